This is an optimization exercise on Yosys and OpenROAD, whose aim is small area, not a production implementation. At most, simulation tests tie the RTL to the original design; equivalence was not proved. The runs stand in the order in which they began. Some may have run side by side, so a run need not build on the results above it, and the first need not be the original design. Not every run is shown, and edits may drop behaviour that the tests do not exercise. No functional check of the RTL was part of runs 3 to 5.

## constraint.sdc

```tcl
create_clock -name core_clock -period 10.0 [get_ports {clk}]
set_input_delay 2.0000 -clock core_clock [delete_from_list [all_inputs] [get_ports {clk}]]
set_output_delay 2.0000 -clock core_clock [all_outputs]
set_load 0.01 [all_outputs]
```

## config.mk

```make
export PLATFORM = sky130hd
export DESIGN_NAME = nixie_core
export DESIGN_NICKNAME = nixie_core
export VERILOG_FILES = /design/flow/design.v
export SDC_FILE = /design/flow/constraint.sdc
export NUM_CORES = 4
export LEC_CHECK = 0
export CAP_MARGIN = 20
export CORE_MARGIN = 2
export CORE_UTILIZATION = 40
export SLEW_MARGIN = 20
```

## design.v

```verilog
module nixie_mux (
    input  wire       clk,
    input  wire       rst,
    input  wire       tick_in,
    input  wire       db_we,
    input  wire [1:0] db_pair,    
    input  wire [7:0] db_tens,
    input  wire [7:0] db_units,
    output reg  [5:0] anode_out,
    output reg  [7:0] cathode_out
);
    localparam [7:0] T_ON    = 8'd0;
    localparam [7:0] T_BLANK = 8'd30;
    localparam [7:0] T_STAGE = 8'd35;
    localparam [7:0] T_WRAP  = 8'd40;
    reg [7:0] db [0:5];
    reg [7:0] frame_tick;
    reg [2:0] tube_index;
    wire [2:0] next_tube = (tube_index == 3'd5) ? 3'd0 : tube_index + 3'd1;
    wire [7:0] next_digit = db[next_tube];
    function [7:0] cathode_table;
        input [7:0] d;
        begin
            case (d)
                8'd0: cathode_table = 8'h3F;
                8'd1: cathode_table = 8'h06;
                8'd2: cathode_table = 8'h5B;
                8'd3: cathode_table = 8'h4F;
                8'd4: cathode_table = 8'h66;
                8'd5: cathode_table = 8'h6D;
                8'd6: cathode_table = 8'h7D;
                8'd7: cathode_table = 8'h07;
                8'd8: cathode_table = 8'h7F;
                8'd9: cathode_table = 8'h6F;
                default: cathode_table = 8'h00;
            endcase
        end
    endfunction
    integer i;
    always @(posedge clk) begin
        if (rst) begin
            for (i = 0; i < 6; i = i + 1)
                db[i] <= 8'd0;
        end else if (db_we) begin
            db[{db_pair, 1'b0}] <= db_tens;
            db[{db_pair, 1'b1}] <= db_units;
        end
    end
    always @(posedge clk) begin
        if (rst) begin
            frame_tick  <= 8'd0;
            tube_index  <= 3'd0;
            anode_out   <= 6'b000000;
            cathode_out <= 8'h00;
        end else if (tick_in) begin
            if (frame_tick == T_ON)
                anode_out <= 6'b000001 << tube_index;
            else if (frame_tick == T_BLANK)
                anode_out <= 6'b000000;
            else if (frame_tick == T_STAGE) begin
                tube_index  <= next_tube;
                cathode_out <= cathode_table(next_digit);
            end
            if (frame_tick == T_WRAP)
                frame_tick <= 8'd0;
            else
                frame_tick <= frame_tick + 8'd1;
        end
    end
endmodule
module i2c_symbol #(
    parameter integer QUARTER = 5
) (
    input  wire       clk,
    input  wire       rst,
    input  wire       cmd_valid,    
    input  wire [2:0] cmd,
    input  wire [7:0] tx_byte,
    input  wire       rx_nack,      
    input  wire       scl_in,       
    input  wire       sda_in,
    output reg        scl_oe,       
    output reg        sda_oe,       
    output reg        done,         
    output reg        ack_n,        
    output reg  [7:0] rx_byte
);
    localparam [2:0] CMD_START  = 3'd0;
    localparam [2:0] CMD_RSTART = 3'd1;
    localparam [2:0] CMD_STOP   = 3'd2;
    localparam [2:0] CMD_TX     = 3'd3;
    localparam [2:0] CMD_RX     = 3'd4;
    reg       busy;
    reg [2:0] cur;
    reg [2:0] phase;
    reg [3:0] bitn;        
    reg [7:0] shreg;
    reg [7:0] timer;
    localparam [7:0] QLOAD = QUARTER - 1;
    wire drive_bit = (cur == CMD_TX) ? ((bitn == 4'd8) ? 1'b1 : shreg[7])
                                     : ((bitn == 4'd8) ? rx_nack : 1'b1);
    always @(posedge clk) begin
        if (rst) begin
            busy    <= 1'b0;
            cur     <= CMD_START;
            phase   <= 3'd0;
            bitn    <= 4'd0;
            shreg   <= 8'h00;
            timer   <= 8'd0;
            scl_oe  <= 1'b0;
            sda_oe  <= 1'b0;
            done    <= 1'b0;
            ack_n   <= 1'b0;
            rx_byte <= 8'h00;
        end else begin
            done <= 1'b0;
            if (!busy) begin
                if (cmd_valid) begin
                    busy  <= 1'b1;
                    cur   <= cmd;
                    phase <= 3'd0;
                    bitn  <= 4'd0;
                    shreg <= tx_byte;
                    timer <= 8'd0;
                end
            end else if (timer != 8'd0) begin
                timer <= timer - 8'd1;
            end else begin
                case (cur)
                    CMD_START: begin
                        case (phase)
                            3'd0: if (scl_in && sda_in) begin
                                sda_oe <= 1'b1;
                                phase  <= 3'd1;
                                timer  <= QLOAD;
                            end
                            3'd1: begin
                                scl_oe <= 1'b1;
                                phase  <= 3'd2;
                                timer  <= QLOAD;
                            end
                            default: begin
                                busy <= 1'b0;
                                done <= 1'b1;
                            end
                        endcase
                    end
                    CMD_RSTART: begin
                        case (phase)
                            3'd0: begin
                                sda_oe <= 1'b0;
                                phase  <= 3'd1;
                                timer  <= QLOAD;
                            end
                            3'd1: begin
                                scl_oe <= 1'b0;
                                phase  <= 3'd2;
                                timer  <= QLOAD;
                            end
                            3'd2: if (scl_in) begin
                                sda_oe <= 1'b1;
                                phase  <= 3'd3;
                                timer  <= QLOAD;
                            end
                            3'd3: begin
                                scl_oe <= 1'b1;
                                phase  <= 3'd4;
                                timer  <= QLOAD;
                            end
                            default: begin
                                busy <= 1'b0;
                                done <= 1'b1;
                            end
                        endcase
                    end
                    CMD_STOP: begin
                        case (phase)
                            3'd0: begin
                                sda_oe <= 1'b1;
                                phase  <= 3'd1;
                                timer  <= QLOAD;
                            end
                            3'd1: begin
                                scl_oe <= 1'b0;
                                phase  <= 3'd2;
                                timer  <= QLOAD;
                            end
                            3'd2: if (scl_in) begin
                                sda_oe <= 1'b0;
                                phase  <= 3'd3;
                                timer  <= QLOAD;
                            end
                            default: begin
                                busy <= 1'b0;
                                done <= 1'b1;
                            end
                        endcase
                    end
                    default: begin  
                        case (phase)
                            3'd0: begin
                                sda_oe <= ~drive_bit;
                                phase  <= 3'd1;
                                timer  <= QLOAD;
                            end
                            3'd1: begin
                                scl_oe <= 1'b0;
                                phase  <= 3'd2;
                                timer  <= QLOAD;
                            end
                            3'd2: if (scl_in) begin
                                if (bitn == 4'd8) begin
                                    if (cur == CMD_TX)
                                        ack_n <= sda_in;
                                end else begin
                                    if (cur == CMD_RX)
                                        rx_byte <= {rx_byte[6:0], sda_in};
                                    shreg <= {shreg[6:0], 1'b0};
                                end
                                phase <= 3'd3;
                                timer <= QLOAD;
                            end
                            3'd3: begin
                                scl_oe <= 1'b1;
                                timer  <= QLOAD;
                                if (bitn == 4'd8)
                                    phase <= 3'd4;
                                else begin
                                    bitn  <= bitn + 4'd1;
                                    phase <= 3'd0;
                                end
                            end
                            default: begin
                                sda_oe <= 1'b0;
                                busy   <= 1'b0;
                                done   <= 1'b1;
                            end
                        endcase
                    end
                endcase
            end
        end
    end
endmodule
module rtc_txn (
    input  wire       clk,
    input  wire       rst,
    input  wire       go,           
    input  wire       is_write,
    input  wire [7:0] addr,
    input  wire [7:0] wdata,
    output reg        done,         
    output reg  [7:0] rdata,
    output reg        sym_valid,
    output reg  [2:0] sym_cmd,
    output reg  [7:0] sym_tx,
    input  wire       sym_done,
    input  wire       sym_ack_n,
    input  wire [7:0] sym_rx
);
    localparam [7:0] ADDR_W = 8'hD0;
    localparam [7:0] ADDR_R = 8'hD1;
    localparam [2:0] CMD_START  = 3'd0;
    localparam [2:0] CMD_RSTART = 3'd1;
    localparam [2:0] CMD_STOP   = 3'd2;
    localparam [2:0] CMD_TX     = 3'd3;
    localparam [2:0] CMD_RX     = 3'd4;
    localparam [3:0] T_IDLE   = 4'd0;
    localparam [3:0] T_START  = 4'd1;
    localparam [3:0] T_ADW    = 4'd2;
    localparam [3:0] T_RETRY  = 4'd3;
    localparam [3:0] T_REG    = 4'd4;
    localparam [3:0] T_DATA   = 4'd5;
    localparam [3:0] T_RS     = 4'd6;
    localparam [3:0] T_ADR    = 4'd7;
    localparam [3:0] T_RX     = 4'd8;
    localparam [3:0] T_STOP   = 4'd9;
    localparam [3:0] T_HANG   = 4'd10;
    reg [3:0] state;
    reg       issued;      
    reg       wr;
    reg [7:0] reg_addr;
    reg [7:0] reg_data;
    always @(*) begin
        sym_cmd = CMD_START;
        sym_tx  = 8'h00;
        case (state)
            T_START: sym_cmd = CMD_START;
            T_ADW:   begin sym_cmd = CMD_TX; sym_tx = ADDR_W;   end
            T_RETRY: sym_cmd = CMD_STOP;
            T_REG:   begin sym_cmd = CMD_TX; sym_tx = reg_addr; end
            T_DATA:  begin sym_cmd = CMD_TX; sym_tx = reg_data; end
            T_RS:    sym_cmd = CMD_RSTART;
            T_ADR:   begin sym_cmd = CMD_TX; sym_tx = ADDR_R;   end
            T_RX:    sym_cmd = CMD_RX;
            T_STOP:  sym_cmd = CMD_STOP;
            default: sym_cmd = CMD_START;
        endcase
        sym_valid = (state != T_IDLE) && (state != T_HANG) && !issued;
    end
    always @(posedge clk) begin
        if (rst) begin
            state    <= T_IDLE;
            issued   <= 1'b0;
            wr       <= 1'b0;
            reg_addr <= 8'h00;
            reg_data <= 8'h00;
            rdata    <= 8'h00;
            done     <= 1'b0;
        end else begin
            done <= 1'b0;
            if (state == T_IDLE) begin
                if (go) begin
                    wr       <= is_write;
                    reg_addr <= addr;
                    reg_data <= wdata;
                    state    <= T_START;
                    issued   <= 1'b0;
                end
            end else if (state != T_HANG) begin
                if (sym_valid)
                    issued <= 1'b1;
                if (sym_done) begin
                    issued <= 1'b0;
                    case (state)
                        T_START: state <= T_ADW;
                        T_ADW:   state <= sym_ack_n ? T_RETRY : T_REG;
                        T_RETRY: state <= T_START;
                        T_REG:   state <= sym_ack_n ? T_HANG : (wr ? T_DATA : T_RS);
                        T_DATA:  state <= sym_ack_n ? T_HANG : T_STOP;
                        T_RS:    state <= T_ADR;
                        T_ADR:   state <= sym_ack_n ? T_HANG : T_RX;
                        T_RX: begin
                            rdata <= sym_rx;
                            state <= T_STOP;
                        end
                        T_STOP: begin
                            state <= T_IDLE;
                            done  <= 1'b1;
                        end
                        default: state <= T_IDLE;
                    endcase
                end
            end
        end
    end
endmodule
module nixie_fg #(
    parameter integer DEBOUNCE_INTERVAL = 1000
) (
    input  wire       clk,
    input  wire       rst,
    input  wire [7:0] btn_port,      
    output reg        txn_go,
    output reg        txn_write,
    output reg  [7:0] txn_addr,
    output reg  [7:0] txn_wdata,
    input  wire       txn_done,
    input  wire [7:0] txn_rdata,
    output reg        db_we,
    output reg  [1:0] db_pair,
    output reg  [7:0] db_tens,
    output reg  [7:0] db_units
);
    localparam [7:0] RTC_CTRL_INIT = 8'h12;
    localparam [7:0] BTN_MASK      = 8'h07;
    localparam [2:0] DEBOUNCE_COUNT = 3'd5;
    localparam [4:0] F_INIT_RD   = 5'd0;
    localparam [4:0] F_INIT_WR0  = 5'd1;
    localparam [4:0] F_INIT_WR7  = 5'd2;
    localparam [4:0] F_UPD_S     = 5'd3;
    localparam [4:0] F_UPD_M     = 5'd4;
    localparam [4:0] F_UPD_H     = 5'd5;
    localparam [4:0] F_DEB_FIRST = 5'd6;
    localparam [4:0] F_DEB_WAIT  = 5'd7;
    localparam [4:0] F_CHK_SEC   = 5'd8;
    localparam [4:0] F_RSEC_WR   = 5'd9;
    localparam [4:0] F_CHK_MIN   = 5'd10;
    localparam [4:0] F_MIN_RD    = 5'd11;
    localparam [4:0] F_MIN_WR    = 5'd12;
    localparam [4:0] F_MIN_RD2   = 5'd13;
    localparam [4:0] F_CHK_HR    = 5'd14;
    localparam [4:0] F_HR_RD     = 5'd15;
    localparam [4:0] F_HR_WR     = 5'd16;
    localparam [4:0] F_HR_RD2    = 5'd17;
    localparam [4:0] F_POLL_END  = 5'd18;
    reg [4:0]  state;
    reg        started;         
    reg [7:0]  rbyte;           
    reg [7:0]  btn_confirmed;
    reg [7:0]  btn_cand;
    reg [7:0]  btn_new;
    reg [7:0]  rise;
    reg [2:0]  stab_count;
    reg [15:0] wait_cnt;
    localparam [15:0] WLOAD = DEBOUNCE_INTERVAL - 1;
    wire [7:0] sample = (~btn_port) & BTN_MASK;
    reg [7:0] mu, mt, inc_min;
    always @(*) begin
        mu = {4'h0, rbyte[3:0]} + 8'd1;
        mt = {5'h00, rbyte[6:4]};
        if (mu == 8'd10) begin
            mu = 8'd0;
            mt = mt + 8'd1;
        end
        if (mt == 8'd6)
            mt = 8'd0;
        inc_min = (mt << 4) | mu;
    end
    reg [7:0] hu, ht, inc_hr;
    always @(*) begin
        hu = {4'h0, rbyte[3:0]} + 8'd1;
        ht = {6'h00, rbyte[5:4]};
        if (hu == 8'd10) begin
            hu = 8'd0;
            ht = ht + 8'd1;
        end
        if (ht == 8'd2 && hu == 8'd4) begin
            ht = 8'd0;
            hu = 8'd0;
        end
        inc_hr = (ht << 4) | hu;
    end
    always @(*) begin
        txn_write = 1'b0;
        txn_addr  = 8'h00;
        txn_wdata = 8'h00;
        case (state)
            F_INIT_RD:  begin txn_addr = 8'h00; end
            F_INIT_WR0: begin txn_write = 1'b1; txn_addr = 8'h00; txn_wdata = rbyte & 8'h7F; end
            F_INIT_WR7: begin txn_write = 1'b1; txn_addr = 8'h07; txn_wdata = RTC_CTRL_INIT; end
            F_UPD_S:    begin txn_addr = 8'h00; end
            F_UPD_M:    begin txn_addr = 8'h01; end
            F_UPD_H:    begin txn_addr = 8'h02; end
            F_RSEC_WR:  begin txn_write = 1'b1; txn_addr = 8'h00; txn_wdata = 8'h00; end
            F_MIN_RD:   begin txn_addr = 8'h01; end
            F_MIN_WR:   begin txn_write = 1'b1; txn_addr = 8'h01; txn_wdata = inc_min; end
            F_MIN_RD2:  begin txn_addr = 8'h01; end
            F_HR_RD:    begin txn_addr = 8'h02; end
            F_HR_WR:    begin txn_write = 1'b1; txn_addr = 8'h02; txn_wdata = inc_hr; end
            F_HR_RD2:   begin txn_addr = 8'h02; end
            default:    begin txn_addr = 8'h00; end
        endcase
    end
    wire txn_state = (state == F_INIT_RD) || (state == F_INIT_WR0) || (state == F_INIT_WR7) ||
                     (state == F_UPD_S) || (state == F_UPD_M) || (state == F_UPD_H) ||
                     (state == F_RSEC_WR) || (state == F_MIN_RD) || (state == F_MIN_WR) ||
                     (state == F_MIN_RD2) || (state == F_HR_RD) || (state == F_HR_WR) ||
                     (state == F_HR_RD2);
    always @(*) txn_go = txn_state && !started;
    always @(posedge clk) begin
        if (rst) begin
            state         <= F_INIT_RD;
            started       <= 1'b0;
            rbyte         <= 8'h00;
            btn_confirmed <= 8'h00;
            btn_cand      <= 8'h00;
            btn_new       <= 8'h00;
            rise          <= 8'h00;
            stab_count    <= 3'd0;
            wait_cnt      <= 16'd0;
            db_we         <= 1'b0;
            db_pair       <= 2'd0;
            db_tens       <= 8'h00;
            db_units      <= 8'h00;
        end else begin
            db_we <= 1'b0;
            if (txn_go)
                started <= 1'b1;
            if (txn_state && txn_done)
                started <= 1'b0;
            case (state)
                F_INIT_RD: if (txn_done) begin
                    rbyte <= txn_rdata;
                    state <= F_INIT_WR0;
                end
                F_INIT_WR0: if (txn_done) state <= F_INIT_WR7;
                F_INIT_WR7: if (txn_done) state <= F_UPD_S;
                F_UPD_S: if (txn_done) begin
                    db_we    <= 1'b1;
                    db_pair  <= 2'd2;
                    db_tens  <= {5'h00, txn_rdata[6:4]};
                    db_units <= {4'h0, txn_rdata[3:0]};
                    state    <= F_UPD_M;
                end
                F_UPD_M: if (txn_done) begin
                    db_we    <= 1'b1;
                    db_pair  <= 2'd1;
                    db_tens  <= {5'h00, txn_rdata[6:4]};
                    db_units <= {4'h0, txn_rdata[3:0]};
                    state    <= F_UPD_H;
                end
                F_UPD_H: if (txn_done) begin
                    db_we    <= 1'b1;
                    db_pair  <= 2'd0;
                    db_tens  <= {6'h00, txn_rdata[5:4]};
                    db_units <= {4'h0, txn_rdata[3:0]};
                    state    <= F_DEB_FIRST;
                end
                F_DEB_FIRST: begin
                    btn_cand   <= sample;
                    stab_count <= 3'd0;
                    wait_cnt   <= WLOAD;
                    state      <= F_DEB_WAIT;
                end
                F_DEB_WAIT: begin
                    if (wait_cnt != 16'd0) begin
                        wait_cnt <= wait_cnt - 16'd1;
                    end else begin
                        wait_cnt <= WLOAD;
                        if (sample == btn_cand) begin
                            stab_count <= stab_count + 3'd1;
                            if (stab_count + 3'd1 == DEBOUNCE_COUNT) begin
                                btn_new <= btn_cand;
                                rise    <= btn_cand & ~btn_confirmed;
                                state   <= F_CHK_SEC;
                            end
                        end else begin
                            btn_cand   <= sample;
                            stab_count <= 3'd0;
                        end
                    end
                end
                F_CHK_SEC: state <= rise[0] ? F_RSEC_WR : F_CHK_MIN;
                F_RSEC_WR: if (txn_done) begin
                    db_we    <= 1'b1;
                    db_pair  <= 2'd2;
                    db_tens  <= 8'h00;
                    db_units <= 8'h00;
                    state    <= F_CHK_MIN;
                end
                F_CHK_MIN: state <= rise[1] ? F_MIN_RD : F_CHK_HR;
                F_MIN_RD: if (txn_done) begin
                    rbyte <= txn_rdata;
                    state <= F_MIN_WR;
                end
                F_MIN_WR: if (txn_done) state <= F_MIN_RD2;
                F_MIN_RD2: if (txn_done) begin
                    db_we    <= 1'b1;
                    db_pair  <= 2'd1;
                    db_tens  <= {5'h00, txn_rdata[6:4]};
                    db_units <= {4'h0, txn_rdata[3:0]};
                    state    <= F_CHK_HR;
                end
                F_CHK_HR: state <= rise[2] ? F_HR_RD : F_POLL_END;
                F_HR_RD: if (txn_done) begin
                    rbyte <= txn_rdata;
                    state <= F_HR_WR;
                end
                F_HR_WR: if (txn_done) state <= F_HR_RD2;
                F_HR_RD2: if (txn_done) begin
                    db_we    <= 1'b1;
                    db_pair  <= 2'd0;
                    db_tens  <= {6'h00, txn_rdata[5:4]};
                    db_units <= {4'h0, txn_rdata[3:0]};
                    state    <= F_POLL_END;
                end
                F_POLL_END: begin
                    btn_confirmed <= btn_new;
                    state         <= F_UPD_S;
                end
                default: state <= F_INIT_RD;
            endcase
        end
    end
endmodule
module nixie_core (
    input  wire       clk,
    input  wire       rst,           
    input  wire       tick_in,       
    input  wire [7:0] btn_in,        
    input  wire       scl_i,         
    input  wire       sda_i,         
    output wire       scl_oe,        
    output wire       sda_oe,        
    output wire [5:0] anode_out,
    output wire [7:0] cathode_out
);
    reg [7:0] btn_s1, btn_s2;
    reg       scl_s1, scl_s2, sda_s1, sda_s2;
    always @(posedge clk) begin
        if (rst) begin
            btn_s1 <= 8'hFF;
            btn_s2 <= 8'hFF;
            scl_s1 <= 1'b1;
            scl_s2 <= 1'b1;
            sda_s1 <= 1'b1;
            sda_s2 <= 1'b1;
        end else begin
            btn_s1 <= btn_in;
            btn_s2 <= btn_s1;
            scl_s1 <= scl_i;
            scl_s2 <= scl_s1;
            sda_s1 <= sda_i;
            sda_s2 <= sda_s1;
        end
    end
    wire       txn_go, txn_write, txn_done;
    wire [7:0] txn_addr, txn_wdata, txn_rdata;
    wire       sym_valid, sym_done, sym_ack_n;
    wire [2:0] sym_cmd;
    wire [7:0] sym_tx, sym_rx;
    wire       db_we;
    wire [1:0] db_pair;
    wire [7:0] db_tens, db_units;
    nixie_fg #(.DEBOUNCE_INTERVAL(1000)) u_fg (
        .clk(clk), .rst(rst), .btn_port(btn_s2),
        .txn_go(txn_go), .txn_write(txn_write), .txn_addr(txn_addr),
        .txn_wdata(txn_wdata), .txn_done(txn_done), .txn_rdata(txn_rdata),
        .db_we(db_we), .db_pair(db_pair), .db_tens(db_tens), .db_units(db_units)
    );
    rtc_txn u_txn (
        .clk(clk), .rst(rst), .go(txn_go), .is_write(txn_write),
        .addr(txn_addr), .wdata(txn_wdata), .done(txn_done), .rdata(txn_rdata),
        .sym_valid(sym_valid), .sym_cmd(sym_cmd), .sym_tx(sym_tx),
        .sym_done(sym_done), .sym_ack_n(sym_ack_n), .sym_rx(sym_rx)
    );
    i2c_symbol #(.QUARTER(5)) u_sym (
        .clk(clk), .rst(rst), .cmd_valid(sym_valid), .cmd(sym_cmd),
        .tx_byte(sym_tx), .rx_nack(1'b1), .scl_in(scl_s2), .sda_in(sda_s2),
        .scl_oe(scl_oe), .sda_oe(sda_oe), .done(sym_done), .ack_n(sym_ack_n),
        .rx_byte(sym_rx)
    );
    nixie_mux u_mux (
        .clk(clk), .rst(rst), .tick_in(tick_in),
        .db_we(db_we), .db_pair(db_pair), .db_tens(db_tens), .db_units(db_units),
        .anode_out(anode_out), .cathode_out(cathode_out)
    );
endmodule
```

## run.sh

```bash
#!/bin/bash
# synth_recipe.tcl (not shown) runs the flow's synth.tcl, then flattens the netlist and writes it again
# the make line also repeats each setting of config.mk as NAME=value (left out here)
make -C /OpenROAD-flow-scripts/flow DESIGN_CONFIG=/design/flow/config.mk WORK_HOME=/design/flow/orfs CLKGATE_MAP_FILE= SYNTH_SCRIPT=/design/flow/synth_recipe.tcl finish
```

==> impl_results.md, run 1 <==
- Global Route Usage Sum: 0.168
- Adder-cell share of the synthesized area: 0.0294
- Post-synthesis compound-gate area fraction: 0.181
- Input/output buffers: 22
- RSZ-0062 raised after global routing: false
- Worst r2r dst: u_mux.cathode_out[3]$_SDFFE_PP0P_
- Max-slew violation count: 0
- Syn. warnings: 5
- Congestion Overflow GR: 0
- Period utilization: 0.402
- CTS Buf Count: 17
- Final WL: ~19000 µm
- Synth cell types: about 80
- Vias/cell: 5.50
- HP Class: reg -> reg
- Ys flop type: dfxtp_1
- Worst setup path category: in -> reg
- Data arrival, critical path: 4.19 ns
- Clk buf depth: 2
- Final Skew: 0.0121 ns
- Worst R2R Start: u_mux.tube_index[1]$_SDFFE_PP0P_
- Vias in the first global route: 6685
- Dpl ws: 5.41 ns
- Clock-pin slew on the worst setup and hold paths: 0.07 ns
- Hold EP: btn_s2[0]$_SDFF_PP1_
- Worst path required time: around 10 ns
- Die Area: roughly 24000 µm²
- Layout cell share with drive strength beyond 1: 0.0773
- Flop and latch count out of synthesis: 179
- Layout Nets: 1043
- Post-Syn Instances: about 1000
- Core area: 21900 µm²
- Wire length of the first global-routing pass: 32800 µm
- Post-synth ARST share: 0
- Post-synth net total: 1058
- Worst reg2reg path depth: 10
- Critical Path Fanout Max: 73
- Slew @ Worst Pin: 1.04 ns
- Final Hold Viols: 0
- Run status: finished clean
- Largest net degree at the start of global routing: between 70 and 80
- Max-slew headroom: 0.296
- Crit start category: input pin
- WL/cell: roughly 15 µm
- Die X-Extent: 153 µm
- Antenna-violating nets left: 0
- Clk latency of the worst-skew pair: 0.44 ns
- Via count: 7159
- Setup TNS: 0 ns
- Max-Cap Viols: 0
- Htree depth: 4
- FF-to-FF setup slack: approximately 6.5 ns
- Post-CTS Setup Repair Bufs: 0
- Post-synth EDFFs: 28
- Sequential share of the synthesized area: 0.433
- Ranking of synthesized cells by area: dfxtp_1, edfxtp_1, nor2_1
- CP endpoint kind: flip-flop
- Largest family of logic cells by synthesized area: simple AND/OR/NAND/NOR gates
- # fillers: roughly 2200
- Post-CTS sizing: 0
- Clock sinks: 179
- Post-synthesis average cell area: 8.72 µm²
- Die height: 153 µm
- Initial Util: 0.408
- HPWL after DPL: roughly 13000 µm
- Antenna cells: 0
- DR DRC count: 0
- Fmax: 0.249 GHz
- Hold Path Stages: 1
- Cell taking the most area after synthesis: dfxtp_1
- Post-Syn Area: 8930 µm²
- Crit path time final: 4.02 ns
- Routability cong.: 0.852
- Core Rows: 54
- Yosys top cell area share: 0.338
- Final setup fails: 0
- Pre-Repair DR Iteration Count: 5
- Xor and xnor fraction of the mapped netlist area: 0.0206
- Area delta synth->final: 10.8%
- Hold path startpoint: btn_s1[0]$_SDFF_PP1_
- Io pins: 29
- Slack of the critical path: 5.98 ns
- CTS tree: built
- Initial antenna violation count: 0
- Root Buffer Master: clkbuf_16
- Simple-Gate Fraction of Synth Area: 0.242
- Hold_buf cts: 0
- Mux cell area share after synthesis: 0.0545
- Initial DRC count: 463
flip-flops by register name, indices dropped and copies added (netlist names), 4 cells and up:
register	count
u_fg.rbyte	7
u_txn.rdata	7
u_fg.wait_cnt	16
u_mux.frame_tick	8
u_fg.state	5
u_mux.db	28
u_fg.db_units	4
u_sym.timer	8
u_mux.anode_out	6
u_mux.cathode_out	7
u_sym.bitn	4
u_txn.state	4
u_sym.shreg	8
u_sym.rx_byte	7
u_txn.reg_data	8
metal layers:
layer	part of all wire	global-route usage	vias to the layer above
li1	-	-	3668
met1	0.50	0.233	3355
met2	0.45	0.265	110
met3	0.029	0.0298	26
met4	0.016	0.0599	0
met5	0	0	-
placed cells by master, fill, tap and decap left out, types with 26 or more instances in the layout:
cell        n
a21oi_1    76
and2_1     26
dfxtp_1   151
edfxtp_1   28
inv_1      31
mux2i_1    34
nand2_1    78
nor2_1    133
nor3_1     40
o21ai_0    33
synthesized netlist by cell type (21+ instances only):
master / n
nor3_1: 41
mux2i_1: 34
edfxtp_1: 28
nand2_1: 78
nand2b_1: 21
a21oi_1: 76
o21ai_0: 34
dfxtp_1: 151
and2_1: 26
inv_1: 31
clkbuf_1: 50
ha_1: 21
nor2_1: 133
cell families (layout without fill, tap and decap cells):
kind of cell               after synthesis  in the layout
adders and majority gates               21             21
and+or+nand+nor                        426            426
DFF                                    179            179
other                                    1              1
xor gates and xnor gates                21             21
muxes                                   44             44
AOI/OAI and AO/OA                      242            242
buffers and inverters                   90             88
worst max-delay path by stage:
| stage | start | end | cells after the start |
|---|---|---|---|
| after detailed placement | rst | u_mux.db[2][1]$_SDFFCE_PN0P_ | 5 |
| after global routing | rst | u_mux.db[1][1]$_SDFFCE_PN0P_ | 5 |
| after global placement | rst | u_mux.db[3][0]$_SDFFCE_PN0P_ | 5 |
| after CTS | rst | u_mux.db[3][1]$_SDFFCE_PN0P_ | 5 |
| final | rst | u_mux.db[1][1]$_SDFFCE_PN0P_ | 5 |
| after floorplan | tick_in | u_mux.tube_index[1]$_SDFFE_PP0P_ | 7 |
cell type report:
cell class / count / area [µm²] / area share
inverters: 31 / 116 / 0.0118
clock buffers: 19 / 454 / 0.0459
repair buffers: 25 / 240 / 0.0243
well taps: 280 / 350 / 0.0354
flip-flops and latches: 179 / 3860 / 0.390
multi-input cells: 755 / 4730 / 0.477
clock inverters: 13 / 146 / 0.0148
through the flow:
stage	utilization	std cells	instance area (µm²)	hold WS, ns
final	0.452	1302	9900	0.411
after global routing	0.452	1302	9900	0.427
after CTS	0.452	1302	9890	0.414
after detailed placement	0.424	1270	9290	0.397
after global placement	0.424	1270	9290	0.393
after floorplan	-	1024	8930	0.389
worst max-delay path, cell delays in order:
cell	delay [ns]
buf_4	0.59
buf_4	0.69
nor2b_1	0.18
nor3b_1	0.25
or2_2	0.40
Power of run 1 is not shown: the default activity estimate is doubtful for this run.
==> inputs of run 2 (changes only) <==
==> design.v (replaced) <==
module nixie_core (
    input  wire       clk,
    input  wire       rst,           
    input  wire       tick_in,       
    input  wire [7:0] btn_in,        
    input  wire       scl_i,         
    input  wire       sda_i,         
    output reg        scl_oe,        
    output reg        sda_oe,        
    output wire [5:0] anode_out,
    output wire [7:0] cathode_out
);
    reg [2:0] btn_s1, btn_s2;
    reg       scl_s1, scl_s2, sda_s1, sda_s2;
    always @(posedge clk) begin
        if (rst) begin
            btn_s1 <= 3'b111;
            btn_s2 <= 3'b111;
            scl_s1 <= 1'b1;
            scl_s2 <= 1'b1;
            sda_s1 <= 1'b1;
            sda_s2 <= 1'b1;
        end else begin
            btn_s1 <= btn_in[2:0];
            btn_s2 <= btn_s1;
            scl_s1 <= scl_i;
            scl_s2 <= scl_s1;
            sda_s1 <= sda_i;
            sda_s2 <= sda_s1;
        end
    end
    wire [2:0] sample = ~btn_s2;
    localparam [3:0] F_INIT_RD  = 4'd0;
    localparam [3:0] F_INIT_WR0 = 4'd1;
    localparam [3:0] F_INIT_WR7 = 4'd2;
    localparam [3:0] F_UPD_S    = 4'd3;
    localparam [3:0] F_UPD_M    = 4'd4;
    localparam [3:0] F_UPD_H    = 4'd5;
    localparam [3:0] F_DEB      = 4'd6;
    localparam [3:0] F_RSEC_WR  = 4'd7;
    localparam [3:0] F_MIN_RD   = 4'd8;
    localparam [3:0] F_MIN_WR   = 4'd9;
    localparam [3:0] F_MIN_RD2  = 4'd10;
    localparam [3:0] F_HR_RD    = 4'd11;
    localparam [3:0] F_HR_WR    = 4'd12;
    localparam [3:0] F_HR_RD2   = 4'd13;
    localparam [3:0] S_START = 4'd0;
    localparam [3:0] S_ADW   = 4'd1;
    localparam [3:0] S_RETRY = 4'd2;
    localparam [3:0] S_REG   = 4'd3;
    localparam [3:0] S_DATA  = 4'd4;
    localparam [3:0] S_RS    = 4'd5;
    localparam [3:0] S_ADR   = 4'd6;
    localparam [3:0] S_RX    = 4'd7;
    localparam [3:0] S_STOP  = 4'd8;
    localparam [3:0] S_HANG  = 4'd9;
    reg [3:0] fst;
    reg [3:0] sst;
    reg [2:0] ph;
    reg [3:0] bitn;       
    reg [9:0] timer;
    reg [6:0] rb;         
    reg [2:0] cand, conf, stab;
    wire [2:0] rise = cand & ~conf;
    wire is_wr = (fst == F_INIT_WR0) || (fst == F_INIT_WR7) || (fst == F_RSEC_WR) ||
                 (fst == F_MIN_WR) || (fst == F_HR_WR);
    reg [7:0] reg_addr;
    always @(*) begin
        case (fst)
            F_INIT_WR7: reg_addr = 8'h07;
            F_UPD_M, F_MIN_RD, F_MIN_WR, F_MIN_RD2: reg_addr = 8'h01;
            F_UPD_H, F_HR_RD, F_HR_WR, F_HR_RD2:    reg_addr = 8'h02;
            default: reg_addr = 8'h00;
        endcase
    end
    reg [7:0] mu, mt, inc_min;
    always @(*) begin
        mu = {4'h0, rb[3:0]} + 8'd1;
        mt = {5'h00, rb[6:4]};
        if (mu == 8'd10) begin
            mu = 8'd0;
            mt = mt + 8'd1;
        end
        if (mt == 8'd6)
            mt = 8'd0;
        inc_min = (mt << 4) | mu;
    end
    reg [7:0] hu, ht, inc_hr;
    always @(*) begin
        hu = {4'h0, rb[3:0]} + 8'd1;
        ht = {6'h00, rb[5:4]};
        if (hu == 8'd10) begin
            hu = 8'd0;
            ht = ht + 8'd1;
        end
        if (ht == 8'd2 && hu == 8'd4) begin
            ht = 8'd0;
            hu = 8'd0;
        end
        inc_hr = (ht << 4) | hu;
    end
    reg [7:0] wdata;
    always @(*) begin
        case (fst)
            F_INIT_WR0: wdata = {1'b0, rb};
            F_INIT_WR7: wdata = 8'h12;
            F_MIN_WR:   wdata = inc_min;
            F_HR_WR:    wdata = inc_hr;
            default:    wdata = 8'h00;
        endcase
    end
    reg [7:0] tx_byte;
    always @(*) begin
        case (sst)
            S_ADW:   tx_byte = 8'hD0;
            S_ADR:   tx_byte = 8'hD1;
            S_REG:   tx_byte = reg_addr;
            default: tx_byte = wdata;
        endcase
    end
    wire tx_pull = (sst != S_RX) && !bitn[3] && !tx_byte[~bitn[2:0]];
    reg        db_we;
    reg [1:0]  db_pair;
    reg        db_zero;
    always @(*) begin
        db_we   = 1'b0;
        db_pair = 2'd0;
        db_zero = 1'b0;
        case (fst)
            F_UPD_S:   begin db_we = 1'b1; db_pair = 2'd2; end
            F_UPD_M:   begin db_we = 1'b1; db_pair = 2'd1; end
            F_UPD_H:   begin db_we = 1'b1; db_pair = 2'd0; end
            F_RSEC_WR: begin db_we = 1'b1; db_pair = 2'd2; db_zero = 1'b1; end
            F_MIN_RD2: begin db_we = 1'b1; db_pair = 2'd1; end
            F_HR_RD2:  begin db_we = 1'b1; db_pair = 2'd0; end
            default: ;
        endcase
    end
    wire [3:0] db_u = db_zero ? 4'd0 : rb[3:0];
    wire [2:0] db_t = db_zero ? 3'd0 : rb[6:4];
    reg [1:0] d_ht;
    reg [2:0] d_mt, d_st;
    reg [3:0] d_hu, d_mu, d_su;
    wire end_step = (sst == S_STOP) && (ph == 3'd3) && (timer == 10'd0);
    always @(posedge clk) begin
        if (rst) begin
            fst    <= F_INIT_RD;
            sst    <= S_START;
            ph     <= 3'd0;
            timer  <= 10'd2;
            scl_oe <= 1'b0;
            sda_oe <= 1'b0;
            cand   <= 3'd0;
        end else if (fst == F_DEB) begin
            if (timer != 10'd0)
                timer <= timer - 10'd1;
            else begin
                timer <= 10'd999;
                if (sample == cand) begin
                    stab <= stab + 3'd1;
                    if (stab == 3'd4) begin
                        if (rise[0])      begin fst <= F_RSEC_WR; timer <= 10'd3; end
                        else if (rise[1]) begin fst <= F_MIN_RD;  timer <= 10'd4; end
                        else if (rise[2]) begin fst <= F_HR_RD;   timer <= 10'd5; end
                        else              begin fst <= F_UPD_S;   timer <= 10'd6; end
                    end
                end else begin
                    cand <= sample;
                    stab <= 3'd0;
                end
            end
        end else if (sst == S_HANG) begin
        end else if (timer != 10'd0) begin
            timer <= timer - 10'd1;
        end else begin
            case (sst)
                S_START: if (ph == 3'd0) begin
                    bitn <= 4'd0;
                    if (scl_s2 && sda_s2) begin
                        sda_oe <= 1'b1;
                        ph     <= 3'd1;
                        timer  <= 10'd4;
                    end
                end else begin
                    scl_oe <= 1'b1;
                    ph     <= 3'd0;
                    sst    <= S_ADW;
                    timer  <= 10'd7;
                end
                S_RS: begin
                    case (ph)
                        3'd0: sda_oe <= 1'b0;
                        3'd1: scl_oe <= 1'b0;
                        3'd2: if (scl_s2) sda_oe <= 1'b1;
                        default: scl_oe <= 1'b1;
                    endcase
                    if (ph != 3'd2 || scl_s2) begin
                        ph    <= (ph == 3'd3) ? 3'd0 : ph + 3'd1;
                        timer <= (ph == 3'd3) ? 10'd7 : 10'd4;
                        if (ph == 3'd3) sst <= S_ADR;
                    end
                end
                S_RETRY, S_STOP: begin
                    case (ph)
                        3'd0: begin
                            sda_oe <= 1'b1;
                            ph     <= 3'd1;
                            timer  <= 10'd4;
                        end
                        3'd1: begin
                            scl_oe <= 1'b0;
                            ph     <= 3'd2;
                            timer  <= 10'd4;
                        end
                        3'd2: if (scl_s2) begin
                            sda_oe <= 1'b0;
                            timer  <= 10'd7;
                            if (sst == S_RETRY) begin
                                sst <= S_START;
                                ph  <= 3'd0;
                            end else
                                ph  <= 3'd3;
                        end
                        default: begin
                            sst <= S_START;
                            ph  <= 3'd0;
                            timer <= 10'd1;
                            case (fst)
                                F_INIT_RD:  fst <= F_INIT_WR0;
                                F_INIT_WR0: fst <= F_INIT_WR7;
                                F_INIT_WR7: fst <= F_UPD_S;
                                F_UPD_S:    fst <= F_UPD_M;
                                F_UPD_M:    fst <= F_UPD_H;
                                F_UPD_H: begin
                                    fst   <= F_DEB;
                                    conf  <= cand;
                                    cand  <= sample;
                                    stab  <= 3'd0;
                                    timer <= 10'd999;
                                end
                                F_RSEC_WR: begin
                                    if (rise[1])      begin fst <= F_MIN_RD; timer <= 10'd2; end
                                    else if (rise[2]) begin fst <= F_HR_RD;  timer <= 10'd3; end
                                    else              begin fst <= F_UPD_S;  timer <= 10'd4; end
                                end
                                F_MIN_RD:   fst <= F_MIN_WR;
                                F_MIN_WR:   fst <= F_MIN_RD2;
                                F_MIN_RD2: begin
                                    if (rise[2]) begin fst <= F_HR_RD; timer <= 10'd2; end
                                    else         begin fst <= F_UPD_S; timer <= 10'd3; end
                                end
                                F_HR_RD:    fst <= F_HR_WR;
                                F_HR_WR:    fst <= F_HR_RD2;
                                default: begin fst <= F_UPD_S; timer <= 10'd2; end
                            endcase
                        end
                    endcase
                end
                default: begin  
                    case (ph)
                        3'd0: begin
                            sda_oe <= tx_pull;
                            ph     <= 3'd1;
                            timer  <= 10'd4;
                        end
                        3'd1: begin
                            scl_oe <= 1'b0;
                            ph     <= 3'd2;
                            timer  <= 10'd4;
                        end
                        3'd2: if (scl_s2) begin
                            if (bitn[3])
                                bitn <= {3'b100, sda_s2};
                            else if (sst == S_RX)
                                rb <= {rb[5:0], sda_s2};
                            ph    <= 3'd3;
                            timer <= 10'd4;
                        end
                        3'd3: begin
                            scl_oe <= 1'b1;
                            timer  <= 10'd4;
                            if (bitn[3])
                                ph <= 3'd4;
                            else begin
                                bitn <= bitn + 4'd1;
                                ph   <= 3'd0;
                            end
                        end
                        default: begin
                            sda_oe <= 1'b0;
                            ph     <= 3'd0;
                            bitn   <= 4'd0;
                            timer  <= 10'd2;
                            case (sst)
                                S_ADW:  sst <= bitn[0] ? S_RETRY : S_REG;
                                S_REG:  sst <= bitn[0] ? S_HANG : (is_wr ? S_DATA : S_RS);
                                S_DATA: sst <= bitn[0] ? S_HANG : S_STOP;
                                S_ADR:  sst <= bitn[0] ? S_HANG : S_RX;
                                default: sst <= S_STOP;
                            endcase
                        end
                    endcase
                end
            endcase
        end
    end
    always @(posedge clk) begin
        if (rst) begin
            d_ht <= 2'd0; d_hu <= 4'd0;
            d_mt <= 3'd0; d_mu <= 4'd0;
            d_st <= 3'd0; d_su <= 4'd0;
        end else if (end_step && db_we) begin
            case (db_pair)
                2'd0: begin d_ht <= db_t[1:0]; d_hu <= db_u; end
                2'd1: begin d_mt <= db_t;      d_mu <= db_u; end
                default: begin d_st <= db_t;   d_su <= db_u; end
            endcase
        end
    end
    reg [5:0] frame_tick;
    reg [2:0] tube_index;
    reg       anode_on;
    reg [3:0] cdig;        
    wire [2:0] next_tube = (tube_index == 3'd5) ? 3'd0 : tube_index + 3'd1;
    reg  [3:0] next_digit;
    always @(*) begin
        case (next_tube)
            3'd0: next_digit = {2'b00, d_ht};
            3'd1: next_digit = d_hu;
            3'd2: next_digit = {1'b0, d_mt};
            3'd3: next_digit = d_mu;
            3'd4: next_digit = {1'b0, d_st};
            default: next_digit = d_su;
        endcase
    end
    always @(posedge clk) begin
        if (rst) begin
            frame_tick <= 6'd0;
            tube_index <= 3'd0;
            anode_on   <= 1'b0;
            cdig       <= 4'hF;
        end else if (tick_in) begin
            if (frame_tick == 6'd0)
                anode_on <= 1'b1;
            else if (frame_tick == 6'd30)
                anode_on <= 1'b0;
            else if (frame_tick == 6'd35) begin
                tube_index <= next_tube;
                cdig       <= next_digit;
            end
            if (frame_tick == 6'd40)
                frame_tick <= 6'd0;
            else
                frame_tick <= frame_tick + 6'd1;
        end
    end
    assign anode_out = anode_on ? (6'b000001 << tube_index) : 6'b000000;
    reg [7:0] cath;
    always @(*) begin
        case (cdig)
            4'd0: cath = 8'h3F;
            4'd1: cath = 8'h06;
            4'd2: cath = 8'h5B;
            4'd3: cath = 8'h4F;
            4'd4: cath = 8'h66;
            4'd5: cath = 8'h6D;
            4'd6: cath = 8'h7D;
            4'd7: cath = 8'h07;
            4'd8: cath = 8'h7F;
            4'd9: cath = 8'h6F;
            default: cath = 8'h00;
        endcase
    end
    assign cathode_out = cath;
endmodule
==> impl_results.md, run 2 <==
- # fillers: 1454 (was 2159)
- Final setup fails: 0 (unchanged)
- Clk latency of the worst-skew pair: 0.36 ns (was 0.44 ns)
- Critical Path Start: tick_in (was rst)
- Max-slew headroom: 0.292 (was 0.296)
- Via count: 5369 (was 7159)
- Max FFs per register: 10 (was 28)
- Flop and latch count out of synthesis: 97 (was 179)
- RSZ-0062 raised after global routing: false (unchanged)
- Io pins: 29 (unchanged)
- Htree depth: 3 (was 4)
- Post-synth net total: 785 (was 1058)
- Layout cell share with drive strength beyond 1: 0.0647 (was 0.0773)
- Fmax: 0.237 GHz (was 0.249 GHz)
- Top-count cell post-synth: nor2_1 (was dfxtp_1)
- HPWL after DPL: 10300 µm (was 13100 µm)
- Largest net degree at the start of global routing: 78 (was 74)
- Worst R2R Start: timer[0]$_SDFFE_PP0P_ (was u_mux.tube_index[1]$_SDFFE_PP0P_)
- DR DRC count: 0 (unchanged)
- Root Buffer Master: clkbuf_16 (unchanged)
- WL/cell: 15.4 µm (was 14.9 µm)
- Max incr delay on CP: 0.66 ns (was 0.69 ns)
- Pre-Repair DR Iteration Count: 5 (unchanged)
- Leading cell type in the layout, fill and taps excluded: nor2_1 (was dfxtp_1)
- Max-slew violation count: 0 (unchanged)
- Hold_buf cts: 0 (unchanged)
- Antenna cells: 0 (unchanged)
- Clock sinks: 97 (was 179)
- Sequential share of the synthesized area: 0.346 (was 0.433)
- Initial antenna violation count: 0 (unchanged)
- Cell class contributing the biggest share of worst-path delay: simple AND/OR/NAND/NOR gates (was buffers and inverters)
- Core Rows: 45 (was 54)
- Initial DRC count: 446 (was 463)
- Worst path bufs/invs: 1 (was 2)
- Biggest register: timer (was u_mux.db)
- Clock-pin slew on the worst setup and hold paths: 0.07 ns (about the same)
- Crit path time final: 4.22 ns (was 4.02 ns)
- Post-CTS Setup Repair Bufs: 0 (unchanged)
- Crit start category: input pin (unchanged)
- Input/output buffers: 22 (unchanged)
- FF-to-FF setup slack: 6.67 ns (was 6.50 ns)
- HP Class: reg -> reg (unchanged)
- Worst reg2reg path depth: 7 (was 10)
- Vias in the first global route: 4816 (was 6685)
- Worst setup path category: in -> reg (unchanged)
- Post-synth ARST share: 0 (unchanged)
- Critical Path Stages: 7 (was 5)
- Antenna-violating nets left: 0 (unchanged)
- Post-synth EDFFs: 17 (was 28)
- CP endpoint kind: flip-flop (unchanged)
- Clk buf depth: 2 (unchanged)
- Final Hold Viols: 0 (unchanged)
- Synth cell types: 80 (was 79)
- Post-CTS sizing: 0 (unchanged)
- Top cells by count, synth: nor2_1, dfxtp_1, a21oi_1 (was dfxtp_1, nor2_1, nand2_1)
- Yosys top cell area share: 0.263 (was 0.338)
- Global Route Usage Sum: 0.179 (was 0.168)
- Slowest-stage cell, CP: clkdlybuf4s50_1 (was buf_4)
- Die X-Extent: 127 µm (was 153 µm)
- Most frequent cells in the layout: nor2_1, dfxtp_1, a21oi_1, nand2_1, o21ai_0 (was dfxtp_1, nor2_1, nand2_1, a21oi_1, nor3_1)
- Routability cong.: 0.893 (was 0.852)
- Die Area: 16300 µm² (was 23500 µm²)
- Layout Nets: 771 (was 1043)
- Worst path cell trace: clkdlybuf4s50_1, nand4_1, and2_1, a211oi_2, and2_1, nor2_1, a31oi_1 (was buf_4, buf_4, nor2b_1, nor3b_1, or2_2)
- Period utilization: 0.422 (was 0.402)
- Core area: 15000 µm² (was 21900 µm²)
- Wire length of the first global-routing pass: 23800 µm (was 32800 µm)
- Area delta synth->final: 9.66% (was 10.8%)
- Ys flop type: dfxtp_1 (unchanged)
- Post-synthesis average cell area: 8.12 µm² (was 8.72 µm²)
- Cell taking the most area after synthesis: dfxtp_1 (unchanged)
- Setup TNS: 0 ns (unchanged)
- Post-Syn Area: 6100 µm² (was 8930 µm²)
- CP Capture Point: cathode_out[2]$_DFF_P_ (was u_mux.db[1][1]$_SDFFCE_PN0P_)
- Post-Syn Instances: 751 (was 1024)
- Vias/cell: 5.77 (was 5.50)
- Initial Util: 0.406 (was 0.408)
- Final Skew: 0.00530 ns (was 0.0121 ns)
- Die height: 127 µm (was 153 µm)
- Ranking of synthesized cells by area: dfxtp_1, edfxtp_1, nor2_1 (unchanged)
- CTS tree: built (unchanged)
- Run status: finished clean (unchanged)
- Final WL: 14400 µm (was 19500 µm)
- Most used cell, CP: and2_1 (was buf_4)
- Max-Cap Viols: 0 (unchanged)
- CTS Buf Count: 9 (was 17)
- Congestion Overflow GR: 0 (unchanged)
- Data arrival, critical path: 4.51 ns (was 4.19 ns)
- Critical Path Fanout Max: 12 (was 73)
- Slew @ Worst Pin: 1.04 ns (about the same)
- Syn. warnings: 1 (was 5)
- Worst path required time: 10.29 ns (was 10.17 ns)
- Worst r2r dst: rb[0]$_DFFE_PP_ (was u_mux.cathode_out[3]$_SDFFE_PP0P_)
## run 2: area by class of cell
cell class / count / area (µm²) / share of cell area
clock buffer: 11 / 264 / 0.0395
tap: 188 / 235 / 0.0352
timing repair buffer: 24 / 230 / 0.0344
multi-input combinational: 575 / 3690 / 0.551
clock inverter: 5 / 48.8 / 0.00730
inverter: 30 / 113 / 0.0168
sequential: 97 / 2110 / 0.316
## run 2: routing by layer
| metal | wire, µm | track usage | share of wire |
|---|---|---|---|
| met2 | 6610 | 0.283 | 0.46 |
| met1 | 6860 | 0.244 | 0.48 |
| met4 | 261 | 0.0562 | 0.018 |
| met3 | 622 | 0.0394 | 0.043 |
| met5 | 0 | 0 | 0 |
## run 2: per-stage QoR
stage	instances	setup WS, ns	util	area (µm²)	hold WS [ns]
global route	930	5.54	0.445	6690	0.422
floorplan	751	6.23	-	6100	0.389
detailed placement	914	5.44	0.424	6380	0.393
CTS	930	5.79	0.445	6690	0.410
global placement	914	5.48	0.424	6380	0.392
finish	930	5.78	0.445	6690	0.409
## run 2: worst min path at each step
stage                          from  depth (start not counted)              endpoint  slack [ns]
5_1_grt        btn_s1[0]$_SDFF_PP1_                          1  btn_s2[0]$_SDFF_PP1_        0.42
4_1_cts        btn_s1[2]$_SDFF_PP1_                          1  btn_s2[2]$_SDFF_PP1_        0.41
3_3_place_gp   btn_s1[2]$_SDFF_PP1_                          1  btn_s2[2]$_SDFF_PP1_        0.39
3_5_place_dp   btn_s1[2]$_SDFF_PP1_                          1  btn_s2[2]$_SDFF_PP1_        0.39
6_report       btn_s1[0]$_SDFF_PP1_                          1  btn_s2[0]$_SDFF_PP1_        0.41
2_1_floorplan  btn_s1[0]$_SDFF_PP1_                          1  btn_s2[0]$_SDFF_PP1_        0.39
## run 2: cells by family after synthesis
kind of cell	after synthesis	synth area share
simple gates	312	0.274
other cells	1	0.000615
flops	97	0.346
buf+inv	79	0.0505
compound gates	192	0.208
xor+xnor	15	0.0215
fa+ha+maj	22	0.0447
mux	33	0.0548
Power of run 2 is not shown: the default activity estimate is doubtful for this run.
==> inputs of run 3 (changes only) <==
==> design.v (replaced) <==
module nixie_core (
    input  wire       clk,
    input  wire       rst,           
    input  wire       tick_in,       
    input  wire [7:0] btn_in,        
    input  wire       scl_i,         
    input  wire       sda_i,         
    output reg        scl_oe,        
    output reg        sda_oe,        
    output wire [5:0] anode_out,
    output wire [7:0] cathode_out
);
    reg [2:0] btn_s1, btn_s2;
    reg       scl_s1, scl_s2, sda_s1, sda_s2;
    always @(posedge clk) begin
        btn_s1 <= btn_in[2:0];
        btn_s2 <= btn_s1;
        scl_s1 <= scl_i;
        scl_s2 <= scl_s1;
        sda_s1 <= sda_i;
        sda_s2 <= sda_s1;
    end
    wire [2:0] sample = ~btn_s2;
    localparam [3:0] F_INIT_RD  = 4'd0;
    localparam [3:0] F_INIT_WR0 = 4'd1;
    localparam [3:0] F_INIT_WR7 = 4'd2;
    localparam [3:0] F_UPD_S    = 4'd3;
    localparam [3:0] F_UPD_M    = 4'd4;
    localparam [3:0] F_UPD_H    = 4'd5;
    localparam [3:0] F_DEB      = 4'd6;
    localparam [3:0] F_RSEC_WR  = 4'd7;
    localparam [3:0] F_MIN_RD   = 4'd8;
    localparam [3:0] F_MIN_WR   = 4'd9;
    localparam [3:0] F_MIN_RD2  = 4'd10;
    localparam [3:0] F_HR_RD    = 4'd11;
    localparam [3:0] F_HR_WR    = 4'd12;
    localparam [3:0] F_HR_RD2   = 4'd13;
    localparam [3:0] S_START = 4'd0;
    localparam [3:0] S_ADW   = 4'd1;
    localparam [3:0] S_RETRY = 4'd2;
    localparam [3:0] S_REG   = 4'd3;
    localparam [3:0] S_DATA  = 4'd4;
    localparam [3:0] S_RS    = 4'd5;
    localparam [3:0] S_ADR   = 4'd6;
    localparam [3:0] S_RX    = 4'd7;
    localparam [3:0] S_STOP  = 4'd8;
    localparam [3:0] S_HANG  = 4'd9;
    localparam [9:0] T_END = 10'h001;
    localparam [9:0] T_1   = 10'h200;
    localparam [9:0] T_2   = 10'h100;
    localparam [9:0] T_3   = 10'h080;
    localparam [9:0] T_4   = 10'h240;
    localparam [9:0] T_5   = 10'h120;
    localparam [9:0] T_6   = 10'h090;
    localparam [9:0] T_7   = 10'h248;
    localparam [9:0] T_999 = 10'h019;
    reg [3:0] fst;
    reg [3:0] sst;
    reg [2:0] ph;
    reg [3:0] bitn;       
    reg [9:0] timer;
    reg [6:0] rb;         
    reg [2:0] cand, conf;
    reg [2:0] stab;       
    wire [2:0] rise = cand & ~conf;
    wire       t_end = (timer == T_END);
    wire [9:0] t_next = {timer[8:0], timer[9] ^ timer[6]};
    wire is_wr = (fst == F_INIT_WR0) || (fst == F_INIT_WR7) || (fst == F_RSEC_WR) ||
                 (fst == F_MIN_WR) || (fst == F_HR_WR);
    wire f_min = (fst == F_UPD_M) || (fst == F_MIN_RD) || (fst == F_MIN_WR) || (fst == F_MIN_RD2);
    wire f_hr  = (fst == F_UPD_H) || (fst == F_HR_RD) || (fst == F_HR_WR) || (fst == F_HR_RD2);
    wire f_w7  = (fst == F_INIT_WR7);
    wire [7:0] reg_addr = {5'b00000, f_w7, f_hr | f_w7, f_min | f_w7};
    reg [7:0] mu, mt, inc_min;
    always @(*) begin
        mu = {4'h0, rb[3:0]} + 8'd1;
        mt = {5'h00, rb[6:4]};
        if (mu == 8'd10) begin
            mu = 8'd0;
            mt = mt + 8'd1;
        end
        if (mt == 8'd6)
            mt = 8'd0;
        inc_min = (mt << 4) | mu;
    end
    reg [7:0] hu, ht, inc_hr;
    always @(*) begin
        hu = {4'h0, rb[3:0]} + 8'd1;
        ht = {6'h00, rb[5:4]};
        if (hu == 8'd10) begin
            hu = 8'd0;
            ht = ht + 8'd1;
        end
        if (ht == 8'd2 && hu == 8'd4) begin
            ht = 8'd0;
            hu = 8'd0;
        end
        inc_hr = (ht << 4) | hu;
    end
    wire [7:0] wdata = (fst == F_INIT_WR0) ? {1'b0, rb} :
                       (fst == F_INIT_WR7) ? 8'h12 :
                       (fst == F_MIN_WR)   ? inc_min :
                       (fst == F_HR_WR)    ? inc_hr : 8'h00;
    wire [7:0] tx_byte = (sst == S_ADW) ? 8'hD0 :
                         (sst == S_ADR) ? 8'hD1 :
                         (sst == S_REG) ? reg_addr : wdata;
    wire tx_pull = (sst != S_RX) && !bitn[3] && !tx_byte[~bitn[2:0]];
    wire db_s = (fst == F_UPD_S) || (fst == F_RSEC_WR);
    wire db_m = (fst == F_UPD_M) || (fst == F_MIN_RD2);
    wire db_h = (fst == F_UPD_H) || (fst == F_HR_RD2);
    wire db_zero = (fst == F_RSEC_WR);
    wire [3:0] db_u = db_zero ? 4'd0 : rb[3:0];
    wire [2:0] db_t = db_zero ? 3'd0 : rb[6:4];
    reg [1:0] d_ht;
    reg [2:0] d_mt, d_st;
    reg [3:0] d_hu, d_mu, d_su;
    wire end_step = (sst == S_STOP) && (ph == 3'd3) && t_end;
    always @(posedge clk) begin
        if (rst) begin
            fst    <= F_INIT_RD;
            sst    <= S_START;
            ph     <= 3'd0;
            timer  <= T_2;
            scl_oe <= 1'b0;
            sda_oe <= 1'b0;
            cand   <= 3'd0;
        end else if (fst == F_DEB) begin
            if (!t_end)
                timer <= t_next;
            else begin
                timer <= T_999;
                if (sample == cand) begin
                    stab <= {stab[1:0], ~stab[2]};
                    if (stab == 3'b110) begin
                        if (rise[0])      begin fst <= F_RSEC_WR; timer <= T_3; end
                        else if (rise[1]) begin fst <= F_MIN_RD;  timer <= T_4; end
                        else if (rise[2]) begin fst <= F_HR_RD;   timer <= T_5; end
                        else              begin fst <= F_UPD_S;   timer <= T_6; end
                    end
                end else begin
                    cand <= sample;
                    stab <= 3'b000;
                end
            end
        end else if (sst == S_HANG) begin
        end else if (!t_end) begin
            timer <= t_next;
        end else begin
            case (sst)
                S_START: if (ph == 3'd0) begin
                    bitn <= 4'd0;
                    if (scl_s2 && sda_s2) begin
                        sda_oe <= 1'b1;
                        ph     <= 3'd1;
                        timer  <= T_4;
                    end
                end else begin
                    scl_oe <= 1'b1;
                    ph     <= 3'd0;
                    sst    <= S_ADW;
                    timer  <= T_7;
                end
                S_RS: begin
                    case (ph)
                        3'd0: sda_oe <= 1'b0;
                        3'd1: scl_oe <= 1'b0;
                        3'd2: if (scl_s2) sda_oe <= 1'b1;
                        default: scl_oe <= 1'b1;
                    endcase
                    if (ph != 3'd2 || scl_s2) begin
                        ph    <= (ph == 3'd3) ? 3'd0 : ph + 3'd1;
                        timer <= (ph == 3'd3) ? T_7 : T_4;
                        if (ph == 3'd3) sst <= S_ADR;
                    end
                end
                S_RETRY, S_STOP: begin
                    case (ph)
                        3'd0: begin
                            sda_oe <= 1'b1;
                            ph     <= 3'd1;
                            timer  <= T_4;
                        end
                        3'd1: begin
                            scl_oe <= 1'b0;
                            ph     <= 3'd2;
                            timer  <= T_4;
                        end
                        3'd2: if (scl_s2) begin
                            sda_oe <= 1'b0;
                            timer  <= T_7;
                            if (sst == S_RETRY) begin
                                sst <= S_START;
                                ph  <= 3'd0;
                            end else
                                ph  <= 3'd3;
                        end
                        default: begin
                            sst   <= S_START;
                            ph    <= 3'd0;
                            timer <= T_1;
                            case (fst)
                                F_INIT_RD:  fst <= F_INIT_WR0;
                                F_INIT_WR0: fst <= F_INIT_WR7;
                                F_INIT_WR7: fst <= F_UPD_S;
                                F_UPD_S:    fst <= F_UPD_M;
                                F_UPD_M:    fst <= F_UPD_H;
                                F_UPD_H: begin
                                    fst   <= F_DEB;
                                    conf  <= cand;
                                    cand  <= sample;
                                    stab  <= 3'b000;
                                    timer <= T_999;
                                end
                                F_RSEC_WR: begin
                                    if (rise[1])      begin fst <= F_MIN_RD; timer <= T_2; end
                                    else if (rise[2]) begin fst <= F_HR_RD;  timer <= T_3; end
                                    else              begin fst <= F_UPD_S;  timer <= T_4; end
                                end
                                F_MIN_RD:   fst <= F_MIN_WR;
                                F_MIN_WR:   fst <= F_MIN_RD2;
                                F_MIN_RD2: begin
                                    if (rise[2]) begin fst <= F_HR_RD; timer <= T_2; end
                                    else         begin fst <= F_UPD_S; timer <= T_3; end
                                end
                                F_HR_RD:    fst <= F_HR_WR;
                                F_HR_WR:    fst <= F_HR_RD2;
                                default: begin fst <= F_UPD_S; timer <= T_2; end
                            endcase
                        end
                    endcase
                end
                default: begin  
                    case (ph)
                        3'd0: begin
                            sda_oe <= tx_pull;
                            ph     <= 3'd1;
                            timer  <= T_4;
                        end
                        3'd1: begin
                            scl_oe <= 1'b0;
                            ph     <= 3'd2;
                            timer  <= T_4;
                        end
                        3'd2: if (scl_s2) begin
                            if (bitn[3])
                                bitn <= {3'b100, sda_s2};
                            else if (sst == S_RX)
                                rb <= {rb[5:0], sda_s2};
                            ph    <= 3'd3;
                            timer <= T_4;
                        end
                        3'd3: begin
                            scl_oe <= 1'b1;
                            timer  <= T_4;
                            if (bitn[3])
                                ph <= 3'd4;
                            else begin
                                bitn <= bitn + 4'd1;
                                ph   <= 3'd0;
                            end
                        end
                        default: begin
                            sda_oe <= 1'b0;
                            ph     <= 3'd0;
                            bitn   <= 4'd0;
                            timer  <= T_2;
                            case (sst)
                                S_ADW:  sst <= bitn[0] ? S_RETRY : S_REG;
                                S_REG:  sst <= bitn[0] ? S_HANG : (is_wr ? S_DATA : S_RS);
                                S_DATA: sst <= bitn[0] ? S_HANG : S_STOP;
                                S_ADR:  sst <= bitn[0] ? S_HANG : S_RX;
                                default: sst <= S_STOP;
                            endcase
                        end
                    endcase
                end
            endcase
        end
    end
    always @(posedge clk) begin
        if (rst) begin
            d_ht <= 2'd0; d_hu <= 4'd0;
            d_mt <= 3'd0; d_mu <= 4'd0;
            d_st <= 3'd0; d_su <= 4'd0;
        end else if (end_step) begin
            if (db_h) begin d_ht <= db_t[1:0]; d_hu <= db_u; end
            if (db_m) begin d_mt <= db_t;      d_mu <= db_u; end
            if (db_s) begin d_st <= db_t;      d_su <= db_u; end
        end
    end
    localparam [5:0] FT_0  = 6'h01;
    localparam [5:0] FT_30 = 6'h32;
    localparam [5:0] FT_35 = 6'h0B;
    localparam [5:0] FT_40 = 6'h2E;
    reg [5:0] frame_tick;
    reg [2:0] tube;        
    reg       anode_on;
    reg [3:0] cdig;        
    wire [5:0] tsel;       
    assign tsel[0] = ~tube[2] & ~tube[0];
    assign tsel[1] = ~tube[1] &  tube[0];
    assign tsel[2] = ~tube[2] &  tube[1];
    assign tsel[3] =  tube[2] &  tube[0];
    assign tsel[4] =  tube[1] & ~tube[0];
    assign tsel[5] =  tube[2] & ~tube[1];
    wire [3:0] next_digit = ({4{tsel[5]}} & {2'b00, d_ht}) |
                            ({4{tsel[0]}} & d_hu) |
                            ({4{tsel[1]}} & {1'b0, d_mt}) |
                            ({4{tsel[2]}} & d_mu) |
                            ({4{tsel[3]}} & {1'b0, d_st}) |
                            ({4{tsel[4]}} & d_su);
    always @(posedge clk) begin
        if (rst) begin
            frame_tick <= FT_0;
            tube       <= 3'b000;
            anode_on   <= 1'b0;
            cdig       <= 4'hF;
        end else if (tick_in) begin
            if (frame_tick == FT_0)
                anode_on <= 1'b1;
            else if (frame_tick == FT_30)
                anode_on <= 1'b0;
            else if (frame_tick == FT_35) begin
                tube <= {tube[1:0], ~tube[2]};
                cdig <= next_digit;
            end
            if (frame_tick == FT_40)
                frame_tick <= FT_0;
            else
                frame_tick <= {frame_tick[4:0], frame_tick[5] ^ frame_tick[4]};
        end
    end
    assign anode_out = {6{anode_on}} & tsel;
    wire [9:0] dsel;
    genvar k;
    generate
        for (k = 0; k < 10; k = k + 1) begin : g_dsel
            assign dsel[k] = (cdig == k);
        end
    endgenerate
    assign cathode_out[0] = dsel[0] | dsel[2] | dsel[3] | dsel[5] | dsel[6] | dsel[7] | dsel[8] | dsel[9];
    assign cathode_out[1] = dsel[0] | dsel[1] | dsel[2] | dsel[3] | dsel[4] | dsel[7] | dsel[8] | dsel[9];
    assign cathode_out[2] = dsel[0] | dsel[1] | dsel[3] | dsel[4] | dsel[5] | dsel[6] | dsel[7] | dsel[8] | dsel[9];
    assign cathode_out[3] = dsel[0] | dsel[2] | dsel[3] | dsel[5] | dsel[6] | dsel[8] | dsel[9];
    assign cathode_out[4] = dsel[0] | dsel[2] | dsel[6] | dsel[8];
    assign cathode_out[5] = dsel[0] | dsel[4] | dsel[5] | dsel[6] | dsel[8] | dsel[9];
    assign cathode_out[6] = dsel[2] | dsel[3] | dsel[4] | dsel[5] | dsel[6] | dsel[8] | dsel[9];
    assign cathode_out[7] = 1'b0;
endmodule
--- a/config.mk
+++ b/config.mk
@@ -5,7 +5,11 @@
 export SDC_FILE = /design/flow/constraint.sdc
 export NUM_CORES = 4
 export LEC_CHECK = 0
+export ABC_AREA = 1
 export CAP_MARGIN = 20
 export CORE_MARGIN = 2
 export CORE_UTILIZATION = 40
+export CTS_BUF_LIST = sky130_fd_sc_hd__clkbuf_8
+export CTS_CLUSTER_DIAMETER = 100
+export CTS_CLUSTER_SIZE = 40
 export SLEW_MARGIN = 20
==> impl_results.md, run 3 <==
- RSZ-0062 raised after global routing: false (unchanged)
- Worst path required time: 8.00 ns (was 10.29 ns)
- FF/Latch Area: 1910 µm² (was 2110 µm²)
- Syn. warnings: 1 (unchanged)
- Hold EP: sda_s2$_DFF_P_ (was btn_s2[0]$_SDFF_PP1_)
- Multi-input gate area: 2670 µm² (was 3690 µm²)
- Cell class contributing the biggest share of worst-path delay: buffers and inverters (was simple AND/OR/NAND/NOR gates)
- Via count: 4948 (was 5369)
- CTS Buf Count: 9 (unchanged)
- Synth cell types: 46 (was 80)
- # fillers: 1338 (was 1454)
- Post-synthesis average cell area: 6.87 µm² (was 8.12 µm²)
- Antenna-violating nets left: 0 (unchanged)
- Largest net degree at the start of global routing: 43 (was 78)
- HP Class: reg -> reg (unchanged)
- Hold Path Stages: 0 (was 1)
- Post-CTS Setup Repair Bufs: 0 (unchanged)
- Clk latency of the worst-skew pair: 0.38 ns (was 0.36 ns)
- Congestion Overflow GR: 0 (unchanged)
- Wire length of the first global-routing pass: 21700 µm (was 23800 µm)
- Critical Path Stages: 7 (unchanged)
- Max-Cap Viols: 0 (unchanged)
- Core Rows: 41 (was 45)
- Period utilization: 0.394 (was 0.422)
- Initial antenna violation count: 0 (unchanged)
- Final Hold Viols: 0 (unchanged)
- Post-Syn Instances: 739 (was 751)
- Worst r2r dst: timer[6]$_SDFFE_PP0P_ (was rb[0]$_DFFE_PP_)
- Post-CTS sizing: 0 (unchanged)
- WL/cell: 13.8 µm (was 15.4 µm)
- Worst reg2reg path depth: 11 (was 7)
- Post-synth EDFFs: 17 (unchanged)
- Dpl cells: 920 (was 914)
- Max incr delay on CP: 0.54 ns (was 0.66 ns)
- Die height: 117 µm (was 127 µm)
- CTS tree: built (unchanged)
- Worst R2R Start: fst[1]$_SDFFE_PP0P_ (was timer[0]$_SDFFE_PP0P_)
- Hold_buf cts: 0 (unchanged)
- Data arrival, critical path: 1.94 ns (was 4.51 ns)
- Critical Path Fanout Max: 4 (was 12)
- Max-slew headroom: 0.440 (was 0.292)
- Initial DRC count: 289 (was 446)
- Worst path cell trace: inv_1, nor2_1, inv_1, nor2_1, o21ai_0, nand4_1, clkdlybuf4s50_1 (was clkdlybuf4s50_1, nand4_1, and2_1, a211oi_2, and2_1, nor2_1, a31oi_1)
- Initial Util: 0.406 (about the same)
- Global Route Usage Sum: 0.200 (was 0.179)
- Io pins: 29 (unchanged)
- Ys flop type: dfxtp_1 (unchanged)
- Input/output buffers: 22 (unchanged)
- Fmax: 0.254 GHz (was 0.237 GHz)
- Layout Nets: 784 (was 771)
- Ranking of synthesized cells by area: dfxtp_1, edfxtp_1, nand2_1 (was dfxtp_1, edfxtp_1, nor2_1)
- Htree depth: 3 (unchanged)
- Root Buffer Master: clkbuf_8 (was clkbuf_16)
- Slew @ Worst Pin: 0.833 ns (was 1.04 ns)
- Flop and latch count out of synthesis: 87 (was 97)
- Final WL: 12900 µm (was 14400 µm)
- Cell taking the most area after synthesis: dfxtp_1 (unchanged)
- Vias in the first global route: 4680 (was 4816)
- Antenna cells: 0 (unchanged)
- Max-slew violation count: 0 (unchanged)
- Clock sinks: 87 (was 97)
- Worst path bufs/invs: 3 (was 1)
- DR DRC count: 0 (unchanged)
- Post-synth net total: 763 (was 785)
- Area delta synth->final: 12.0% (was 9.66%)
- Setup TNS: 0 ns (unchanged)
- Run status: finished clean (unchanged)
- Biggest register: timer (unchanged)
- Post-synth ARST share: 0 (unchanged)
- Leading cell type in the layout, fill and taps excluded: nand2_1 (was nor2_1)
- Sequential share of the synthesized area: 0.376 (was 0.346)
- Post-Layout Cell Count: 937 (was 930)
- Layout cell share with drive strength beyond 1: 0.0588 (was 0.0647)
- Routability cong.: 0.907 (was 0.893)
- FF-to-FF setup slack: 7.52 ns (was 6.67 ns)
- Post-Syn Area: 5080 µm² (was 6100 µm²)
- Clock-pin slew on the worst setup and hold paths: 0.09 ns (was 0.07 ns)
- Worst setup path category: reg -> out (was in -> reg)
- Vias/cell: 5.28 (was 5.77)
- Hold path startpoint: sda_s1$_DFF_P_ (was btn_s1[0]$_SDFF_PP1_)
- Most frequent cells in the layout: nand2_1, inv_1, nor2_1, o21ai_0, dfxtp_1 (was nor2_1, dfxtp_1, a21oi_1, nand2_1, o21ai_0)
- Pre-Repair DR Iteration Count: 5 (unchanged)
- Final Skew: 0.00732 ns (was 0.00530 ns)
- Slowest-stage cell, CP: clkdlybuf4s50_1 (unchanged)
- Top cells by count, synth: nand2_1, inv_1, nor2_1 (was nor2_1, dfxtp_1, a21oi_1)
- CP endpoint kind: output port (was flip-flop)
- Crit start category: flip-flop (was input pin)
- Max FFs per register: 10 (unchanged)
- Core area: 12500 µm² (was 15000 µm²)
- Die Area: 13600 µm² (was 16300 µm²)
- HPWL after DPL: 9410 µm (was 10300 µm)
- Yosys top cell area share: 0.276 (was 0.263)
- Crit path time final: 3.94 ns (was 4.22 ns)
- Top-count cell post-synth: nand2_1 (was nor2_1)
- Die X-Extent: 117 µm (was 127 µm)
- Clk buf depth: 2 (unchanged)
- Final setup fails: 0 (unchanged)
-- run 3: changes by cell type in the layout (fill, tap and decap cells not counted), moves of 12 or more --
cell,previous run,this run
nand2_1,45,132
mux2i_1,30,0
inv_1,30,110
or2_2,12,0
nor2b_1,22,0
nand3_1,12,32
o21ai_0,40,70
nand2b_1,19,0
and2_1,16,0
a31oi_1,15,3
-- run 3: logic make-up (layout without fill, tap and decap cells) --
family | Yosys count | after routing | synth area share
XOR/XNOR | 5 | 5 | 0.00862
flip-flops | 87 | 87 | 0.376
adder cells (fa/ha/maj) | 11 | 11 | 0.0271
AND/OR/NAND/NOR | 326 | 326 | 0.289
AO/OA/AOI/OAI | 178 | 178 | 0.199
other | 1 | 1 | 0.000738
buffers and inverters | 131 | 157 | 0.0993
-- run 3: worst max path at each step --
stage	startpoint	endpoint	slack, ns
after floorplan	tick_in	tube[1]$_SDFFE_PP0P_	6.71
after global placement	rst	conf[1]$_DFFE_PP_	5.72
after detailed placement	rst	conf[1]$_DFFE_PP_	5.69
after CTS	tube[1]$_SDFFE_PP0P_	anode_out[2]	6.03
after global routing	cdig[2]$_SDFFE_PP1P_	cathode_out[3]	5.88
final	cdig[2]$_SDFFE_PP1P_	cathode_out[0]	6.06
-- run 3: layout make-up --
cell class	instances	area share
Clock buffer	9	0.0218
Clock inverter	7	0.0167
Inverter	116	0.0765
Multi-Input combinational cell	521	0.469
Sequential cell	87	0.336
Tap cell	172	0.0378
Timing Repair Buffer	25	0.0422
-- run 3: routing by layer --
metal / GRT usage / wire length, µm / vias up
li1: - / - / 2516
met1: 0.249 / 5870 / 2268
met2: 0.344 / 6200 / 144
met3: 0.0415 / 633 / 20
met4: 0.0675 / 221 / 0
met5: 0 / 0 / -
-- run 3: metrics by stage --
step                hold WS [ns]  setup WS (ns)  cell area, µm²   util
floorplan                  0.310           6.71            5080      -
global placement           0.310           5.72            5460  0.436
detailed placement         0.312           5.69            5470  0.437
CTS                        0.333           6.03            5690  0.454
global route               0.339           5.88            5690  0.455
finish                     0.331           6.06            5690  0.455
Power of run 3 is not shown: the default activity estimate is doubtful for this run.
==> inputs of run 4 (changes only) <==
--- a/config.mk
+++ b/config.mk
@@ -9,7 +9,4 @@
 export CAP_MARGIN = 20
 export CORE_MARGIN = 2
 export CORE_UTILIZATION = 40
-export CTS_BUF_LIST = sky130_fd_sc_hd__clkbuf_8
-export CTS_CLUSTER_DIAMETER = 100
-export CTS_CLUSTER_SIZE = 40
 export SLEW_MARGIN = 20
==> impl_results.md, run 4 <==
- Post-synth EDFFs: 17 (unchanged)
- Vias/cell: 5.29 (was 5.28)
- Final setup fails: 0 (unchanged)
- Input/output buffers: 22 (unchanged)
- RSZ-0062 raised after global routing: false (unchanged)
- Routability cong.: 0.907 (unchanged)
- Crit start category: input pin (was flip-flop)
- Pre-Repair DR Iteration Count: 5 (unchanged)
- Post-Syn Area: 5080 µm² (unchanged)
- Die Area: 13600 µm² (unchanged)
- CTS Buf Count: 9 (unchanged)
- FF-to-FF setup slack: 7.52 ns (about the same)
- Core area: 12500 µm² (unchanged)
- CTS tree: built (unchanged)
- Post-synthesis average cell area: 6.87 µm² (unchanged)
- CP endpoint kind: flip-flop (was output port)
- Post-Syn Instances: 739 (unchanged)
- Final Hold Viols: 0 (unchanged)
- DR DRC count: 0 (unchanged)
- Layout Nets: 784 (unchanged)
- Post-CTS sizing: 0 (unchanged)
- Sequential share of the synthesized area: 0.376 (unchanged)
- Initial antenna violation count: 0 (unchanged)
- Area delta synth->final: 14.0% (was 12.0%)
- Congestion Overflow GR: 0 (unchanged)
- Slew @ Worst Pin: 0.832 ns (was 0.833 ns)
- Fin util: 0.463 (was 0.455)
- Fmax: 0.253 GHz (was 0.254 GHz)
- Layout cell share with drive strength beyond 1: 0.0588 (unchanged)
- Via count: 4958 (was 4948)
- Post-synth ARST share: 0 (unchanged)
- Post-Layout Cell Count: 937 (unchanged)
- Ys flop type: dfxtp_1 (unchanged)
- Htree depth: 3 (unchanged)
- Max FFs per register: 10 (unchanged)
- Die height: 117 µm (unchanged)
- Final Skew: 0.00647 ns (was 0.00732 ns)
- Io pins: 29 (unchanged)
- Clk buf depth: 2 (unchanged)
- Root Buffer Master: clkbuf_16 (was clkbuf_8)
- Hold_buf cts: 0 (unchanged)
- Worst path required time: 9.99 ns (was 8.00 ns)
- Period utilization: 0.395 (was 0.394)
- Crit path time final: 3.95 ns (was 3.94 ns)
- Antenna cells: 0 (unchanged)
- Post-synth net total: 763 (unchanged)
- Cell taking the most area after synthesis: dfxtp_1 (unchanged)
- Worst setup path category: in -> reg (was reg -> out)
- Leading cell type in the layout, fill and taps excluded: nand2_1 (unchanged)
- Top-count cell post-synth: nand2_1 (unchanged)
- Clk latency of the worst-skew pair: 0.36 ns (was 0.38 ns)
- Post-CTS Setup Repair Bufs: 0 (unchanged)
- Top cells by count, synth: nand2_1, inv_1, nor2_1 (unchanged)
- Initial DRC count: 293 (was 289)
- Die X-Extent: 117 µm (unchanged)
- Yosys top cell area share: 0.276 (unchanged)
- Max-slew headroom: 0.440 (about the same)
- Core Rows: 41 (unchanged)
- Synth cell types: 46 (unchanged)
- Data arrival, critical path: 3.94 ns (was 1.94 ns)
- Dpl cells: 920 (unchanged)
- Antenna-violating nets left: 0 (unchanged)
- Final WL: 13000 µm (was 12900 µm)
- Clock-pin slew on the worst setup and hold paths: 0.06 ns (was 0.09 ns)
- WL/cell: 13.9 µm (was 13.8 µm)
- Critical Path Fanout Max: 42 (was 4)
- Vias in the first global route: 4689 (was 4680)
- Max-Cap Viols: 0 (unchanged)
- Wire length of the first global-routing pass: 21800 µm (was 21700 µm)
- Largest net degree at the start of global routing: 43 (unchanged)
- HP Class: reg -> reg (unchanged)
- Clock sinks: 87 (unchanged)
- Initial Util: 0.406 (unchanged)
- HPWL after DPL: 9410 µm (unchanged)
- Most frequent cells in the layout: nand2_1, inv_1, nor2_1, o21ai_0, dfxtp_1 (unchanged)
- Flop and latch count out of synthesis: 87 (unchanged)
- Run status: finished clean (unchanged)
- Biggest register: timer (unchanged)
- Setup TNS: 0 ns (unchanged)
- Syn. warnings: 1 (unchanged)
- Global Route Usage Sum: 0.202 (was 0.200)
- Ranking of synthesized cells by area: dfxtp_1, edfxtp_1, nand2_1 (unchanged)
- Max-slew violation count: 0 (unchanged)
run 4: metal layers:
metal / part of all wire / routed length (µm) / track usage
met1: 0.45 / 5900 / 0.251
met2: 0.48 / 6190 / 0.344
met3: 0.048 / 620 / 0.0426
met4: 0.021 / 278 / 0.0745
met5: 0 / 0 / 0
run 4: worst paths after layout:
kind / end / startpoint / depth (start not counted)
max: conf[2]$_DFFE_PP_ / rst / 6
min: btn_s2[1]$_DFF_P_ / btn_s1[1]$_DFF_P_ / 0
max reg2reg: timer[6]$_SDFFE_PP0P_ / fst[1]$_SDFFE_PP0P_ / 11
min reg2reg: btn_s2[1]$_DFF_P_ / btn_s1[1]$_DFF_P_ / 0
run 4: area by class of cell:
| class | instances | area [µm²] |
|---|---|---|
| Sequential cell | 87 | 1910 |
| Inverter | 116 | 435 |
| Tap cell | 172 | 215 |
| Timing Repair Buffer | 25 | 240 |
| Multi-Input combinational cell | 521 | 2670 |
| Clock inverter | 6 | 91.3 |
| Fill cell | 1323 | 6730 |
| Clock buffer | 10 | 229 |
run 4: logic make-up (layout without fill, tap and decap cells):
kind of cell / count (synthesis) / count (layout) / synth area share
DFF: 87 / 87 / 0.376
buffers and inverters: 131 / 157 / 0.0993
other: 1 / 1 / 0.000738
AOI/OAI and AO/OA: 178 / 178 / 0.199
adders and majority gates: 11 / 11 / 0.0271
xor gates and xnor gates: 5 / 5 / 0.00862
and+or+nand+nor: 326 / 326 / 0.289
run 4: stage by stage:
step,setup WS [ns],cell area [µm²],hold slack (ns)
after floorplan,6.71,5080,0.310
after global placement,5.72,5460,0.310
after detailed placement,5.69,5470,0.312
after CTS,6.07,5790,0.328
after global routing,5.86,5790,0.333
final,6.05,5790,0.327
run 4: worst max-delay path, stage by stage:
cell             delay, ns
clkdlybuf4s50_1       0.39
buf_4                 0.22
inv_1                 0.10
buf_4                 0.38
nand2_1               0.10
nor4_1                0.73
Power of run 4 is not shown: the default activity estimate is doubtful for this run.
==> inputs of run 5 (changes only) <==
--- a/design.v
+++ b/design.v
@@ -21,30 +21,30 @@
         sda_s2 <= sda_s1;
     end
     wire [2:0] sample = ~btn_s2;
-    localparam [3:0] F_INIT_RD  = 4'd0;
-    localparam [3:0] F_INIT_WR0 = 4'd1;
-    localparam [3:0] F_INIT_WR7 = 4'd2;
-    localparam [3:0] F_UPD_S    = 4'd3;
-    localparam [3:0] F_UPD_M    = 4'd4;
-    localparam [3:0] F_UPD_H    = 4'd5;
-    localparam [3:0] F_DEB      = 4'd6;
-    localparam [3:0] F_RSEC_WR  = 4'd7;
-    localparam [3:0] F_MIN_RD   = 4'd8;
-    localparam [3:0] F_MIN_WR   = 4'd9;
-    localparam [3:0] F_MIN_RD2  = 4'd10;
-    localparam [3:0] F_HR_RD    = 4'd11;
-    localparam [3:0] F_HR_WR    = 4'd12;
-    localparam [3:0] F_HR_RD2   = 4'd13;
-    localparam [3:0] S_START = 4'd0;
-    localparam [3:0] S_ADW   = 4'd1;
-    localparam [3:0] S_RETRY = 4'd2;
-    localparam [3:0] S_REG   = 4'd3;
-    localparam [3:0] S_DATA  = 4'd4;
-    localparam [3:0] S_RS    = 4'd5;
-    localparam [3:0] S_ADR   = 4'd6;
-    localparam [3:0] S_RX    = 4'd7;
-    localparam [3:0] S_STOP  = 4'd8;
-    localparam [3:0] S_HANG  = 4'd9;
+    localparam [3:0] F_INIT_RD  = 4'b0000;
+    localparam [3:0] F_INIT_WR0 = 4'b0001;
+    localparam [3:0] F_RSEC_WR  = 4'b0010;
+    localparam [3:0] F_UPD_S    = 4'b0011;
+    localparam [3:0] F_MIN_RD   = 4'b0100;
+    localparam [3:0] F_MIN_WR   = 4'b0101;
+    localparam [3:0] F_MIN_RD2  = 4'b0110;
+    localparam [3:0] F_UPD_M    = 4'b0111;
+    localparam [3:0] F_HR_RD    = 4'b1000;
+    localparam [3:0] F_HR_WR    = 4'b1001;
+    localparam [3:0] F_HR_RD2   = 4'b1010;
+    localparam [3:0] F_UPD_H    = 4'b1011;
+    localparam [3:0] F_DEB      = 4'b1100;
+    localparam [3:0] F_INIT_WR7 = 4'b1101;
+    localparam [3:0] S_START = 4'b0000;
+    localparam [3:0] S_RS    = 4'b0001;
+    localparam [3:0] S_RETRY = 4'b0010;
+    localparam [3:0] S_STOP  = 4'b0011;
+    localparam [3:0] S_HANG  = 4'b0100;
+    localparam [3:0] S_ADW   = 4'b1000;
+    localparam [3:0] S_REG   = 4'b1001;
+    localparam [3:0] S_DATA  = 4'b1010;
+    localparam [3:0] S_ADR   = 4'b1011;
+    localparam [3:0] S_RX    = 4'b1100;
     localparam [9:0] T_END = 10'h001;
     localparam [9:0] T_1   = 10'h200;
     localparam [9:0] T_2   = 10'h100;
@@ -61,7 +61,6 @@
     reg [9:0] timer;
     reg [6:0] rb;         
     reg [2:0] cand, conf;
-    reg [2:0] stab;       
     wire [2:0] rise = cand & ~conf;
     wire       t_end = (timer == T_END);
     wire [9:0] t_next = {timer[8:0], timer[9] ^ timer[6]};
@@ -130,8 +129,8 @@
             else begin
                 timer <= T_999;
                 if (sample == cand) begin
-                    stab <= {stab[1:0], ~stab[2]};
-                    if (stab == 3'b110) begin
+                    bitn[2:0] <= {bitn[1:0], ~bitn[2]};
+                    if (bitn[2:0] == 3'b110) begin
                         if (rise[0])      begin fst <= F_RSEC_WR; timer <= T_3; end
                         else if (rise[1]) begin fst <= F_MIN_RD;  timer <= T_4; end
                         else if (rise[2]) begin fst <= F_HR_RD;   timer <= T_5; end
@@ -139,7 +138,7 @@
                     end
                 end else begin
                     cand <= sample;
-                    stab <= 3'b000;
+                    bitn[2:0] <= 3'b000;
                 end
             end
         end else if (sst == S_HANG) begin
@@ -208,7 +207,7 @@
                                     fst   <= F_DEB;
                                     conf  <= cand;
                                     cand  <= sample;
-                                    stab  <= 3'b000;
+                                    bitn[2:0] <= 3'b000;
                                     timer <= T_999;
                                 end
                                 F_RSEC_WR: begin
--- a/config.mk
+++ b/config.mk
@@ -8,5 +8,8 @@
 export ABC_AREA = 1
 export CAP_MARGIN = 20
 export CORE_MARGIN = 2
-export CORE_UTILIZATION = 40
+export CORE_UTILIZATION = 70
+export CTS_BUF_LIST = sky130_fd_sc_hd__clkbuf_8
+export CTS_CLUSTER_DIAMETER = 100
+export CTS_CLUSTER_SIZE = 40
 export SLEW_MARGIN = 20
==> impl_results.md, run 5 <==
- Run status: finished clean (unchanged)
- CP endpoint kind: output port (was flip-flop)
- Top-count cell post-synth: nand2_1 (unchanged)
- Die height: 88.8 µm (was 117 µm)
- Final WL: 12600 µm (was 13000 µm)
- Post-Syn Area: 5030 µm² (was 5080 µm²)
- Leading cell type in the layout, fill and taps excluded: nand2_1 (unchanged)
- Period utilization: 0.404 (was 0.395)
- Final Skew: 0.0121 ns (was 0.00647 ns)
- Input/output buffers: 22 (unchanged)
- Sequential share of the synthesized area: 0.362 (was 0.376)
- Clock-pin slew on the worst setup and hold paths: 0.09 ns (was 0.06 ns)
- Multi-input gate area: 2700 µm² (was 2670 µm²)
- Biggest register: timer (unchanged)
- Slew @ Worst Pin: 0.925 ns (was 0.832 ns)
- Vias/cell: 6.13 (was 5.29)
- # fillers: 502 (was 1323)
- Layout Nets: 743 (was 784)
- Global Route Usage Sum: 0.342 (was 0.202)
- Vias in the first global route: 4700 (was 4689)
- Syn. warnings: 1 (unchanged)
- FF/Latch Area: 1820 µm² (was 1910 µm²)
- Crit path time final: 4.04 ns (was 3.95 ns)
- Ys flop type: dfxtp_1 (unchanged)
- Post-synth ARST share: 0 (unchanged)
- Initial antenna violation count: 0 (unchanged)
- Post-synthesis average cell area: 7.19 µm² (was 6.87 µm²)
- Post-synth EDFFs: 14 (was 17)
- Congestion Overflow GR: 0 (unchanged)
- Synth cell types: 48 (was 46)
- RSZ-0062 raised after global routing: false (unchanged)
- HPWL after DPL: 9280 µm (was 9410 µm)
- Clk latency of the worst-skew pair: 0.37 ns (was 0.36 ns)
- Top cells by count, synth: nand2_1, inv_1, nor2_1 (unchanged)
- Die Area: 7890 µm² (was 13600 µm²)
- Worst path required time: 8.00 ns (was 9.99 ns)
- Ranking of synthesized cells by area: dfxtp_1, edfxtp_1, nand2_1 (unchanged)
- Final setup fails: 0 (unchanged)
- Post-CTS Setup Repair Bufs: 0 (unchanged)
- Final Hold Viols: 0 (unchanged)
- Area delta synth->final: 8.95% (was 14.0%)
- Cell taking the most area after synthesis: dfxtp_1 (unchanged)
- Clk buf depth: 2 (unchanged)
- Antenna cells: 0 (unchanged)
- Max-slew violation count: 0 (unchanged)
- Core area: 6870 µm² (was 12500 µm²)
- Setup TNS: 0 ns (unchanged)
- Hold_buf cts: 0 (unchanged)
- Initial Util: 0.733 (was 0.406)
- DR DRC count: 0 (unchanged)
- Layout cell share with drive strength beyond 1: 0.129 (was 0.0588)
- Post-CTS sizing: 0 (unchanged)
- HP Class: reg -> reg (unchanged)
- Max-slew headroom: 0.381 (was 0.440)
- Worst setup path category: reg -> out (was in -> reg)
- Post-synth net total: 725 (was 763)
- Die X-Extent: 88.8 µm (was 117 µm)
- CTS Buf Count: 9 (unchanged)
- Yosys top cell area share: 0.278 (was 0.276)
- Antenna-violating nets left: 0 (unchanged)
- Routability cong.: 0.979 (was 0.907)
- Flop and latch count out of synthesis: 84 (was 87)
- Post-Syn Instances: 700 (was 739)
- Pre-Repair DR Iteration Count: 5 (unchanged)
- Wire length of the first global-routing pass: 21100 µm (was 21800 µm)
- Most frequent cells in the layout: nand2_1, inv_1, nor2_1, dfxtp_1, a21oi_1 (was nand2_1, inv_1, nor2_1, o21ai_0, dfxtp_1)
- Clock sinks: 84 (was 87)
- Via count: 5022 (was 4958)
- Htree depth: 3 (unchanged)
- Max-Cap Viols: 0 (unchanged)
- Crit start category: flip-flop (was input pin)
- Critical Path Fanout Max: 3 (was 42)
- Largest net degree at the start of global routing: 46 (was 43)
- Io pins: 29 (unchanged)
- CTS tree: built (unchanged)
- WL/cell: 15.4 µm (was 13.9 µm)
- Fmax: 0.248 GHz (was 0.253 GHz)
- Initial DRC count: 445 (was 293)
- Max FFs per register: 10 (unchanged)
- Core Rows: 30 (was 41)
- Root Buffer Master: clkbuf_8 (was clkbuf_16)
- Data arrival, critical path: 2.04 ns (was 3.94 ns)
-- run 5: final timing paths --
kind	start	to	slack [ns]	cells after the start
max	cdig[2]$_SDFFE_PP1P_	cathode_out[0]	5.96	7
min	sda_s1$_DFF_P_	sda_s2$_DFF_P_	0.33	0
max reg2reg	sst[3]$_SDFFE_PP0P_	bitn[0]$_DFFE_PP_	7.20	5
min reg2reg	sda_s1$_DFF_P_	sda_s2$_DFF_P_	0.33	0
-- run 5: metal layers --
metal | wire [µm] | up-vias | part of all wire | GRT usage
li1 | - | 2399 | - | -
met1 | 5100 | 2315 | 0.40 | 0.425
met2 | 6080 | 261 | 0.48 | 0.569
met3 | 1060 | 47 | 0.084 | 0.0690
met4 | 379 | 0 | 0.030 | 0.163
met5 | 0 | - | 0 | 0
-- run 5: final cells by class --
cell class	instances	area share
inverter	107	0.0737
tap	96	0.0219
sequential	84	0.332
multi-input combinational	491	0.492
timing repair buffer	25	0.0443
clock inverter	7	0.0132
clock buffer	9	0.0226
-- run 5: cell families (layout without fill, tap and decap cells) --
kind of cell / Yosys count / count (layout) / synth area share
DFF: 84 / 84 / 0.362
AOI/OAI and AO/OA: 181 / 181 / 0.214
adders and majority gates: 12 / 12 / 0.0298
and+or+nand+nor: 291 / 291 / 0.281
other: 1 / 1 / 0.000745
buffers and inverters: 125 / 148 / 0.102
xor gates and xnor gates: 6 / 6 / 0.0104
-- run 5: metrics by stage --
step	hold WS (ns)	std cells	area [µm²]	setup slack [ns]	util
final	0.334	819	5480	5.96	0.798
after global routing	0.343	819	5480	5.90	0.798
after CTS	0.336	819	5480	5.99	0.798
after detailed placement	0.315	803	5290	6.35	0.770
after global placement	0.310	803	5290	6.36	0.770
after floorplan	0.310	700	5030	6.80	-
-- run 5: worst max-delay path, cell delays in order, from the launching register on --
cell and delay, ns:
dfxtp_1 0.37, inv_1 0.08, nor2_1 0.14, inv_1 0.09, nor2_1 0.17, o21ai_0 0.16
nand4_1 0.12, clkdlybuf4s50_1 0.54
Power of run 5 is not shown: the default activity estimate is doubtful for this run.
==> inputs of run 6 (changes only) <==
--- a/design.v
+++ b/design.v
@@ -45,25 +45,22 @@
     localparam [3:0] S_DATA  = 4'b1010;
     localparam [3:0] S_ADR   = 4'b1011;
     localparam [3:0] S_RX    = 4'b1100;
-    localparam [9:0] T_END = 10'h001;
-    localparam [9:0] T_1   = 10'h200;
-    localparam [9:0] T_2   = 10'h100;
-    localparam [9:0] T_3   = 10'h080;
-    localparam [9:0] T_4   = 10'h240;
-    localparam [9:0] T_5   = 10'h120;
-    localparam [9:0] T_6   = 10'h090;
-    localparam [9:0] T_7   = 10'h248;
-    localparam [9:0] T_999 = 10'h019;
+    localparam [6:0] D_START = 7'h08;
+    localparam [6:0] D_END   = 7'h01;
     reg [3:0] fst;
     reg [3:0] sst;
     reg [2:0] ph;
     reg [3:0] bitn;       
-    reg [9:0] timer;
+    reg [2:0] timer;
     reg [6:0] rb;         
     reg [2:0] cand, conf;
     wire [2:0] rise = cand & ~conf;
-    wire       t_end = (timer == T_END);
-    wire [9:0] t_next = {timer[8:0], timer[9] ^ timer[6]};
+    wire       t_end = (timer == 3'd0);
+    wire [2:0] t_next = timer - 3'd1;
+    wire [6:0] deb = {sst, ph};
+    wire       d_end = (deb == D_END);
+    wire [6:0] d_next = {deb[5:0], deb[6] ^ deb[5]};
+    wire       in_deb = (fst == F_DEB);
     wire is_wr = (fst == F_INIT_WR0) || (fst == F_INIT_WR7) || (fst == F_RSEC_WR) ||
                  (fst == F_MIN_WR) || (fst == F_HR_WR);
     wire f_min = (fst == F_UPD_M) || (fst == F_MIN_RD) || (fst == F_MIN_WR) || (fst == F_MIN_RD2);
@@ -113,32 +110,36 @@
     reg [1:0] d_ht;
     reg [2:0] d_mt, d_st;
     reg [3:0] d_hu, d_mu, d_su;
-    wire end_step = (sst == S_STOP) && (ph == 3'd3) && t_end;
+    wire end_step = !in_deb && (sst == S_STOP) && (ph == 3'd3) && t_end;
     always @(posedge clk) begin
         if (rst) begin
             fst    <= F_INIT_RD;
             sst    <= S_START;
             ph     <= 3'd0;
-            timer  <= T_2;
+            timer  <= 3'd2;
             scl_oe <= 1'b0;
             sda_oe <= 1'b0;
             cand   <= 3'd0;
-        end else if (fst == F_DEB) begin
-            if (!t_end)
-                timer <= t_next;
-            else begin
-                timer <= T_999;
-                if (sample == cand) begin
-                    bitn[2:0] <= {bitn[1:0], ~bitn[2]};
-                    if (bitn[2:0] == 3'b110) begin
-                        if (rise[0])      begin fst <= F_RSEC_WR; timer <= T_3; end
-                        else if (rise[1]) begin fst <= F_MIN_RD;  timer <= T_4; end
-                        else if (rise[2]) begin fst <= F_HR_RD;   timer <= T_5; end
-                        else              begin fst <= F_UPD_S;   timer <= T_6; end
+        end else if (in_deb) begin
+            timer <= t_next;
+            if (t_end) begin
+                if (!d_end)
+                    {sst, ph} <= d_next;
+                else begin
+                    {sst, ph} <= D_START;
+                    if (sample == cand) begin
+                        bitn[2:0] <= {bitn[1:0], ~bitn[2]};
+                        if (bitn[2:0] == 3'b110) begin
+                            {sst, ph} <= {S_START, 3'd0};
+                            if (rise[0])      begin fst <= F_RSEC_WR; timer <= 3'd3; end
+                            else if (rise[1]) begin fst <= F_MIN_RD;  timer <= 3'd4; end
+                            else if (rise[2]) begin fst <= F_HR_RD;   timer <= 3'd5; end
+                            else              begin fst <= F_UPD_S;   timer <= 3'd6; end
+                        end
+                    end else begin
+                        cand <= sample;
+                        bitn[2:0] <= 3'b000;
                     end
-                end else begin
-                    cand <= sample;
-                    bitn[2:0] <= 3'b000;
                 end
             end
         end else if (sst == S_HANG) begin
@@ -151,13 +152,13 @@
                     if (scl_s2 && sda_s2) begin
                         sda_oe <= 1'b1;
                         ph     <= 3'd1;
-                        timer  <= T_4;
+                        timer  <= 3'd4;
                     end
                 end else begin
                     scl_oe <= 1'b1;
                     ph     <= 3'd0;
                     sst    <= S_ADW;
-                    timer  <= T_7;
+                    timer  <= 3'd7;
                 end
                 S_RS: begin
                     case (ph)
@@ -168,7 +169,7 @@
                     endcase
                     if (ph != 3'd2 || scl_s2) begin
                         ph    <= (ph == 3'd3) ? 3'd0 : ph + 3'd1;
-                        timer <= (ph == 3'd3) ? T_7 : T_4;
+                        timer <= (ph == 3'd3) ? 3'd7 : 3'd4;
                         if (ph == 3'd3) sst <= S_ADR;
                     end
                 end
@@ -177,16 +178,16 @@
                         3'd0: begin
                             sda_oe <= 1'b1;
                             ph     <= 3'd1;
-                            timer  <= T_4;
+                            timer  <= 3'd4;
                         end
                         3'd1: begin
                             scl_oe <= 1'b0;
                             ph     <= 3'd2;
-                            timer  <= T_4;
+                            timer  <= 3'd4;
                         end
                         3'd2: if (scl_s2) begin
                             sda_oe <= 1'b0;
-                            timer  <= T_7;
+                            timer  <= 3'd7;
                             if (sst == S_RETRY) begin
                                 sst <= S_START;
                                 ph  <= 3'd0;
@@ -196,7 +197,7 @@
                         default: begin
                             sst   <= S_START;
                             ph    <= 3'd0;
-                            timer <= T_1;
+                            timer <= 3'd1;
                             case (fst)
                                 F_INIT_RD:  fst <= F_INIT_WR0;
                                 F_INIT_WR0: fst <= F_INIT_WR7;
@@ -208,22 +209,23 @@
                                     conf  <= cand;
                                     cand  <= sample;
                                     bitn[2:0] <= 3'b000;
-                                    timer <= T_999;
+                                    timer <= 3'd7;
+                                    {sst, ph} <= D_START;
                                 end
                                 F_RSEC_WR: begin
-                                    if (rise[1])      begin fst <= F_MIN_RD; timer <= T_2; end
-                                    else if (rise[2]) begin fst <= F_HR_RD;  timer <= T_3; end
-                                    else              begin fst <= F_UPD_S;  timer <= T_4; end
+                                    if (rise[1])      begin fst <= F_MIN_RD; timer <= 3'd2; end
+                                    else if (rise[2]) begin fst <= F_HR_RD;  timer <= 3'd3; end
+                                    else              begin fst <= F_UPD_S;  timer <= 3'd4; end
                                 end
                                 F_MIN_RD:   fst <= F_MIN_WR;
                                 F_MIN_WR:   fst <= F_MIN_RD2;
                                 F_MIN_RD2: begin
-                                    if (rise[2]) begin fst <= F_HR_RD; timer <= T_2; end
-                                    else         begin fst <= F_UPD_S; timer <= T_3; end
+                                    if (rise[2]) begin fst <= F_HR_RD; timer <= 3'd2; end
+                                    else         begin fst <= F_UPD_S; timer <= 3'd3; end
                                 end
                                 F_HR_RD:    fst <= F_HR_WR;
                                 F_HR_WR:    fst <= F_HR_RD2;
-                                default: begin fst <= F_UPD_S; timer <= T_2; end
+                                default: begin fst <= F_UPD_S; timer <= 3'd2; end
                             endcase
                         end
                     endcase
@@ -233,12 +235,12 @@
                         3'd0: begin
                             sda_oe <= tx_pull;
                             ph     <= 3'd1;
-                            timer  <= T_4;
+                            timer  <= 3'd4;
                         end
                         3'd1: begin
                             scl_oe <= 1'b0;
                             ph     <= 3'd2;
-                            timer  <= T_4;
+                            timer  <= 3'd4;
                         end
                         3'd2: if (scl_s2) begin
                             if (bitn[3])
@@ -246,11 +248,11 @@
                             else if (sst == S_RX)
                                 rb <= {rb[5:0], sda_s2};
                             ph    <= 3'd3;
-                            timer <= T_4;
+                            timer <= 3'd4;
                         end
                         3'd3: begin
                             scl_oe <= 1'b1;
-                            timer  <= T_4;
+                            timer  <= 3'd4;
                             if (bitn[3])
                                 ph <= 3'd4;
                             else begin
@@ -262,7 +264,7 @@
                             sda_oe <= 1'b0;
                             ph     <= 3'd0;
                             bitn   <= 4'd0;
-                            timer  <= T_2;
+                            timer  <= 3'd2;
                             case (sst)
                                 S_ADW:  sst <= bitn[0] ? S_RETRY : S_REG;
                                 S_REG:  sst <= bitn[0] ? S_HANG : (is_wr ? S_DATA : S_RS);
==> impl_results.md, run 6 <==
- Run status: finished clean (unchanged)
- Global Route Usage Sum: 0.351 (was 0.342)
- Post-Syn Area: 4930 µm² (was 5030 µm²)
- Via count: 5094 (was 5022)
- Layout cell share with drive strength beyond 1: 0.101 (was 0.129)
- Worst path cell trace: inv_1, nor2_1, inv_1, nor2_1, clkdlybuf4s50_1 (was inv_1, nor2_1, inv_1, nor2_1, o21ai_0, nand4_1, clkdlybuf4s50_1)
- Post-synthesis average cell area: 6.82 µm² (was 7.19 µm²)
- Antenna-violating nets left: 0 (unchanged)
- DR WL met2: 6290 µm (was 6080 µm)
- HPWL after DPL: 9560 µm (was 9280 µm)
- Final Hold Viols: 0 (unchanged)
- Sequential share of the synthesized area: 0.341 (was 0.362)
- Wire length of the first global-routing pass: 21400 µm (was 21100 µm)
- Vias in the first global route: 4666 (was 4700)
- Routability cong.: 0.996 (was 0.979)
- Top cells by count, synth: inv_1, nand2_1, nor2_1 (was nand2_1, inv_1, nor2_1)
- Worst R2R Start: fst[0]$_SDFFE_PP0P_ (was sst[3]$_SDFFE_PP0P_)
- Cell taking the most area after synthesis: dfxtp_1 (unchanged)
- CTS Buf Count: 9 (unchanged)
- CTS tree: built (unchanged)
- Largest net degree at the start of global routing: 42 (was 46)
- Post-synth ARST share: 0 (unchanged)
- HP Class: reg -> reg (unchanged)
- Hold EP: btn_s2[2]$_DFF_P_ (was sda_s2$_DFF_P_)
- Post-synth EDFFs: 14 (unchanged)
- Hold path startpoint: btn_s1[2]$_DFF_P_ (was sda_s1$_DFF_P_)
- Post-Syn Instances: 723 (was 700)
- Yosys top cell area share: 0.256 (was 0.278)
- Max-slew violation count: 0 (unchanged)
- Clk latency of the worst-skew pair: 0.36 ns (was 0.37 ns)
- WL/cell: 15.4 µm (about the same)
- Max-Cap Viols: 0 (unchanged)
- Ys flop type: dfxtp_1 (unchanged)
- Max-slew headroom: 0.428 (was 0.381)
- Max FFs per register: 7 (was 10)
- Syn. warnings: 1 (unchanged)
- Biggest register: rb (was timer)
- Max incr delay on CP: 0.54 ns (about the same)
- Flop and latch count out of synthesis: 77 (was 84)
- Hold_buf cts: 0 (unchanged)
- Die height: 88.0 µm (was 88.8 µm)
- Die X-Extent: 88.0 µm (was 88.8 µm)
- Htree depth: 3 (unchanged)
- Period utilization: 0.388 (was 0.404)
- Slew @ Worst Pin: 0.851 ns (was 0.925 ns)
- Met3 wire length: 1040 µm (was 1060 µm)
- Top-count cell post-synth: inv_1 (was nand2_1)
- Clock sinks: 77 (was 84)
- RSZ-0062 raised after global routing: false (unchanged)
- Hold Path Stages: 0 (unchanged)
- Slowest-stage cell, CP: clkdlybuf4s50_1 (unchanged)
- Initial antenna violation count: 0 (unchanged)
- Worst path bufs/invs: 3 (unchanged)
- Post-CTS sizing: 0 (unchanged)
- Final Skew: 0.00961 ns (was 0.0121 ns)
- Ranking of synthesized cells by area: dfxtp_1, edfxtp_1, inv_1 (was dfxtp_1, edfxtp_1, nand2_1)
- Vias/cell: 6.03 (was 6.13)
- Post-CTS Setup Repair Bufs: 0 (unchanged)
- Most frequent cells in the layout: inv_1, nand2_1, nor2_1, o21ai_0, dfxtp_1 (was nand2_1, inv_1, nor2_1, dfxtp_1, a21oi_1)
- Area delta synth->final: 10.1% (was 8.95%)
- Crit path time final: 3.88 ns (was 4.04 ns)
- Worst reg2reg path depth: 8 (was 5)
- Final WL: 13000 µm (was 12600 µm)
- Hold slack: 0.329 ns (was 0.334 ns)
- Data arrival, critical path: 1.88 ns (was 2.04 ns)
- Synth cell types: 50 (was 48)
- Fmax: 0.258 GHz (was 0.248 GHz)
- Initial Util: 0.726 (was 0.733)
- Worst path required time: 8.00 ns (about the same)
- Congestion Overflow GR: 0 (unchanged)
- Post-synth net total: 754 (was 725)
- Root Buffer Master: clkbuf_8 (unchanged)
- Die Area: 7740 µm² (was 7890 µm²)
- Clock-pin slew on the worst setup and hold paths: 0.08 ns (was 0.09 ns)
- Io pins: 29 (unchanged)
- Input/output buffers: 22 (unchanged)
- Pre-Repair DR Iteration Count: 6 (was 5)
- Cell class contributing the biggest share of worst-path delay: buffers and inverters (unchanged)
- Max layer used: met4 (unchanged)
- Setup TNS: 0 ns (unchanged)
- Layout Nets: 775 (was 743)
- Worst setup path category: reg -> out (unchanged)
- Initial DRC count: 602 (was 445)
- Worst r2r dst: conf[2]$_DFFE_PP_ (was bitn[0]$_DFFE_PP_)
- Core area: 6790 µm² (was 6870 µm²)
- DR DRC count: 0 (unchanged)
- DRT met1 WL: 5180 µm (was 5100 µm)
- Core Rows: 30 (unchanged)
- Clk buf depth: 2 (unchanged)
- Crit start category: flip-flop (unchanged)
- Final setup fails: 0 (unchanged)
- CP endpoint kind: output port (unchanged)
- FF-to-FF setup slack: 7.16 ns (was 7.20 ns)
- Antenna cells: 0 (unchanged)
- Leading cell type in the layout, fill and taps excluded: inv_1 (was nand2_1)
- Critical Path Fanout Max: 8 (was 3)
[run 6: through the flow]
stage / worst slack, ns / std cells / utilization / instance area, µm²
after detailed placement: 5.91 / 829 / 0.770 / 5230
after global placement: 6.01 / 829 / 0.770 / 5230
final: 6.12 / 845 / 0.799 / 5430
after global routing: 5.96 / 845 / 0.799 / 5430
after CTS: 6.12 / 845 / 0.799 / 5430
after floorplan: 6.68 / 723 / - / 4930
[run 6: how the worst max path moves through the flow]
stage                              start                   end  slack, ns  depth (start not counted)
floorplan                            rst       rb[0]$_DFFE_PP_       6.68                          3
global placement                 tick_in  tube[1]$_SDFFE_PP0P_       6.01                          6
detailed placement               tick_in  tube[1]$_SDFFE_PP0P_       5.91                          6
CTS                 tube[1]$_SDFFE_PP0P_          anode_out[4]       6.12                          5
global route        tube[1]$_SDFFE_PP0P_          anode_out[4]       5.96                          5
finish              tube[1]$_SDFFE_PP0P_          anode_out[4]       6.12                          5
[run 6: cells by family (layout without fill, tap and decap cells)]
kind of cell | after synthesis | count (layout) | share of synthesized area
simple gates | 291 | 291 | 0.267
compound gates | 185 | 185 | 0.223
buf+inv | 146 | 172 | 0.114
other cells | 1 | 1 | 0.000760
fa+ha+maj | 18 | 18 | 0.0457
flops | 77 | 77 | 0.341
xor+xnor | 5 | 5 | 0.00888
[run 6: area by class of cell]
| type | count | area (µm²) |
|---|---|---|
| clock inverter | 6 | 62.6 |
| timing repair buffer | 25 | 243 |
| tap | 96 | 120 |
| multi-input combinational | 500 | 2690 |
| inverter | 131 | 497 |
| clock buffer | 10 | 138 |
| fill | 498 | 1360 |
| sequential | 77 | 1680 |
[run 6: metal layers]
metal	vias up	GRT usage
met5	-	0
met4	0	0.171
met3	45	0.0575
met2	299	0.590
met1	2293	0.437
li1	2457	-
Power of run 6 is not shown: the default activity estimate is doubtful for this run.
==> inputs of run 7 (changes only) <==
--- a/config.mk
+++ b/config.mk
@@ -9,7 +9,7 @@
 export CAP_MARGIN = 20
 export CORE_MARGIN = 2
 export CORE_UTILIZATION = 70
-export CTS_BUF_LIST = sky130_fd_sc_hd__clkbuf_8
+export CTS_BUF_LIST = sky130_fd_sc_hd__clkbuf_4 sky130_fd_sc_hd__clkbuf_8
 export CTS_CLUSTER_DIAMETER = 100
 export CTS_CLUSTER_SIZE = 40
 export SLEW_MARGIN = 20
==> impl_results.md, run 7 <==
- Crit start category: flip-flop (unchanged)
- Synth cell types: 50 (unchanged)
- Top-count cell post-synth: inv_1 (unchanged)
- Initial DRC count: 605 (was 602)
- Slack of the critical path: 6.11 ns (was 6.12 ns)
- RSZ-0062 raised after global routing: false (unchanged)
- DR DRC count: 0 (unchanged)
- HP Class: reg -> reg (unchanged)
- WL/cell: 15.5 µm (was 15.4 µm)
- Clock-pin slew on the worst setup and hold paths: 0.08 ns (about the same)
- Core Rows: 30 (unchanged)
- Final WL: 13100 µm (was 13000 µm)
- Worst setup path category: reg -> out (unchanged)
- Max-slew headroom: 0.416 (was 0.428)
- Global Route Usage Sum: 0.352 (was 0.351)
- Period utilization: 0.389 (was 0.388)
- Leading cell type in the layout, fill and taps excluded: inv_1 (unchanged)
- Post-synth EDFFs: 14 (unchanged)
- Placed Area: 5230 µm² (unchanged)
- Antenna cells: 0 (unchanged)
- Max FFs per register: 7 (unchanged)
- # fillers: 496 (was 498)
- Die height: 88.0 µm (unchanged)
- Data arrival, critical path: 1.89 ns (was 1.88 ns)
- Worst path required time: 8.00 ns (about the same)
- Syn. warnings: 1 (unchanged)
- Initial Util: 0.726 (unchanged)
- Post-synth ARST share: 0 (unchanged)
- Post-CTS sizing: 0 (unchanged)
- Hold path startpoint: btn_s1[2]$_DFF_P_ (unchanged)
- Sequential share of the synthesized area: 0.341 (unchanged)
- Wire length of the first global-routing pass: 21500 µm (was 21400 µm)
- Fmax: 0.257 GHz (was 0.258 GHz)
- Via count: 5092 (was 5094)
- Clk buf depth: 2 (unchanged)
- Routability cong.: 0.996 (unchanged)
- Cell taking the most area after synthesis: dfxtp_1 (unchanged)
- Final setup fails: 0 (unchanged)
- Run status: finished clean (unchanged)
- Post-synth net total: 754 (unchanged)
- Layout Nets: 775 (unchanged)
- Antenna-violating nets left: 0 (unchanged)
- Max-Cap Viols: 0 (unchanged)
- Die Area: 7740 µm² (unchanged)
- Worst R2R Start: fst[0]$_SDFFE_PP0P_ (unchanged)
- Area delta synth->final: 10.2% (was 10.1%)
- Post-synthesis average cell area: 6.82 µm² (unchanged)
- Dpl ws: 5.91 ns (unchanged)
- FF-to-FF setup slack: 7.18 ns (was 7.16 ns)
- Congestion Overflow GR: 0 (unchanged)
- Setup TNS: 0 ns (unchanged)
- Multi-input gate area: 2690 µm² (unchanged)
- Largest net degree at the start of global routing: 42 (unchanged)
- Critical Path Fanout Max: 8 (unchanged)
- Final Hold Viols: 0 (unchanged)
- Post-Syn Area: 4930 µm² (unchanged)
- Hold Path Stages: 0 (unchanged)
- Worst path cell trace: inv_1, nor2_1, inv_1, nor2_1, clkdlybuf4s50_1 (unchanged)
- Biggest register: rb (unchanged)
- Max incr delay on CP: 0.54 ns (about the same)
- Final Skew: 0.00977 ns (was 0.00961 ns)
- Root Buffer Master: clkbuf_8 (unchanged)
- Ys flop type: dfxtp_1 (unchanged)
- Layout cell share with drive strength beyond 1: 0.103 (was 0.101)
- Yosys top cell area share: 0.256 (unchanged)
- Initial antenna violation count: 0 (unchanged)
- Core area: 6790 µm² (unchanged)
- Post-CTS Setup Repair Bufs: 0 (unchanged)
- Crit path time final: 3.89 ns (was 3.88 ns)
- Worst reg2reg path depth: 8 (unchanged)
- HPWL after DPL: 9560 µm (unchanged)
- Slowest-stage cell, CP: clkdlybuf4s50_1 (unchanged)
- Io pins: 29 (unchanged)
- Vias/cell: 6.03 (about the same)
- CTS Buf Count: 9 (unchanged)
- Hold EP: btn_s2[2]$_DFF_P_ (unchanged)
- Design area: 5440 µm² (was 5430 µm²)
- Flop and latch count out of synthesis: 77 (unchanged)
- Slew @ Worst Pin: 0.873 ns (was 0.851 ns)
- Hold_buf cts: 0 (unchanged)
- Max-slew violation count: 0 (unchanged)
- Vias in the first global route: 4665 (was 4666)
- Pre-Repair DR Iteration Count: 7 (was 6)
- Most frequent cells in the layout: inv_1, nand2_1, nor2_1, o21ai_0, dfxtp_1 (unchanged)
- Clock sinks: 77 (unchanged)
- Htree depth: 3 (unchanged)
- Top cells by count, synth: inv_1, nand2_1, nor2_1 (unchanged)
- Clk latency of the worst-skew pair: 0.36 ns (about the same)
- FF/Latch Area: 1680 µm² (unchanged)
- Worst r2r dst: conf[2]$_DFFE_PP_ (unchanged)
- Hold slack: 0.331 ns (was 0.329 ns)
- Post-Syn Instances: 723 (unchanged)
- CTS tree: built (unchanged)
- Ranking of synthesized cells by area: dfxtp_1, edfxtp_1, inv_1 (unchanged)
- Die X-Extent: 88.0 µm (unchanged)
- Input/output buffers: 22 (unchanged)
- CP endpoint kind: output port (unchanged)
## run 7: cell counts after synthesis
No cell type changed its count.
## run 7: cells by family after synthesis
logic type | after synthesis | synth area share
adder cells (fa/ha/maj) | 18 | 0.0457
buffers and inverters | 146 | 0.114
AND/OR/NAND/NOR | 291 | 0.267
XOR/XNOR | 5 | 0.00888
AO/OA/AOI/OAI | 185 | 0.223
flip-flops | 77 | 0.341
other | 1 | 0.000760
## run 7: worst max-delay path, delay by kind of cell (launching register included)
kind	cells	cell delay (ns)
buffers and inverters	3	0.78
flip-flops	1	0.34
AND/OR/NAND/NOR	2	0.40
## run 7: through the flow
| step | cells | util |
|---|---|---|
| final | 845 | 0.800 |
| after global routing | 845 | 0.800 |
| after CTS | 845 | 0.800 |
| after detailed placement | 829 | 0.770 |
| after global placement | 829 | 0.770 |
| after floorplan | 723 | - |
## run 7: worst max path at each step
stage / slack (ns) / from / endpoint
final: 6.11 / tube[1]$_SDFFE_PP0P_ / anode_out[4]
after global routing: 5.96 / tube[1]$_SDFFE_PP0P_ / anode_out[4]
after CTS: 6.12 / tube[1]$_SDFFE_PP0P_ / anode_out[4]
after detailed placement: 5.91 / tick_in / tube[1]$_SDFFE_PP0P_
after global placement: 6.01 / tick_in / tube[1]$_SDFFE_PP0P_
after floorplan: 6.68 / rst / rb[0]$_DFFE_PP_
## run 7: per-layer routing
metal | wire, µm | GRT usage | share of wire
met1 | 5250 | 0.437 | 0.40
met2 | 6380 | 0.598 | 0.49
met3 | 951 | 0.0547 | 0.073
met4 | 530 | 0.169 | 0.040
met5 | 0 | 0 | 0
## run 7: layout make-up
type	count	share of cell area
Sequential cell	77	0.309
Tap cell	96	0.0221
Timing Repair Buffer	25	0.0447
Clock buffer	11	0.0267
Clock inverter	5	0.0108
Inverter	131	0.0914
Multi-Input combinational cell	500	0.495
Power of run 7 is not shown: the default activity estimate is doubtful for this run.

[separate check: timing with driven ports]
How much do the figures lean on ideal ports? The routed layouts below were timed once more, with nothing changed but the port constraints. Step 1 sets driving cells, clkbuf_16 on the clock port and buf_2 on the other inputs (assumed; they add their load-dependent delay and slew). Step 2, shift: input delay + t, output delay - t, t = (earliest + latest rising clock arrival at the registers) / 2. This alone moves slack from input paths to output paths. Slacks: no drivers / after step 1 / after step 2; pairs: no drivers / after step 1.
run	t (ns)	slack for setup (ns)	worst setup path after step 2	latest minus earliest clock arrival (ns)	worst slew at a driven data input, ns
run 1	0.479	5.978 / 5.999 / 5.520	input to register	0.015 / 0.016	0.03
run 2	0.398	5.776 / 5.792 / 5.395	input to register	0.005 / 0.005	0.03
run 3	0.414	6.064 / 6.030 / 5.665	input to register	0.008 / 0.007	0.04
run 4	0.394	6.048 / 6.055 / 5.673	input to register	0.006 / 0.007	0.04
run 5	0.398	5.964 / 5.931 / 6.329	register to output	0.012 / 0.012	0.03
run 6	0.392	6.117 / 6.085 / 5.885	input to register	0.010 / 0.010	0.03
run 7	0.389	6.111 / 6.080 / 5.880	input to register	0.010 / 0.010	0.03
After both steps setup and hold are still met in every run listed. For run 1, which loses most, drivers alone change the setup slack by +0.021 ns; drivers and shift together by -0.458 ns.
